Background: an optimization exercise with open tools, aiming at a short achievable clock period and few clock cycles. Do not read the settings as production practice. Only simulation tests tie the RTL to the original design; equivalence was not proved. Runs are listed by start time; runs that overlapped did not see each other's results, and the first one shown may already differ from the original design. The series may have gaps, and a smaller design here may also do less where the tests do not look. Power is estimated from default activity; no workload was simulated.

==> design.v <==
module jnr10_core (
    input  wire        clk,
    input  wire        rst,           
    output wire        mem_req,
    output wire        mem_we,
    output wire [15:0] mem_addr,
    output wire [7:0]  mem_wdata,
    input  wire        mem_ready,
    input  wire [7:0]  mem_rdata,
    output wire        halted,
    output wire        faulted,
    output wire [1:0]  fault_kind,    
    output wire [15:0] fault_info,
    input  wire [3:0]  dbg_sel,       
    output reg  [15:0] dbg_data
);
    localparam OP_NOP   = 5'h00, OP_HALT = 5'h01, OP_MOV  = 5'h02, OP_LOAD = 5'h03,
               OP_STORE = 5'h04, OP_ADD  = 5'h05, OP_SUB  = 5'h06, OP_AND  = 5'h07,
               OP_OR    = 5'h08, OP_XOR  = 5'h09, OP_CMP  = 5'h0A, OP_SHL  = 5'h0B,
               OP_SHR   = 5'h0C, OP_JMP  = 5'h0D, OP_JZ   = 5'h0E, OP_JNZ  = 5'h0F,
               OP_JC    = 5'h10, OP_JNC  = 5'h11, OP_JN   = 5'h12, OP_CALL = 5'h13,
               OP_RET   = 5'h14, OP_PUSH = 5'h15, OP_POP  = 5'h16, OP_IN   = 5'h17,
               OP_OUT   = 5'h18;
    localparam FK_ADDR = 2'd1, FK_INV = 2'd2, FK_STACK = 2'd3;
    localparam F0 = 0,    
               F1 = 1,    
               X0 = 2,    
               X1 = 3,    
               P0 = 4,    
               P1 = 5,    
               R0 = 6,    
               R1 = 7,    
               W0 = 8,    
               W1 = 9,    
               NS = 10;
    reg [15:0] regs [0:7];
    reg [15:0] sp;
    reg [15:0] pc;
    reg [3:0]  flags;            
    reg [NS-1:0] st;
    reg        run;              
    reg        hlt, flt;
    reg [1:0]  fkind;
    reg [15:0] finfo;
    reg [15:0] fa;               
    reg        we;
    reg [7:0]  wdata;
    reg [7:0]  wd_hi;            
    reg        chk_ea;           
    reg        chk_io;           
    reg [7:0]  ir_lo;
    reg [7:0]  ir_hi;
    reg [7:0]  wlo;              
    reg [7:0]  dlo;              
    reg [15:0] npc;
    reg [15:0] tgt;              
    reg [7:0]  tlo;              
    reg        tc;               
    reg        ex_v;
    reg [4:0]  ex_op;
    reg [2:0]  ex_rd;
    reg [15:0] ex_a, ex_b;
    wire fa_ffff = &fa;
    wire fa_io   = (fa[15:8] == 8'hF0);
    wire bad     = ((st[F0] | chk_ea) & fa_ffff) | (chk_io & ~fa_io);
    assign mem_req   = run & ~bad;
    assign mem_we    = we;
    assign mem_addr  = fa;
    assign mem_wdata = wdata;
    wire   acc       = mem_ready;    
    assign halted     = hlt;
    assign faulted    = flt;
    assign fault_kind = fkind;
    assign fault_info = finfo;
    always @(*) begin
        if (dbg_sel[3]) begin
            case (dbg_sel[1:0])
                2'd0:    dbg_data = sp;
                2'd1:    dbg_data = pc;
                default: dbg_data = {12'h000, flags};
            endcase
        end else
            dbg_data = regs[dbg_sel[2:0]];
    end
    wire [2:0]  f_rd = ir_lo[7:5];
    wire [2:0]  f_rs = ir_lo[4:2];
    wire [15:0] rdv  = regs[f_rd];
    wire [15:0] rsv  = regs[f_rs];
    wire [15:0] fa_p1 = fa + 16'd1;
    wire [15:0] fa_p3 = fa + 16'd3;
    wire [15:0] sp_m2 = sp - 16'd2;
    wire [15:0] sp_p2 = sp + 16'd2;
    wire        sp_lo_bad = (sp < 16'h1002);
    wire        sp_hi_bad = (sp > 16'h7FFD);
    wire [4:0] dop   = mem_rdata[7:3];
    wire [2:0] dmode = mem_rdata[2:0];
    wire d_m0 = (dmode == 3'd0);
    wire d_m1 = (dmode == 3'd1);
    wire d_aluop = (dop == OP_MOV) || (dop >= OP_ADD && dop <= OP_SHR);
    wire d_nop   = (dop == OP_NOP)  && d_m0;
    wire d_halt  = (dop == OP_HALT) && d_m0;
    wire d_alu0  = d_aluop && d_m0;
    wire d_push  = (dop == OP_PUSH) && d_m0;
    wire d_pop   = ((dop == OP_POP) || (dop == OP_RET)) && d_m0;
    wire d_two   = (d_aluop && d_m1) ||
                   (((dop == OP_LOAD) || (dop == OP_STORE)) && (dmode >= 3'd2) && (dmode <= 3'd4)) ||
                   ((dop >= OP_JMP) && (dop <= OP_CALL) && (dmode == 3'd5)) ||
                   (((dop == OP_IN) || (dop == OP_OUT)) && (dmode >= 3'd2) && (dmode <= 3'd3));
    wire d_legal = d_nop | d_halt | d_alu0 | d_push | d_pop | d_two;
    wire [4:0] op   = ir_hi[7:3];
    wire [2:0] mode = ir_hi[2:0];
    wire is_load  = (op == OP_LOAD);
    wire is_store = (op == OP_STORE);
    wire is_in    = (op == OP_IN);
    wire is_out   = (op == OP_OUT);
    wire is_call  = (op == OP_CALL);
    wire is_ret   = (op == OP_RET);
    wire is_pop   = (op == OP_POP);
    wire is_push  = (op == OP_PUSH);
    wire is_jmp   = (mode == 3'd5) && !is_call;
    wire is_alu1  = (mode == 3'd1);
    reg cond;
    always @(*) begin
        case (op)
            OP_JZ:   cond = flags[0];
            OP_JNZ:  cond = !flags[0];
            OP_JC:   cond = flags[2];
            OP_JNC:  cond = !flags[2];
            OP_JN:   cond = flags[1];
            default: cond = 1'b1;
        endcase
    end
    wire [15:0] base   = (mode == 3'd5) ? npc : rsv;
    wire [8:0]  sum_lo = {1'b0, base[7:0]} + {1'b0, mem_rdata};
    wire [7:0]  sum_hi = base[15:8] + mem_rdata + {7'd0, tc};
    wire [15:0] target = {sum_hi, tlo};
    wire [15:0] wfull  = {mem_rdata, wlo};
    wire [15:0] pfull  = {mem_rdata, dlo};
    wire [15:0] pfull_ir = {mem_rdata, ir_lo};
    reg  [15:0] alu_r;
    reg         alu_c, alu_v;
    reg  [16:0] sum;
    reg  [16:0] shl_t, shr_t;
    always @(*) begin
        alu_r = 16'h0000;
        alu_c = 1'b0;
        alu_v = 1'b0;
        sum   = 17'd0;
        shl_t = 17'd0;
        shr_t = 17'd0;
        case (ex_op)
            OP_ADD: begin
                sum   = {1'b0, ex_a} + {1'b0, ex_b};
                alu_r = sum[15:0];
                alu_c = sum[16];
                alu_v = (ex_a[15] == ex_b[15]) && (alu_r[15] != ex_a[15]);
            end
            OP_SUB, OP_CMP: begin
                sum   = {1'b0, ex_a} - {1'b0, ex_b};
                alu_r = sum[15:0];
                alu_c = sum[16];
                alu_v = (ex_a[15] != ex_b[15]) && (alu_r[15] != ex_a[15]);
            end
            OP_AND: alu_r = ex_a & ex_b;
            OP_OR:  alu_r = ex_a | ex_b;
            OP_XOR: alu_r = ex_a ^ ex_b;
            OP_SHL: begin
                if (ex_b <= 16'd16)
                    shl_t = {1'b0, ex_a} << ex_b[4:0];
                alu_r = shl_t[15:0];
                alu_c = shl_t[16];
            end
            OP_SHR: begin
                if (ex_b <= 16'd16)
                    shr_t = {ex_a, 1'b0} >> ex_b[4:0];
                alu_r = shr_t[16:1];
                alu_c = shr_t[0];
            end
            default: alu_r = ex_b;      
        endcase
    end
    wire ex_wr = ex_v && (ex_op != OP_CMP);
    wire ex_fl = ex_v && (ex_op != OP_MOV);
    reg        ld_wr;
    reg [15:0] ld_val;
    always @(*) begin
        ld_wr  = 1'b0;
        ld_val = pfull;
        if (run && !bad && acc) begin
            if (st[R0] && is_in) begin
                ld_wr  = 1'b1;
                ld_val = {8'h00, mem_rdata};
            end
            if (st[R1] && !is_ret)
                ld_wr = 1'b1;
        end
    end
    integer i;
    always @(posedge clk) begin
        for (i = 0; i < 8; i = i + 1) begin
            if (rst)
                regs[i] <= 16'h0000;
            else if (ex_wr && ex_rd == i)
                regs[i] <= alu_r;
            else if (ld_wr && f_rd == i)
                regs[i] <= ld_val;
        end
        if (rst)
            flags <= 4'h0;
        else if (ex_fl)
            flags <= {alu_v, alu_c, alu_r[15], alu_r == 16'h0000};
    end
    always @(posedge clk) begin
        if (rst) begin
            sp     <= 16'h7FFF;
            pc     <= 16'h8000;
            st     <= {{(NS-1){1'b0}}, 1'b1};
            run    <= 1'b1;
            hlt    <= 1'b0;
            flt    <= 1'b0;
            fkind  <= 2'd0;
            finfo  <= 16'h0000;
            fa     <= 16'h8000;
            we     <= 1'b0;
            wdata  <= 8'h00;
            wd_hi  <= 8'h00;
            chk_ea <= 1'b0;
            chk_io <= 1'b0;
            ir_lo  <= 8'h00;
            ir_hi  <= 8'h00;
            wlo    <= 8'h00;
            dlo    <= 8'h00;
            npc    <= 16'h0000;
            tgt    <= 16'h0000;
            tlo    <= 8'h00;
            tc     <= 1'b0;
            ex_v   <= 1'b0;
            ex_op  <= 5'd0;
            ex_rd  <= 3'd0;
            ex_a   <= 16'h0000;
            ex_b   <= 16'h0000;
        end else begin
            ex_v <= 1'b0;
            if (run && bad) begin
                run    <= 1'b0;
                flt    <= 1'b1;
                fkind  <= FK_ADDR;
                finfo  <= fa;
                if (st[F0])
                    pc <= fa;
            end else if (run && acc) begin
                st     <= {NS{1'b0}};
                chk_ea <= 1'b0;
                chk_io <= 1'b0;
                case (1'b1)
                    st[F0]: begin
                        pc    <= fa;
                        ir_lo <= mem_rdata;
                        fa    <= fa_p1;
                        st[F1] <= 1'b1;
                    end
                    st[F1]: begin
                        ir_hi <= mem_rdata;
                        ex_op <= dop;
                        ex_rd <= f_rd;
                        ex_a  <= rdv;
                        ex_b  <= rsv;
                        npc   <= fa_p1;
                        if (!d_legal) begin
                            run   <= 1'b0;
                            flt   <= 1'b1;
                            fkind <= FK_INV;
                            finfo <= pfull_ir;
                        end else if (d_halt) begin
                            run <= 1'b0;
                            hlt <= 1'b1;
                            pc  <= fa_p1;
                        end else if (d_push) begin
                            if (sp_lo_bad) begin
                                run   <= 1'b0;
                                flt   <= 1'b1;
                                fkind <= FK_STACK;
                                finfo <= sp;
                            end else begin
                                fa    <= sp_m2;
                                we    <= 1'b1;
                                wdata <= rdv[7:0];
                                wd_hi <= rdv[15:8];
                                st[W0] <= 1'b1;
                            end
                        end else if (d_pop) begin
                            if (sp_hi_bad) begin
                                run   <= 1'b0;
                                flt   <= 1'b1;
                                fkind <= FK_STACK;
                                finfo <= sp;
                            end else begin
                                fa    <= sp;
                                st[R0] <= 1'b1;
                            end
                        end else if (d_two) begin
                            if (fa == 16'hFFFE) begin
                                run   <= 1'b0;
                                flt   <= 1'b1;
                                fkind <= FK_ADDR;
                                finfo <= 16'hFFFF;
                            end else begin
                                fa    <= fa_p1;
                                npc   <= fa_p3;
                                st[X0] <= 1'b1;
                            end
                        end else begin           
                            ex_v  <= d_alu0;
                            fa    <= fa_p1;
                            st[F0] <= 1'b1;
                        end
                    end
                    st[X0]: begin
                        wlo   <= mem_rdata;
                        tlo   <= sum_lo[7:0];
                        tc    <= sum_lo[8];
                        fa    <= fa_p1;
                        st[X1] <= 1'b1;
                    end
                    st[X1]: begin
                        ex_op <= op;
                        ex_rd <= f_rd;
                        ex_a  <= rdv;
                        ex_b  <= wfull;
                        wdata <= rdv[7:0];
                        wd_hi <= rdv[15:8];
                        tgt   <= target;
                        if (is_alu1) begin
                            ex_v  <= 1'b1;
                            fa    <= fa_p1;
                            st[F0] <= 1'b1;
                        end else if (is_jmp) begin
                            fa    <= cond ? target : fa_p1;
                            st[F0] <= 1'b1;
                        end else if (is_call) begin
                            if (sp_lo_bad) begin
                                run   <= 1'b0;
                                flt   <= 1'b1;
                                fkind <= FK_STACK;
                                finfo <= sp;
                            end else begin
                                fa    <= sp_m2;
                                we    <= 1'b1;
                                wdata <= npc[7:0];
                                wd_hi <= npc[15:8];
                                st[W0] <= 1'b1;
                            end
                        end else if (mode == 3'd3) begin
                            fa     <= wfull;
                            chk_ea <= 1'b1;
                            st[P0] <= 1'b1;
                        end else begin           
                            fa     <= (mode == 3'd4) ? target : wfull;
                            chk_ea <= is_load | is_store;
                            chk_io <= is_in | is_out;
                            we     <= is_store | is_out;
                            if (is_store | is_out) st[W0] <= 1'b1;
                            else                   st[R0] <= 1'b1;
                        end
                    end
                    st[P0]: begin
                        dlo   <= mem_rdata;
                        fa    <= fa_p1;
                        st[P1] <= 1'b1;
                    end
                    st[P1]: begin
                        fa     <= pfull;
                        chk_ea <= is_load | is_store;
                        chk_io <= is_in | is_out;
                        we     <= is_store | is_out;
                        if (is_store | is_out) st[W0] <= 1'b1;
                        else                   st[R0] <= 1'b1;
                    end
                    st[R0]: begin
                        dlo <= mem_rdata;
                        if (is_in) begin
                            fa    <= npc;
                            st[F0] <= 1'b1;
                        end else begin
                            fa    <= fa_p1;
                            st[R1] <= 1'b1;
                        end
                    end
                    st[R1]: begin
                        if (is_ret) fa <= pfull;
                        else        fa <= npc;
                        if (is_ret | is_pop) sp <= sp_p2;
                        st[F0] <= 1'b1;
                    end
                    st[W0]: begin
                        if (is_out) begin
                            we    <= 1'b0;
                            fa    <= npc;
                            st[F0] <= 1'b1;
                        end else begin
                            fa    <= fa_p1;
                            wdata <= wd_hi;
                            st[W1] <= 1'b1;
                        end
                    end
                    st[W1]: begin
                        we <= 1'b0;
                        if (is_call)      fa <= tgt;
                        else              fa <= npc;
                        if (is_call | is_push) sp <= sp_m2;
                        st[F0] <= 1'b1;
                    end
                    default: ;
                endcase
            end
        end
    end
endmodule
==> run.sh <==
#!/bin/bash
# synth_recipe.tcl (not shown) runs the flow's synth.tcl, then flattens the netlist and writes it again
# the make line also repeats each setting of config.mk as NAME=value (left out here)
make -C /OpenROAD-flow-scripts/flow DESIGN_CONFIG=/design/flow/config.mk WORK_HOME=/design/flow/orfs CLKGATE_MAP_FILE= SYNTH_SCRIPT=/design/flow/synth_recipe.tcl finish
==> config.mk <==
export PLATFORM = sky130hd
export DESIGN_NAME = jnr10_core
export DESIGN_NICKNAME = jnr10_core
export VERILOG_FILES = /design/flow/design.v
export SDC_FILE = /design/flow/constraint.sdc
export NUM_CORES = 4
export LEC_CHECK = 0
export CAP_MARGIN = 20
export CORE_MARGIN = 2
export CORE_UTILIZATION = 40
export PLACE_DENSITY = 0.6
export SLEW_MARGIN = 20
==> constraint.sdc <==
create_clock -name core_clock -period 7.0 [get_ports {clk}]
set_input_delay 1.4000 -clock core_clock [delete_from_list [all_inputs] [get_ports {clk}]]
set_output_delay 1.4000 -clock core_clock [all_outputs]
set_load 0.01 [all_outputs]
==> results_dict.tcl, run 1 <==
set metrics [dict create \
    status "no timing/DRC/antenna violations" \
    synth-compound-area-share_pct 30.09 \
    reg2reg_depth 15 \
    via_count 32180 \
    syn2layout_area_growth_pct 9.313 \
    synth_comb_area_leader "compound AO/OA/AOI/OAI gates" \
    nNetsFinal 3945 \
    hp-start "tgt[3]" \
    ys.flop_type "dfxtp_1" \
    skew_ps 31.65 \
    syn_nets 4104 \
    antenna_found_initial 6 \
    tns_ps 0 \
    yosys-mux-area-fraction_pct 9.682 \
    power.internal_uw 3606 \
    p_leak_uw 0.01035 \
    top_layer "met5" \
    wl_met2_um 59230 \
    die_h_um 270.8 \
    grt_usage_pct 36.75 \
    drt-met1-wl_um 55240 \
    worstReg2RegStart "ir_lo[2]" \
    clk_pin_slew_ps 60 \
    timing.fmax_mhz 168.8 \
    min_path_cells 2 \
    drive_gt1_share_pct 8.335 \
    start_util_pct 40.53 \
    core_area_um2 70270 \
    crit_arrival_ps 4520 \
    synth_top_cell_by_area "dfxtp_1" \
    synthTopCellsByArea "dfxtp_1, nor2_1, nand2_1, a21oi_1, o21ai_0" \
    gp_congestion 1.032 \
    std_cell_rows 97 \
    p_switching_uw 1626 \
    swShare_pct 31.08 \
    synth_top_area_share_pct 24.11 \
    routed_wl_um 140000 \
    ys_seq_area_share_pct 24.11 \
    grt_pass1_wl_um 203400 \
    hold_path.class "flip-flop to flip-flop" \
    synth_area_per_cell_um2 7.094 \
    cts_root_buf "clkbuf_16" \
    synth-xor-area-share_pct 2.759 \
    yosys_warnings 2 \
    die_area_um2 73350 \
    synth-simple-area-share_pct 23.25 \
    r2r-end "fa[15]" \
    ctsResizeCount 0 \
    cellPowerDensity_nw_per_um2 168.0 \
    path_max_fanout 44 \
    setup.worst_path.class "input pin to output pin" \
    fin_crit_sh_pct 84.62 \
    clock_latency_ps 600 \
    synthArstFlopShare_pct 0 \
    grt_max_degree 100 \
    rsz0062_at_grt "no" \
    cts_buffers 41 \
    whs_endpoint "tgt[3]" \
    cts_max_level 2 \
    worstSetupEndpointType "output pin" \
    cts_sinks 343 \
    fillCellCount 7249 \
    synth_edf_count 0 \
    postRouteAntennaNets 0 \
    cts_hold_buf 0 \
    route.detailed.drc 0 \
    drt_iter0_markers 4643 \
    boundaryPins 77 \
    post-route-util_pct 44.31 \
    p_comb_share_pct 17.3 \
    grt_pass1_vias 29120 \
    dr_wl_met3_um 14780 \
    numPortBuffers 76 \
    netlist_area_um2 28480 \
    grt-ovfl-total 0 \
    viasPerCell 6.664 \
    dp_hpwl_um 100500 \
    postSynthCellCount 4015 \
    cts_setup_buffers 0 \
    fin_crit_ps 5924 \
    synthAdderAreaFrac_pct 3.418 \
    drt_pass1_iterations 9 \
    synth.ff_latch_count 343 \
    slew_headroom_pct 18.77 \
    clockBufferDepth 3 \
    cts_tree "done" \
    reg2reg_slack_ps 1780 \
    hold_violations 0 \
    fp.dieW_um 270.8 \
    power_frac_seq_pct 38.8 \
    clockPowerShare_pct 43.9 \
    maxCapViolCount 0 \
    setup_viol 0 \
    worst_pin_slew_ps 1218 \
    peakVddDrop_mv 0.1714 \
    netlist-cell-type-count 103 \
    drv_slew 0 \
    worstSetupStartpointType "input pin" \
    routedWlPerCell_um 28.99 \
    required_ps 5600 \
]
-- worst max-delay path, stage by stage --
cell and delay (ps):
buf_2 650, clkinv_1 470, nor2_1 620, a22oi_1 200
o221ai_1 210, a21oi_1 70, o32ai_1 290, clkdlybuf4s50_1 580
-- power groups by stage --
| stage | logic, µW | registers (µW) | clock network, µW |
|---|---|---|---|
| finish | 907 | 2030 | 2300 |
| global route | 945 | 2030 | 2380 |
| CTS | 873 | 2030 | 2310 |
| detailed placement | 868 | 2070 | 0 |
| global placement | 871 | 2070 | 0 |
| floorplan | 546 | 2040 | 0 |
-- flip-flops by register name, summed over array words and instances, names as in the netlist, 8 cells and up --
register / cells
regs: 128
ex_a: 16
ex_b: 16
fa: 16
finfo: 16
npc: 16
pc: 16
tgt: 16
sp: 15
st: 10
dlo: 8
ir_hi: 8
ir_lo: 8
tlo: 8
wd_hi: 8
wdata: 8
wlo: 8
-- final cells by class --
type / instances / area (µm²) / area share [%]
Sequential cell: 343 / 6877 / 22.09
Clock buffer: 58 / 1202 / 3.862
Inverter: 107 / 401.6 / 1.290
Clock inverter: 16 / 191.4 / 0.6149
Multi-Input combinational cell: 3183 / 19740 / 63.42
Timing Repair Buffer: 180 / 1536 / 4.935
Tap cell: 940 / 1176 / 3.778
Antenna cell: 2 / 5.005 / 0.01608
-- through the flow --
step                      cell area, µm²  cells  hold WS (ps)  power (µW)  setup WS, ps
after detailed placement           29730   4753         447.1        2937          1142
after global placement             29730   4753         440.6        2940          1258
after floorplan                    28480   4015         428.1        2586          2411
final                              31130   4829         453.0        5232          1076
after global routing               31130   4827         479.7        5359         948.3
after CTS                          31120   4827         454.8        5209          1144
-- cell usage in the layout, fill, tap and decap left out, types with 32 or more instances in the layout --
cell,Yosys,layout
inv_1,101,101
nand3_1,75,75
nand2_1,486,486
o22ai_1,45,45
clkdlybuf4s50_1,0,73
o21ai_0,256,255
a211oi_1,169,168
mux2i_1,127,127
a221oi_1,56,56
a21oi_1,360,359
buf_4,5,104
nor3_1,84,83
nor2_1,622,620
o211ai_1,53,53
a31oi_1,33,33
mux2_2,44,44
mux4_2,44,44
clkbuf_16,0,43
nand2b_1,32,32
xnor2_1,59,59
dfxtp_1,343,335
ha_1,69,69
-- Yosys cell counts (10+ instances only) --
master	n
dfxtp_1	343
o211ai_1	53
o221ai_1	25
o21a_1	21
clkbuf_1	302
o31ai_1	17
a211o_1	10
a21oi_1	360
o21bai_1	11
o21ai_0	256
mux4_2	44
o32ai_1	21
nand3b_1	10
or2_2	18
a2111oi_0	11
a31oi_1	33
a21o_1	16
o22ai_1	45
nor3_1	84
nand2b_1	32
and3_1	17
xnor2_1	59
a211oi_1	169
a22o_1	19
nand3_1	75
buf_2	35
and2_1	14
a311oi_1	14
nand4_1	21
nor4_1	11
ha_1	69
a22oi_1	18
a221o_1	16
nand2_1	486
nor2_1	622
inv_1	101
xor2_1	28
mux2_2	44
nor2b_1	26
a221oi_1	56
buf_1	39
or3_1	33
mux2i_1	127
-- per-layer routing --
| layer | vias to the layer above | track usage [%] |
|---|---|---|
| met2 | 2141 | 55.58 |
| li1 | 14270 | - |
| met4 | 8 | 23.13 |
| met1 | 15250 | 47.99 |
| met5 | - | 0 |
| met3 | 510 | 6.985 |
-- kinds of logic (layout without fill, tap and decap cells) --
kind of cell               Yosys count  count (layout)
buffers and inverters              489             361
adders and majority gates           75              75
DFF                                343             343
AOI/OAI and AO/OA                 1297            1297
xor gates and xnor gates            88              88
and+or+nand+nor                   1508            1508
other                                0               2
muxes                              215             215
-- worst max-delay path by stage --
stage | startpoint | end | slack (ps) | depth (start not counted)
final | dbg_sel[1] | dbg_data[10] | 1080 | 8
after global routing | dbg_sel[1] | dbg_data[10] | 950 | 8
after global placement | dbg_sel[1] | dbg_data[10] | 1260 | 8
after floorplan | dbg_sel[0] | dbg_data[12] | 2410 | 6
after CTS | dbg_sel[1] | dbg_data[10] | 1140 | 8
after detailed placement | dbg_sel[1] | dbg_data[10] | 1140 | 8
Testbench counts, summed over its fixed seeds: cycles 286,482.
==> inputs of run 2 (changes only) <==
--- a/design.v
+++ b/design.v
@@ -33,5 +33,6 @@
                W0 = 8,    
                W1 = 9,    
-               NS = 10;
+               EA = 10,   
+               NS = 11;
     reg [15:0] regs [0:7];
     reg [15:0] sp;
@@ -52,4 +53,5 @@
     reg [7:0]  ir_hi;
     reg [7:0]  wlo;              
+    reg [7:0]  whi;              
     reg [7:0]  dlo;              
     reg [15:0] npc;
@@ -61,8 +63,15 @@
     reg [2:0]  ex_rd;
     reg [15:0] ex_a, ex_b;
+    localparam CB = 6;
+    localparam CN = 1 << CB;
+    localparam TW = 16 - CB;                  
+    reg [15:0] e_word [0:CN-1];
+    reg [15:0] e_w    [0:CN-1];
+    reg [TW-1:0] e_tag [0:CN-1];
+    reg [CN-1:0] e_val;
     wire fa_ffff = &fa;
     wire fa_io   = (fa[15:8] == 8'hF0);
     wire bad     = ((st[F0] | chk_ea) & fa_ffff) | (chk_io & ~fa_io);
-    assign mem_req   = run & ~bad;
+    assign mem_req   = run & ~bad & ~st[EA];
     assign mem_we    = we;
     assign mem_addr  = fa;
@@ -83,59 +92,55 @@
             dbg_data = regs[dbg_sel[2:0]];
     end
-    wire [2:0]  f_rd = ir_lo[7:5];
-    wire [2:0]  f_rs = ir_lo[4:2];
-    wire [15:0] rdv  = regs[f_rd];
-    wire [15:0] rsv  = regs[f_rs];
-    wire [15:0] fa_p1 = fa + 16'd1;
-    wire [15:0] fa_p3 = fa + 16'd3;
-    wire [15:0] sp_m2 = sp - 16'd2;
-    wire [15:0] sp_p2 = sp + 16'd2;
-    wire        sp_lo_bad = (sp < 16'h1002);
-    wire        sp_hi_bad = (sp > 16'h7FFD);
-    wire [4:0] dop   = mem_rdata[7:3];
-    wire [2:0] dmode = mem_rdata[2:0];
-    wire d_m0 = (dmode == 3'd0);
-    wire d_m1 = (dmode == 3'd1);
-    wire d_aluop = (dop == OP_MOV) || (dop >= OP_ADD && dop <= OP_SHR);
-    wire d_nop   = (dop == OP_NOP)  && d_m0;
-    wire d_halt  = (dop == OP_HALT) && d_m0;
-    wire d_alu0  = d_aluop && d_m0;
-    wire d_push  = (dop == OP_PUSH) && d_m0;
-    wire d_pop   = ((dop == OP_POP) || (dop == OP_RET)) && d_m0;
-    wire d_two   = (d_aluop && d_m1) ||
-                   (((dop == OP_LOAD) || (dop == OP_STORE)) && (dmode >= 3'd2) && (dmode <= 3'd4)) ||
-                   ((dop >= OP_JMP) && (dop <= OP_CALL) && (dmode == 3'd5)) ||
-                   (((dop == OP_IN) || (dop == OP_OUT)) && (dmode >= 3'd2) && (dmode <= 3'd3));
-    wire d_legal = d_nop | d_halt | d_alu0 | d_push | d_pop | d_two;
-    wire [4:0] op   = ir_hi[7:3];
-    wire [2:0] mode = ir_hi[2:0];
-    wire is_load  = (op == OP_LOAD);
-    wire is_store = (op == OP_STORE);
-    wire is_in    = (op == OP_IN);
-    wire is_out   = (op == OP_OUT);
-    wire is_call  = (op == OP_CALL);
-    wire is_ret   = (op == OP_RET);
-    wire is_pop   = (op == OP_POP);
-    wire is_push  = (op == OP_PUSH);
-    wire is_jmp   = (mode == 3'd5) && !is_call;
-    wire is_alu1  = (mode == 3'd1);
-    reg cond;
-    always @(*) begin
-        case (op)
-            OP_JZ:   cond = flags[0];
-            OP_JNZ:  cond = !flags[0];
-            OP_JC:   cond = flags[2];
-            OP_JNC:  cond = !flags[2];
-            OP_JN:   cond = flags[1];
-            default: cond = 1'b1;
+    function [7:0] dclass(input [7:0] hb);
+        reg [4:0] o;
+        reg [2:0] m;
+        reg aluop, two;
+        begin
+            o = hb[7:3];
+            m = hb[2:0];
+            aluop = (o == OP_MOV) || (o >= OP_ADD && o <= OP_SHR);
+            two   = (aluop && m == 3'd1) ||
+                    (((o == OP_LOAD) || (o == OP_STORE)) && (m >= 3'd2) && (m <= 3'd4)) ||
+                    ((o >= OP_JMP) && (o <= OP_CALL) && (m == 3'd5)) ||
+                    (((o == OP_IN) || (o == OP_OUT)) && (m >= 3'd2) && (m <= 3'd3));
+            dclass[6] = two;
+            dclass[5] = (o == OP_NOP)  && (m == 3'd0);
+            dclass[4] = (o == OP_HALT) && (m == 3'd0);
+            dclass[3] = aluop && (m == 3'd0);
+            dclass[2] = aluop && (m == 3'd1);
+            dclass[1] = (o == OP_PUSH) && (m == 3'd0);
+            dclass[0] = ((o == OP_POP) || (o == OP_RET)) && (m == 3'd0);
+            dclass[7] = two | (|dclass[5:0]);
+        end
+    endfunction
+    function fcond(input [4:0] o, input [3:0] fl);
+        case (o)
+            OP_JZ:   fcond = fl[0];
+            OP_JNZ:  fcond = !fl[0];
+            OP_JC:   fcond = fl[2];
+            OP_JNC:  fcond = !fl[2];
+            OP_JN:   fcond = fl[1];
+            default: fcond = 1'b1;
         endcase
-    end
-    wire [15:0] base   = (mode == 3'd5) ? npc : rsv;
-    wire [8:0]  sum_lo = {1'b0, base[7:0]} + {1'b0, mem_rdata};
-    wire [7:0]  sum_hi = base[15:8] + mem_rdata + {7'd0, tc};
-    wire [15:0] target = {sum_hi, tlo};
-    wire [15:0] wfull  = {mem_rdata, wlo};
-    wire [15:0] pfull  = {mem_rdata, dlo};
-    wire [15:0] pfull_ir = {mem_rdata, ir_lo};
+    endfunction
+    function [16:0] ks_add(input [15:0] a, input [15:0] b, input cin);
+        reg [15:0] p, g, pp, gg;
+        reg [16:0] c;
+        integer k, d;
+        begin
+            p  = a ^ b;
+            g  = a & b;
+            gg = g;
+            pp = p;
+            gg[0] = g[0] | (p[0] & cin);
+            for (d = 1; d < 16; d = d * 2)
+                for (k = 15; k >= d; k = k - 1) begin
+                    gg[k] = gg[k] | (pp[k] & gg[k-d]);
+                    pp[k] = pp[k] & pp[k-d];
+                end
+            c = {gg, cin};
+            ks_add = {c[16], p ^ c[15:0]};
+        end
+    endfunction
     reg  [15:0] alu_r;
     reg         alu_c, alu_v;
@@ -151,5 +156,5 @@
         case (ex_op)
             OP_ADD: begin
-                sum   = {1'b0, ex_a} + {1'b0, ex_b};
+                sum   = ks_add(ex_a, ex_b, 1'b0);
                 alu_r = sum[15:0];
                 alu_c = sum[16];
@@ -157,7 +162,7 @@
             end
             OP_SUB, OP_CMP: begin
-                sum   = {1'b0, ex_a} - {1'b0, ex_b};
+                sum   = ks_add(ex_a, ~ex_b, 1'b1);
                 alu_r = sum[15:0];
-                alu_c = sum[16];
+                alu_c = !sum[16];
                 alu_v = (ex_a[15] != ex_b[15]) && (alu_r[15] != ex_a[15]);
             end
@@ -182,4 +187,56 @@
     wire ex_wr = ex_v && (ex_op != OP_CMP);
     wire ex_fl = ex_v && (ex_op != OP_MOV);
+    wire [3:0] alu_fl = {alu_v, alu_c, alu_r[15], alu_r == 16'h0000};
+    wire [3:0] fl_now = ex_fl ? alu_fl : flags;
+    wire [2:0]  f_rd = ir_lo[7:5];
+    wire [2:0]  f_rs = ir_lo[4:2];
+    wire [15:0] rdv  = regs[f_rd];
+    wire [15:0] rsv  = regs[f_rs];
+    wire [2:0]  q_rd = e_word[fa[CB:1]][7:5];
+    wire [2:0]  q_rs = e_word[fa[CB:1]][4:2];
+    wire [15:0] q_rdv = (ex_wr && ex_rd == q_rd) ? alu_r : regs[q_rd];
+    wire [15:0] q_rsv = (ex_wr && ex_rd == q_rs) ? alu_r : regs[q_rs];
+    wire [15:0] fa_p1 = fa + 16'd1;
+    wire [15:0] fa_p2 = fa + 16'd2;
+    wire [15:0] fa_p3 = fa + 16'd3;
+    wire [15:0] fa_p4 = fa + 16'd4;
+    wire [15:0] sp_m2 = sp - 16'd2;
+    wire [15:0] sp_p2 = sp + 16'd2;
+    wire        sp_lo_bad = (sp < 16'h1002);
+    wire        sp_hi_bad = (sp > 16'h7FFD);
+    wire [7:0] dc = dclass(mem_rdata);
+    wire [4:0] dop = mem_rdata[7:3];
+    wire d_legal = dc[7], d_two = dc[6], d_halt = dc[4], d_alu0 = dc[3];
+    wire d_push = dc[1], d_pop = dc[0];
+    wire [4:0] op   = ir_hi[7:3];
+    wire [2:0] mode = ir_hi[2:0];
+    wire is_load  = (op == OP_LOAD);
+    wire is_store = (op == OP_STORE);
+    wire is_in    = (op == OP_IN);
+    wire is_out   = (op == OP_OUT);
+    wire is_call  = (op == OP_CALL);
+    wire is_ret   = (op == OP_RET);
+    wire is_pop   = (op == OP_POP);
+    wire is_push  = (op == OP_PUSH);
+    wire is_jmp   = (mode == 3'd5) && !is_call;
+    wire is_alu1  = (mode == 3'd1);
+    wire cond     = fcond(op, flags);
+    wire [15:0] base   = (mode == 3'd5) ? npc : rsv;
+    wire [8:0]  sum_lo = {1'b0, base[7:0]} + {1'b0, mem_rdata};
+    wire [7:0]  sum_hi = base[15:8] + mem_rdata + {7'd0, tc};
+    wire [15:0] target = {sum_hi, tlo};
+    wire [15:0] wfull  = {mem_rdata, wlo};
+    wire [15:0] pfull  = {mem_rdata, dlo};
+    wire [15:0] pfull_ir = {mem_rdata, ir_lo};
+    wire [CB-1:0] e_i = fa[CB:1];
+    wire [15:0] cword = e_word[e_i];
+    wire [15:0] cw    = e_w[e_i];
+    wire        c_hit = e_val[e_i] && (e_tag[e_i] == {fa[15:CB+1], fa[0]});
+    wire [7:0] c1 = cword[15:8];
+    wire [7:0] cc = dclass(c1);
+    wire [4:0] c_op = c1[7:3];
+    wire [2:0] c_mode = c1[2:0];
+    wire c_two  = cc[6];
+    wire fast   = c_hit;
     reg        ld_wr;
     reg [15:0] ld_val;
@@ -209,6 +266,46 @@
             flags <= 4'h0;
         else if (ex_fl)
-            flags <= {alu_v, alu_c, alu_r[15], alu_r == 16'h0000};
+            flags <= alu_fl;
     end
+    wire pc_nio   = (pc[15:8] != 8'hF0) && (pc[15:8] != 8'hEF);
+    wire e_fill   = run && !bad && acc && pc_nio &&
+                    ((st[F1] && d_legal && !d_two && !d_halt) || st[X1]);
+    wire [CB-1:0] f_i = pc[CB:1];
+    wire e_inv    = run && !bad && acc && we;
+    wire [15:0] fa_m1 = fa - 16'd1, fa_m2 = fa - 16'd2, fa_m3 = fa - 16'd3;
+    integer j;
+    always @(posedge clk) begin
+        for (j = 0; j < CN; j = j + 1) begin
+            if (rst)
+                e_val[j] <= 1'b0;
+            else if (e_inv && (j == fa[CB:1] || j == fa_m1[CB:1] || j == fa_m2[CB:1] || j == fa_m3[CB:1]))
+                e_val[j] <= 1'b0;
+            else if (e_fill && j == f_i)
+                e_val[j] <= 1'b1;
+        end
+        if (e_fill) begin
+            e_tag[f_i]  <= {pc[15:CB+1], pc[0]};
+            e_word[f_i] <= st[F1] ? pfull_ir : {ir_hi, ir_lo};
+            e_w[f_i]    <= (mode == 3'd5) ? target : wfull;
+        end
+    end
+    task t_fault(input [1:0] k, input [15:0] inf);
+        begin
+            run   <= 1'b0;
+            flt   <= 1'b1;
+            fkind <= k;
+            finfo <= inf;
+        end
+    endtask
+    task t_data(input [4:0] o, input [15:0] ea);
+        begin
+            fa     <= ea;
+            chk_ea <= (o == OP_LOAD) || (o == OP_STORE);
+            chk_io <= (o == OP_IN) || (o == OP_OUT);
+            we     <= (o == OP_STORE) || (o == OP_OUT);
+            if ((o == OP_STORE) || (o == OP_OUT)) st[W0] <= 1'b1;
+            else                                  st[R0] <= 1'b1;
+        end
+    endtask
     always @(posedge clk) begin
         if (rst) begin
@@ -230,4 +327,5 @@
             ir_hi  <= 8'h00;
             wlo    <= 8'h00;
+            whi    <= 8'h00;
             dlo    <= 8'h00;
             npc    <= 16'h0000;
@@ -243,10 +341,10 @@
             ex_v <= 1'b0;
             if (run && bad) begin
-                run    <= 1'b0;
-                flt    <= 1'b1;
-                fkind  <= FK_ADDR;
-                finfo  <= fa;
+                t_fault(FK_ADDR, fa);
                 if (st[F0])
                     pc <= fa;
+            end else if (run && st[EA]) begin
+                st <= {NS{1'b0}};
+                t_data(op, rsv + {whi, wlo});
             end else if (run && acc) begin
                 st     <= {NS{1'b0}};
@@ -256,7 +354,70 @@
                     st[F0]: begin
                         pc    <= fa;
-                        ir_lo <= mem_rdata;
-                        fa    <= fa_p1;
-                        st[F1] <= 1'b1;
+                        ir_lo <= mem_rdata;      
+                        ir_hi <= c1;
+                        wlo   <= cw[7:0];
+                        whi   <= cw[15:8];
+                        ex_op <= c_op;
+                        ex_rd <= q_rd;
+                        ex_a  <= q_rdv;
+                        ex_b  <= c_two ? cw : q_rsv;
+                        npc   <= c_two ? fa_p4 : fa_p2;
+                        tgt   <= cw;
+                        if (c_mode == 3'd5) begin
+                            wdata <= fa_p4[7:0];
+                            wd_hi <= fa_p4[15:8];
+                        end else begin
+                            wdata <= q_rdv[7:0];
+                            wd_hi <= q_rdv[15:8];
+                        end
+                        if (fast) begin
+                            if (cc[5] | cc[3]) begin         
+                                ex_v  <= cc[3];
+                                fa    <= fa_p2;
+                                st[F0] <= 1'b1;
+                            end else if (cc[2]) begin        
+                                ex_v  <= 1'b1;
+                                fa    <= fa_p4;
+                                st[F0] <= 1'b1;
+                            end else if (cc[1]) begin        
+                                if (sp_lo_bad)
+                                    t_fault(FK_STACK, sp);
+                                else begin
+                                    fa    <= sp_m2;
+                                    we    <= 1'b1;
+                                    st[W0] <= 1'b1;
+                                end
+                            end else if (cc[0]) begin        
+                                if (sp_hi_bad)
+                                    t_fault(FK_STACK, sp);
+                                else begin
+                                    fa    <= sp;
+                                    st[R0] <= 1'b1;
+                                end
+                            end else if (c_mode == 3'd5) begin
+                                if (c_op == OP_CALL) begin
+                                    if (sp_lo_bad)
+                                        t_fault(FK_STACK, sp);
+                                    else begin
+                                        fa    <= sp_m2;
+                                        we    <= 1'b1;
+                                        st[W0] <= 1'b1;
+                                    end
+                                end else begin
+                                    fa    <= fcond(c_op, fl_now) ? cw : fa_p4;
+                                    st[F0] <= 1'b1;
+                                end
+                            end else if (c_mode == 3'd3) begin
+                                fa     <= cw;
+                                chk_ea <= 1'b1;
+                                st[P0] <= 1'b1;
+                            end else if (c_mode == 3'd4)
+                                st[EA] <= 1'b1;
+                            else
+                                t_data(c_op, cw);
+                        end else begin
+                            fa    <= fa_p1;
+                            st[F1] <= 1'b1;
+                        end
                     end
                     st[F1]: begin
@@ -267,20 +428,14 @@
                         ex_b  <= rsv;
                         npc   <= fa_p1;
-                        if (!d_legal) begin
-                            run   <= 1'b0;
-                            flt   <= 1'b1;
-                            fkind <= FK_INV;
-                            finfo <= pfull_ir;
-                        end else if (d_halt) begin
+                        if (!d_legal)
+                            t_fault(FK_INV, pfull_ir);
+                        else if (d_halt) begin
                             run <= 1'b0;
                             hlt <= 1'b1;
                             pc  <= fa_p1;
                         end else if (d_push) begin
-                            if (sp_lo_bad) begin
-                                run   <= 1'b0;
-                                flt   <= 1'b1;
-                                fkind <= FK_STACK;
-                                finfo <= sp;
-                            end else begin
+                            if (sp_lo_bad)
+                                t_fault(FK_STACK, sp);
+                            else begin
                                 fa    <= sp_m2;
                                 we    <= 1'b1;
@@ -290,20 +445,14 @@
                             end
                         end else if (d_pop) begin
-                            if (sp_hi_bad) begin
-                                run   <= 1'b0;
-                                flt   <= 1'b1;
-                                fkind <= FK_STACK;
-                                finfo <= sp;
-                            end else begin
+                            if (sp_hi_bad)
+                                t_fault(FK_STACK, sp);
+                            else begin
                                 fa    <= sp;
                                 st[R0] <= 1'b1;
                             end
                         end else if (d_two) begin
-                            if (fa == 16'hFFFE) begin
-                                run   <= 1'b0;
-                                flt   <= 1'b1;
-                                fkind <= FK_ADDR;
-                                finfo <= 16'hFFFF;
-                            end else begin
+                            if (fa == 16'hFFFE)
+                                t_fault(FK_ADDR, 16'hFFFF);
+                            else begin
                                 fa    <= fa_p1;
                                 npc   <= fa_p3;
@@ -339,10 +488,7 @@
                             st[F0] <= 1'b1;
                         end else if (is_call) begin
-                            if (sp_lo_bad) begin
-                                run   <= 1'b0;
-                                flt   <= 1'b1;
-                                fkind <= FK_STACK;
-                                finfo <= sp;
-                            end else begin
+                            if (sp_lo_bad)
+                                t_fault(FK_STACK, sp);
+                            else begin
                                 fa    <= sp_m2;
                                 we    <= 1'b1;
@@ -355,12 +501,6 @@
                             chk_ea <= 1'b1;
                             st[P0] <= 1'b1;
-                        end else begin           
-                            fa     <= (mode == 3'd4) ? target : wfull;
-                            chk_ea <= is_load | is_store;
-                            chk_io <= is_in | is_out;
-                            we     <= is_store | is_out;
-                            if (is_store | is_out) st[W0] <= 1'b1;
-                            else                   st[R0] <= 1'b1;
-                        end
+                        end else
+                            t_data(op, (mode == 3'd4) ? target : wfull);
                     end
                     st[P0]: begin
@@ -369,12 +509,6 @@
                         st[P1] <= 1'b1;
                     end
-                    st[P1]: begin
-                        fa     <= pfull;
-                        chk_ea <= is_load | is_store;
-                        chk_io <= is_in | is_out;
-                        we     <= is_store | is_out;
-                        if (is_store | is_out) st[W0] <= 1'b1;
-                        else                   st[R0] <= 1'b1;
-                    end
+                    st[P1]:
+                        t_data(op, pfull);
                     st[R0]: begin
                         dlo <= mem_rdata;
--- a/config.mk
+++ b/config.mk
@@ -6,7 +6,9 @@
 export NUM_CORES = 4
 export LEC_CHECK = 0
+export ABC_CLOCK_PERIOD_IN_PS = 3000
 export CAP_MARGIN = 20
 export CORE_MARGIN = 2
 export CORE_UTILIZATION = 40
 export PLACE_DENSITY = 0.6
+export SETUP_SLACK_MARGIN = 3.3
 export SLEW_MARGIN = 20
==> run 2 against run 1 <==
Against the previous run: the layout now fails its checks (capacitance limit, slew limit); setup slack improved by 940 ps; die area increased to 4.8 times the previous value; combinational power increased to 12 times the previous value; final area increased to 5.9 times the previous value; non-clock buffer count increased by 1623; synthesized area increased to 4.9 times the previous value; fmax increased by 19%; flip-flop and latch count increased by 2639; sequential power increased to 10 times the previous value; via count increased to 3.4 times the previous value; worst hold slack improved by 14 ps; critical path type is now flip-flop to flip-flop; largest cell class is now registers.
==> results_dict.tcl, run 2 <==
set metrics [dict create \
    fillCellCount 27290 \
    final_common_cell "edfxtp_1" \
    multi_input_area_um2 55140 \
    top_layer "met5" \
    crit_arrival_ps 5790 \
    via_count 109000 \
    drive_gt1_share_pct 36.24 \
    maxCapViolCount 2 \
    worstSetupStartpointType "flip-flop" \
    violations "capacitance limit, slew limit" \
    syn2layout_area_growth_pct 32.79 \
    dr_wl_met3_um 92410 \
    numPortBuffers 76 \
    rsz0062_at_grt "yes" \
    status "finished with violations" \
    cellPowerDensity_nw_per_um2 261.8 \
    synth_area_per_cell_um2 14.32 \
    grt_pass1_vias 96590 \
    routed_wl_um 705000 \
    netlist_area_um2 138400 \
    die_area_um2 350800 \
    grt_usage_pct 34.11 \
    drt_pass1_iterations 8 \
    timing.fmax_mhz 200.5 \
    cts_root_buf "clkbuf_16" \
    slew_headroom_pct -4.456 \
    fin_crit_ps 4987 \
    cts_tree "done" \
    drt_iter0_markers 19210 \
    nNetsFinal 11170 \
    wl_met2_um 301900 \
    fin_crit_sh_pct 71.24 \
    clockBufferDepth 4 \
    boundaryPins 77 \
    clk_pin_slew_ps 60 \
    dp.cells 14170 \
    clock_latency_ps 980 \
    path_max_fanout 7 \
    whs_ps 466.5 \
    fp.dieW_um 592.3 \
    synth_top_area_share_pct 55.53 \
    cts_sinks 2982 \
    cts_buffers 321 \
    required_ps 7800 \
    p_leak_uw 0.06073 \
    regArea_um2 85460 \
    synth_top_cell_by_area "edfxtp_1" \
    yosys_warnings 2 \
    hold_violations 0 \
    largest_reg_flops 1024 \
    core_area_um2 345400 \
    peakVddDrop_mv 0.2625 \
    yosysMostFrequentCell "edfxtp_1" \
    tns_ps 0 \
    worstSetupEndpointType "flip-flop" \
    largest_register "e_w" \
    synth.ff_latch_count 2982 \
    std_cell_rows 216 \
    routedWlPerCell_um 44.26 \
    syn_nets 9785 \
    start_util_pct 40.08 \
    cts_max_level 5 \
    netlist-cell-type-count 100 \
    synthTopCellsByCount "edfxtp_1, nor2_1, mux4_2, nand2_1, a21oi_1" \
    drv_slew 10 \
    layout_common_cells "edfxtp_1, mux4_2, buf_4, nor2_1, nand2_1" \
    skew_ps 101.9 \
    grt_pass1_wl_um 825200 \
    setup_viol 0 \
    finalNonFillerCells 15930 \
    hold_path.class "flip-flop to flip-flop" \
    synth_edf_count 2560 \
    synthTopCellsByArea "edfxtp_1, mux4_2, dfxtp_1, nor2_1, mux2i_1" \
    synthArstFlopShare_pct 0 \
    grt_max_degree 82 \
    viasPerCell 6.844 \
    ys.flop_type "edfxtp_1" \
    worst_pin_slew_ps 1564 \
    drt-met1-wl_um 233700 \
    gp_congestion 1.039 \
    reg_top3 "e_w x1024, e_word x896, e_tag x640" \
    postSynthCellCount 9666 \
    setup.worst_path.class "flip-flop to flip-flop" \
    postRouteAntennaNets 0 \
    antenna_found_initial 57 \
    grt-ovfl-total 0 \
    route.detailed.drc 0 \
    dp_hpwl_um 373200 \
    die_h_um 592.3 \
    ys_seq_area_share_pct 61.64 \
]
-- run 2: cell type report --
class / count / area share, %
antenna: 32 / 0.04356
clock inverter: 193 / 1.019
tap: 4578 / 3.116
inverter: 141 / 0.3417
clock buffer: 392 / 4.628
multi-input combinational: 5806 / 30.00
sequential: 2982 / 46.49
timing repair buffer: 1803 / 14.36
-- run 2: layer usage --
layer  track usage [%]  up-vias
li1                  -    41280
met1             44.47    55220
met2             52.50     9713
met3             6.940     2761
met4             21.22       20
met5                 0        -
-- run 2: power by group --
group	switching [µW]	internal, µW	leakage [µW]
Sequential	430	19800	0.0269
Clock	7670	9610	0.00506
Combinational	6600	4010	0.0288
-- run 2: final timing paths --
check | from | end | slack [ps] | depth (start not counted)
worst min-delay path | whi[1] | whi[1] | 470 | 2
worst max-delay path | flip-flop | fa[1] | 2010 | 23
worst min register to register | whi[1] | whi[1] | 470 | 2
worst max register to register | flip-flop | fa[1] | 2010 | 23
-- run 2: logic make-up after synthesis --
| logic type | count (synthesis) | share of synthesized area [%] |
|---|---|---|
| adders and majority gates | 104 | 0.9726 |
| xor gates and xnor gates | 171 | 1.082 |
| and+or+nand+nor | 2247 | 7.159 |
| muxes | 1221 | 16.44 |
| buffers and inverters | 881 | 2.884 |
| AOI/OAI and AO/OA | 2060 | 9.830 |
| DFF | 2982 | 61.64 |
-- run 2: stage by stage --
stage / instance area [µm²] / utilization (%) / worst slack (ps) / total power [µW]
6_report: 183800 / 53.22 / 2013 / 48110
4_1_cts: 170600 / 49.39 / 2256 / 46800
5_1_grt: 183800 / 53.20 / 1960 / 48900
3_5_place_dp: 148000 / 42.86 / 908.5 / 28310
2_1_floorplan: 139000 / - / 2513 / 24740
3_3_place_gp: 148000 / 42.84 / 908.4 / 28270
-- run 2: worst max-delay path: stages, from the launching register on --
cell and delay (ps):
dfxtp_4 400, buf_12 160, buf_12 130, buf_16 130, buf_12 150, buf_16 140
mux4_2 540, mux4_2 520, mux2i_2 220, buf_4 220, xnor2_2 90, o21ai_2 230
nand4_1 110, and4b_4 500, buf_6 150, nand2b_4 220, buf_8 160, buf_6 110
o21ai_2 50, nand3b_1 110, a21oi_2 50, a21oi_1 160, o21ai_1 90, buf_4 180
-- run 2: repair_timing --
| item | CTS | global route |
|---|---|---|
| endpoints found under the setup margin | 3521 | 2849 |
| pin swaps | 282 | 287 |
| gates resized for setup | 1290 | 999 |
| gates cloned | 91 | 247 |
| hold buffers | 0 | 0 |
| setup buffers | 430 | 365 |
Testbench counts for the RTL of run 2, summed over its fixed seeds: cycles 175,496.
==> inputs of run 3 (changes only) <==
--- a/design.v
+++ b/design.v
@@ -63,5 +63,5 @@
     reg [2:0]  ex_rd;
     reg [15:0] ex_a, ex_b;
-    localparam CB = 6;
+    localparam CB = 5;
     localparam CN = 1 << CB;
     localparam TW = 16 - CB;                  
@@ -69,5 +69,15 @@
     reg [15:0] e_w    [0:CN-1];
     reg [TW-1:0] e_tag [0:CN-1];
+    reg [12:0] e_cls  [0:CN-1];               
     reg [CN-1:0] e_val;
+    reg [CN-1:0] e_oh;                        
+    reg [15:0] fa_t;                          
+    function [CN-1:0] onehot(input [CB-1:0] x);
+        integer k;
+        begin
+            for (k = 0; k < CN; k = k + 1)
+                onehot[k] = (x == k);
+        end
+    endfunction
     wire fa_ffff = &fa;
     wire fa_io   = (fa[15:8] == 8'hF0);
@@ -189,10 +199,22 @@
     wire [3:0] alu_fl = {alu_v, alu_c, alu_r[15], alu_r == 16'h0000};
     wire [3:0] fl_now = ex_fl ? alu_fl : flags;
+    wire        ex_sub   = (ex_op == OP_SUB) || (ex_op == OP_CMP);
+    wire        ex_add   = (ex_op == OP_ADD) || ex_sub;
+    wire        ex_shift = (ex_op == OP_SHL) || (ex_op == OP_SHR);
+    wire [15:0] zb       = ex_sub ? ~ex_b : ex_b;
+    wire [15:0] zp       = ex_a ^ zb;
+    wire [15:0] zt       = {ex_a[14:0] | zb[14:0], ex_sub};
+    wire        z_add    = &(zp ~^ zt);
+    wire [15:0] lg_r     = (ex_op == OP_AND) ? (ex_a & ex_b) :
+                           (ex_op == OP_OR)  ? (ex_a | ex_b) : (ex_a ^ ex_b);
+    wire        z_fast   = ex_add ? z_add : ex_shift ? (alu_r == 16'h0000) : (lg_r == 16'h0000);
+    wire [3:0]  fl_fast  = ex_fl ? {1'b0, 1'b0, lg_r[15], z_fast} : flags;
+    wire        ex_cn    = ex_fl && (ex_add || ex_shift);    
     wire [2:0]  f_rd = ir_lo[7:5];
     wire [2:0]  f_rs = ir_lo[4:2];
     wire [15:0] rdv  = regs[f_rd];
     wire [15:0] rsv  = regs[f_rs];
-    wire [2:0]  q_rd = e_word[fa[CB:1]][7:5];
-    wire [2:0]  q_rs = e_word[fa[CB:1]][4:2];
+    wire [2:0]  q_rd = cword[7:5];
+    wire [2:0]  q_rs = cword[4:2];
     wire [15:0] q_rdv = (ex_wr && ex_rd == q_rd) ? alu_r : regs[q_rd];
     wire [15:0] q_rsv = (ex_wr && ex_rd == q_rs) ? alu_r : regs[q_rs];
@@ -230,13 +252,48 @@
     wire [15:0] pfull_ir = {mem_rdata, ir_lo};
     wire [CB-1:0] e_i = fa[CB:1];
-    wire [15:0] cword = e_word[e_i];
-    wire [15:0] cw    = e_w[e_i];
-    wire        c_hit = e_val[e_i] && (e_tag[e_i] == {fa[15:CB+1], fa[0]});
+    reg [15:0]   cword, cw;
+    reg [12:0]   ccls;
+    reg          cval;
+    integer r;
+    always @(*) begin
+        cword = 16'd0;
+        cw    = 16'd0;
+        ccls  = 13'd0;
+        cval  = 1'b0;
+        for (r = 0; r < CN; r = r + 1) begin
+            cword = cword | ({16{e_oh[r]}} & e_word[r]);
+            cw    = cw    | ({16{e_oh[r]}} & e_w[r]);
+            ccls  = ccls  | ({13{e_oh[r]}} & e_cls[r]);
+            cval  = cval  | (e_oh[r] & e_val[r] & (e_tag[r] == {fa[15:CB+1], fa[0]}));
+        end
+    end
+    wire        c_hit = cval;
     wire [7:0] c1 = cword[15:8];
-    wire [7:0] cc = dclass(c1);
     wire [4:0] c_op = c1[7:3];
-    wire [2:0] c_mode = c1[2:0];
-    wire c_two  = cc[6];
-    wire fast   = c_hit;
+    wire k_mem = ccls[12], k_m2w = ccls[11], k_m2r = ccls[10];
+    wire k_two = ccls[9], k_jmp = ccls[8], k_call = ccls[7], k_m3 = ccls[6], k_m4 = ccls[5];
+    wire k_nop = ccls[4], k_alu0 = ccls[3], k_alu1 = ccls[2], k_push = ccls[1], k_pop = ccls[0];
+    wire k_m2  = k_m2w | k_m2r;
+    wire c_two  = k_two;
+    wire        f_cond  = fcond(c_op, fl_fast);
+    wire        c_cn    = (c_op == OP_JC) || (c_op == OP_JNC) || (c_op == OP_JN);
+    wire        f_wait  = k_jmp && c_cn && ex_cn;
+    wire fast   = c_hit && !f_wait;
+    wire [15:0] fa_fast = ({16{k_nop | k_alu0}}                  & fa_p2) |
+                          ({16{k_alu1 | (k_jmp & !f_cond)}}      & fa_p4) |
+                          ({16{k_push | k_call}}                 & sp_m2) |
+                          ({16{k_pop}}                           & sp)    |
+                          ({16{k_m3 | k_m2 | (k_jmp & f_cond)}}  & cw)    |
+                          ({16{k_m4}}                            & fa);
+    reg [NS-1:0] st_fast;
+    always @(*) begin
+        st_fast     = {NS{1'b0}};
+        st_fast[F0] = k_nop | k_alu0 | k_alu1 | k_jmp;
+        st_fast[W0] = k_push | k_call | k_m2w;
+        st_fast[R0] = k_pop | k_m2r;
+        st_fast[P0] = k_m3;
+        st_fast[EA] = k_m4;
+    end
+    wire f_fault = ((k_push | k_call) & sp_lo_bad) | (k_pop & sp_hi_bad);
     reg        ld_wr;
     reg [15:0] ld_val;
@@ -272,4 +329,17 @@
                     ((st[F1] && d_legal && !d_two && !d_halt) || st[X1]);
     wire [CB-1:0] f_i = pc[CB:1];
+    wire [7:0]  f_hb  = st[F1] ? mem_rdata : ir_hi;
+    wire [7:0]  f_dc  = dclass(f_hb);
+    wire        f_two = f_dc[6];
+    wire        f_m2  = f_two && (f_hb[2:0] == 3'd2);
+    wire        f_wr  = (f_hb[7:3] == OP_STORE) || (f_hb[7:3] == OP_OUT);
+    wire [12:0] f_cls = {(f_hb[7:3] == OP_LOAD) || (f_hb[7:3] == OP_STORE),
+                         f_m2 && f_wr, f_m2 && !f_wr,
+                         f_dc[6],
+                         (f_hb[2:0] == 3'd5) && (f_hb[7:3] != OP_CALL),
+                         (f_hb[2:0] == 3'd5) && (f_hb[7:3] == OP_CALL),
+                         f_dc[6] && (f_hb[2:0] == 3'd3),
+                         f_dc[6] && (f_hb[2:0] == 3'd4),
+                         f_dc[5], f_dc[3], f_dc[2], f_dc[1], f_dc[0]};
     wire e_inv    = run && !bad && acc && we;
     wire [15:0] fa_m1 = fa - 16'd1, fa_m2 = fa - 16'd2, fa_m3 = fa - 16'd3;
@@ -286,4 +356,5 @@
         if (e_fill) begin
             e_tag[f_i]  <= {pc[15:CB+1], pc[0]};
+            e_cls[f_i]  <= f_cls;
             e_word[f_i] <= st[F1] ? pfull_ir : {ir_hi, ir_lo};
             e_w[f_i]    <= (mode == 3'd5) ? target : wfull;
@@ -300,5 +371,5 @@
     task t_data(input [4:0] o, input [15:0] ea);
         begin
-            fa     <= ea;
+            fa_t    = ea;
             chk_ea <= (o == OP_LOAD) || (o == OP_STORE);
             chk_io <= (o == OP_IN) || (o == OP_OUT);
@@ -309,4 +380,5 @@
     endtask
     always @(posedge clk) begin
+        fa_t = fa;
         if (rst) begin
             sp     <= 16'h7FFF;
@@ -318,5 +390,5 @@
             fkind  <= 2'd0;
             finfo  <= 16'h0000;
-            fa     <= 16'h8000;
+            fa_t      = 16'h8000;
             we     <= 1'b0;
             wdata  <= 8'h00;
@@ -364,5 +436,7 @@
                         npc   <= c_two ? fa_p4 : fa_p2;
                         tgt   <= cw;
-                        if (c_mode == 3'd5) begin
+                        fkind <= FK_STACK;       
+                        finfo <= sp;
+                        if (k_call) begin
                             wdata <= fa_p4[7:0];
                             wd_hi <= fa_p4[15:8];
@@ -372,50 +446,18 @@
                         end
                         if (fast) begin
-                            if (cc[5] | cc[3]) begin         
-                                ex_v  <= cc[3];
-                                fa    <= fa_p2;
-                                st[F0] <= 1'b1;
-                            end else if (cc[2]) begin        
-                                ex_v  <= 1'b1;
-                                fa    <= fa_p4;
-                                st[F0] <= 1'b1;
-                            end else if (cc[1]) begin        
-                                if (sp_lo_bad)
-                                    t_fault(FK_STACK, sp);
-                                else begin
-                                    fa    <= sp_m2;
-                                    we    <= 1'b1;
-                                    st[W0] <= 1'b1;
-                                end
-                            end else if (cc[0]) begin        
-                                if (sp_hi_bad)
-                                    t_fault(FK_STACK, sp);
-                                else begin
-                                    fa    <= sp;
-                                    st[R0] <= 1'b1;
-                                end
-                            end else if (c_mode == 3'd5) begin
-                                if (c_op == OP_CALL) begin
-                                    if (sp_lo_bad)
-                                        t_fault(FK_STACK, sp);
-                                    else begin
-                                        fa    <= sp_m2;
-                                        we    <= 1'b1;
-                                        st[W0] <= 1'b1;
-                                    end
-                                end else begin
-                                    fa    <= fcond(c_op, fl_now) ? cw : fa_p4;
-                                    st[F0] <= 1'b1;
-                                end
-                            end else if (c_mode == 3'd3) begin
-                                fa     <= cw;
-                                chk_ea <= 1'b1;
-                                st[P0] <= 1'b1;
-                            end else if (c_mode == 3'd4)
-                                st[EA] <= 1'b1;
-                            else
-                                t_data(c_op, cw);
+                            fa_t    = fa_fast;
+                            st     <= st_fast;
+                            we     <= k_push | k_call | k_m2w;
+                            chk_ea <= k_m3 | (k_m2 & k_mem);
+                            chk_io <= k_m2 & !k_mem;
+                            ex_v   <= k_alu0 | k_alu1;
+                            if (f_fault) begin
+                                run <= 1'b0;
+                                flt <= 1'b1;
+                            end
+                        end else if (c_hit) begin
+                            st[F0] <= 1'b1;      
                         end else begin
-                            fa    <= fa_p1;
+                            fa_t     = fa_p1;
                             st[F1] <= 1'b1;
                         end
@@ -438,5 +480,5 @@
                                 t_fault(FK_STACK, sp);
                             else begin
-                                fa    <= sp_m2;
+                                fa_t     = sp_m2;
                                 we    <= 1'b1;
                                 wdata <= rdv[7:0];
@@ -448,5 +490,5 @@
                                 t_fault(FK_STACK, sp);
                             else begin
-                                fa    <= sp;
+                                fa_t     = sp;
                                 st[R0] <= 1'b1;
                             end
@@ -455,5 +497,5 @@
                                 t_fault(FK_ADDR, 16'hFFFF);
                             else begin
-                                fa    <= fa_p1;
+                                fa_t     = fa_p1;
                                 npc   <= fa_p3;
                                 st[X0] <= 1'b1;
@@ -461,5 +503,5 @@
                         end else begin           
                             ex_v  <= d_alu0;
-                            fa    <= fa_p1;
+                            fa_t     = fa_p1;
                             st[F0] <= 1'b1;
                         end
@@ -469,5 +511,5 @@
                         tlo   <= sum_lo[7:0];
                         tc    <= sum_lo[8];
-                        fa    <= fa_p1;
+                        fa_t     = fa_p1;
                         st[X1] <= 1'b1;
                     end
@@ -482,8 +524,8 @@
                         if (is_alu1) begin
                             ex_v  <= 1'b1;
-                            fa    <= fa_p1;
+                            fa_t     = fa_p1;
                             st[F0] <= 1'b1;
                         end else if (is_jmp) begin
-                            fa    <= cond ? target : fa_p1;
+                            fa_t     = cond ? target : fa_p1;
                             st[F0] <= 1'b1;
                         end else if (is_call) begin
@@ -491,5 +533,5 @@
                                 t_fault(FK_STACK, sp);
                             else begin
-                                fa    <= sp_m2;
+                                fa_t     = sp_m2;
                                 we    <= 1'b1;
                                 wdata <= npc[7:0];
@@ -498,5 +540,5 @@
                             end
                         end else if (mode == 3'd3) begin
-                            fa     <= wfull;
+                            fa_t      = wfull;
                             chk_ea <= 1'b1;
                             st[P0] <= 1'b1;
@@ -506,5 +548,5 @@
                     st[P0]: begin
                         dlo   <= mem_rdata;
-                        fa    <= fa_p1;
+                        fa_t     = fa_p1;
                         st[P1] <= 1'b1;
                     end
@@ -514,14 +556,14 @@
                         dlo <= mem_rdata;
                         if (is_in) begin
-                            fa    <= npc;
+                            fa_t     = npc;
                             st[F0] <= 1'b1;
                         end else begin
-                            fa    <= fa_p1;
+                            fa_t     = fa_p1;
                             st[R1] <= 1'b1;
                         end
                     end
                     st[R1]: begin
-                        if (is_ret) fa <= pfull;
-                        else        fa <= npc;
+                        if (is_ret) fa_t  = pfull;
+                        else        fa_t  = npc;
                         if (is_ret | is_pop) sp <= sp_p2;
                         st[F0] <= 1'b1;
@@ -530,8 +572,8 @@
                         if (is_out) begin
                             we    <= 1'b0;
-                            fa    <= npc;
+                            fa_t     = npc;
                             st[F0] <= 1'b1;
                         end else begin
-                            fa    <= fa_p1;
+                            fa_t     = fa_p1;
                             wdata <= wd_hi;
                             st[W1] <= 1'b1;
@@ -540,6 +582,6 @@
                     st[W1]: begin
                         we <= 1'b0;
-                        if (is_call)      fa <= tgt;
-                        else              fa <= npc;
+                        if (is_call)      fa_t  = tgt;
+                        else              fa_t  = npc;
                         if (is_call | is_push) sp <= sp_m2;
                         st[F0] <= 1'b1;
@@ -549,4 +591,6 @@
             end
         end
+        fa   <= fa_t;
+        e_oh <= onehot(fa_t[CB:1]);
     end
 endmodule
--- a/config.mk
+++ b/config.mk
@@ -7,8 +7,8 @@
 export LEC_CHECK = 0
 export ABC_CLOCK_PERIOD_IN_PS = 3000
-export CAP_MARGIN = 20
+export CAP_MARGIN = 40
 export CORE_MARGIN = 2
 export CORE_UTILIZATION = 40
 export PLACE_DENSITY = 0.6
 export SETUP_SLACK_MARGIN = 3.3
-export SLEW_MARGIN = 20
+export SLEW_MARGIN = 40
==> run 3 against run 2 <==
Against the previous run: now clean on timing, DRC and antenna; synthesized cell count fell by 7.3%; wire length shrank 23%; synthesized area down 25%; sequential share of layout area shrank 0.26 points; fmax up 0.91%; largest cell class unchanged; highest routed layer unchanged.
==> results_dict.tcl, run 3 <==
set metrics [dict create \
    path_max_fanout 27 \
    cts_buffers 226 \
    drv_slew 0 \
    postRouteAntennaNets 0 \
    synthTopCellsByCount "edfxtp_1, nor2_1, nand2_1, a22oi_1, clkbuf_1" \
    die_h_um 512.0 \
    p_leak_uw 0.04472 \
    worstSetupEndpointType "flip-flop" \
    path_cells "buf_4 -> a22oi_1 -> nand4_1 -> nor4_2 -> bufbuf_16 -> nand2_1 -> buf_4 -> a21oi_1 -> a21oi_1 -> nor3_2 -> a221oi_1 -> o21a_1 -> o211ai_1 -> buf_4 -> nor3_1" \
    maxCapViolCount 0 \
    grt_pass1_wl_um 715700 \
    die_area_um2 262200 \
    cts_hold_buf 0 \
    whs_ps 453.5 \
    fin_crit_ps 4942 \
    timing.fmax_mhz 202.4 \
    crit_buf_inv 4 \
    p_comb_share_pct 39.1 \
    grt_usage_pct 39.14 \
    cp_num_cells 15 \
    largest_register "e_w" \
    nNetsFinal 9765 \
    ys_seq_area_share_pct 58.33 \
    clockPowerShare_pct 27.8 \
    drt_iter0_markers 16940 \
    netlist-cell-type-count 105 \
    min_path_cells 2 \
    rsz0062_at_grt "yes" \
    crit_family "compound AO/OA/AOI/OAI gates" \
    grt-ovfl-total 0 \
    synth.ff_latch_count 2144 \
    via_count 92210 \
    synthArstFlopShare_pct 0 \
    layout_common_cells "edfxtp_1, buf_4, nor2_1, nand2_1, a22oi_1" \
    worst_pin_slew_ps 1002 \
    hold_violations 0 \
    reg2reg_depth 15 \
    syn2layout_area_growth_pct 26.73 \
    fp.dieW_um 512.0 \
    max_stage_delay_ps 690 \
    use_met2_pct 56.67 \
    synth_top_cell_by_area "edfxtp_1" \
    regArea_um2 60480 \
    cts_tree "done" \
    start_util_pct 40.22 \
    cellPowerDensity_nw_per_um2 345.5 \
    crit_slowest_cell "dfxtp_4" \
    worstSetupStartpointType "flip-flop" \
    swShare_pct 38.85 \
    dp.cells 12170 \
    cts_root_buf "clkbuf_16" \
    peakVddDrop_mv 0.2949 \
    clockBufferDepth 3 \
    grt_use_met3_pct 11.60 \
    p_switching_uw 17560 \
    grt-busiest-layer "met2" \
    status "no timing/DRC/antenna violations" \
    routed_wl_um 540000 \
    synth_top_area_share_pct 50.27 \
    syn_nets 9092 \
    synth_edf_count 1728 \
    std_cell_rows 186 \
    multi_input_area_um2 44660 \
    numPortBuffers 76 \
    power_frac_seq_pct 33.1 \
    largest_reg_flops 512 \
    cts_sinks 2144 \
    setup_viol 0 \
    use_met1_pct 51.12 \
    required_ps 7760 \
    drive_gt1_share_pct 25.75 \
    route.detailed.drc 0 \
    cts_max_level 4 \
    clk_pin_slew_ps 60 \
    yosysMostFrequentCell "edfxtp_1" \
    grt_pass1_vias 83400 \
    hold_path.class "flip-flop to flip-flop" \
    crit_arrival_ps 5700 \
    finalNonFillerCells 13230 \
    drt_pass1_iterations 10 \
    core_area_um2 256700 \
    skew_ps 114.8 \
    synthTopCellsByArea "edfxtp_1, dfxtp_1, a22oi_1, xor2_1, nor2_1" \
    tns_ps 0 \
    routedWlPerCell_um 40.80 \
    dp_hpwl_um 325300 \
    clock_latency_ps 930 \
    yosys_warnings 2 \
    postSynthCellCount 8961 \
    ys.flop_type "edfxtp_1" \
    reg_top3 "e_w x512, e_word x448, e_cls x416" \
    fin_crit_sh_pct 70.60 \
    setup.worst_path.class "flip-flop to flip-flop" \
    grt_max_degree 83 \
    final_common_cell "edfxtp_1" \
    antenna_found_initial 38 \
    slew_headroom_pct 32.49 \
    timing.critical_path.mode_cell "buf_4" \
    netlist_area_um2 103200 \
    fillCellCount 21950 \
    viasPerCell 6.967 \
    power.internal_uw 27640 \
    synth_area_per_cell_um2 11.52 \
    gp_congestion 1.049 \
    reg2reg_slack_ps 2060 \
    boundaryPins 77 \
]
## run 3: changes by cell type after synthesis, moves of 122 or more
cell / change
a22oi_1: +447
mux4_2: -762
xor2_1: +344
nor4_1: +122
edfxtp_1: -832
nand4_1: +131
## run 3: timing repair
action	CTS	global route
resized for setup	966	458
endpoints found under the setup margin	2609	1780
pin swaps	206	252
setup buffers	354	196
cloned	39	24
## run 3: final timing paths
check,startpoint,to
hold / removal,tgt[13],tgt[13]
setup / recovery,e_oh[13],e_oh[18]
hold reg to reg,tgt[13],tgt[13]
setup reg to reg,e_oh[13],e_oh[18]
## run 3: routing by layer
metal  share of wire [%]  up-vias
met4                 8.2       22
met2                  42     8171
met5               0.029        -
li1                    -    36110
met3                  14     1880
met1                  36    46020
## run 3: power groups by stage
stage,clock network [µW],registers (µW),logic [µW]
finish,12600,15000,17700
global route,13100,14900,17700
CTS,12600,14900,15000
detailed placement,0,15400,12200
global placement,0,15400,12100
floorplan,0,14800,6530
## run 3: layout make-up
| cell class | count | area share (%) |
|---|---|---|
| sequential | 2144 | 46.23 |
| multi-input combinational | 5953 | 34.14 |
| timing repair buffer | 1164 | 9.978 |
| clock buffer | 275 | 4.603 |
| tap | 3384 | 3.237 |
| clock inverter | 151 | 1.320 |
| inverter | 145 | 0.4620 |
| antenna | 18 | 0.03443 |
## run 3: worst min-delay path, cell delays in order (launching register included)
cell and delay, ps:
dfxtp_1 310, nand2_1 50, a21oi_1 50
## run 3: logic make-up (layout without fill, tap and decap cells)
kind of cell / Yosys count / in the layout / share of synthesized area, %
adder cells (fa/ha/maj): 116 / 116 / 1.450
multiplexers: 321 / 321 / 3.829
other: 0 / 18 / 0
AND/OR/NAND/NOR: 2396 / 2401 / 11.10
buffers and inverters: 870 / 1735 / 3.258
flip-flops: 2144 / 2144 / 58.33
AO/OA/AOI/OAI: 2600 / 2601 / 17.67
XOR/XNOR: 514 / 514 / 4.361
## run 3: through the flow
step                      total power [µW]  setup WS (ps)  util, %  cell area, µm²
after floorplan                      21340           1980        -          103500
after global routing                 45780           2050    50.95          130800
final                                45200           2058    50.96          130800
after CTS                            42500           2172    49.31          126600
after detailed placement             27610          783.7    43.12          110700
after global placement               27510          826.9    42.76          109800
Testbench counts for the RTL of run 3, summed over its fixed seeds: cycles 185,011.
==> inputs of run 4 (changes only) <==
--- a/design.v
+++ b/design.v
@@ -73,4 +73,5 @@
     reg [CN-1:0] e_oh;                        
     reg [15:0] fa_t;                          
+    reg [15:0] fa_t2;
     function [CN-1:0] onehot(input [CB-1:0] x);
         integer k;
@@ -296,4 +297,13 @@
     end
     wire f_fault = ((k_push | k_call) & sp_lo_bad) | (k_pop & sp_hi_bad);
+    wire [CN-1:0] oh_p2 = {e_oh[CN-2:0], e_oh[CN-1]};         
+    wire [CN-1:0] oh_p4 = {e_oh[CN-3:0], e_oh[CN-1:CN-2]};    
+    wire [CN-1:0] oh_fast = ({CN{k_nop | k_alu0}}                 & oh_p2) |
+                            ({CN{k_alu1 | (k_jmp & !f_cond)}}     & oh_p4) |
+                            ({CN{k_push | k_call}}                & onehot(sp_m2[CB:1])) |
+                            ({CN{k_pop}}                          & onehot(sp[CB:1])) |
+                            ({CN{k_m3 | k_m2 | (k_jmp & f_cond)}} & onehot(cw[CB:1])) |
+                            ({CN{k_m4}}                           & e_oh);
+    wire f0_fast = run && !bad && !rst && acc && st[F0] && fast;
     reg        ld_wr;
     reg [15:0] ld_val;
@@ -380,5 +390,6 @@
     endtask
     always @(posedge clk) begin
-        fa_t = fa;
+        fa_t  = fa;
+        fa_t2 = fa;              
         if (rst) begin
             sp     <= 16'h7FFF;
@@ -390,5 +401,5 @@
             fkind  <= 2'd0;
             finfo  <= 16'h0000;
-            fa_t      = 16'h8000;
+            begin fa_t      = 16'h8000; fa_t2 = 16'h8000; end
             we     <= 1'b0;
             wdata  <= 8'h00;
@@ -446,5 +457,4 @@
                         end
                         if (fast) begin
-                            fa_t    = fa_fast;
                             st     <= st_fast;
                             we     <= k_push | k_call | k_m2w;
@@ -459,5 +469,5 @@
                             st[F0] <= 1'b1;      
                         end else begin
-                            fa_t     = fa_p1;
+                            begin fa_t     = fa_p1; fa_t2 = fa_p1; end
                             st[F1] <= 1'b1;
                         end
@@ -480,5 +490,5 @@
                                 t_fault(FK_STACK, sp);
                             else begin
-                                fa_t     = sp_m2;
+                                begin fa_t     = sp_m2; fa_t2 = sp_m2; end
                                 we    <= 1'b1;
                                 wdata <= rdv[7:0];
@@ -490,5 +500,5 @@
                                 t_fault(FK_STACK, sp);
                             else begin
-                                fa_t     = sp;
+                                begin fa_t     = sp; fa_t2 = sp; end
                                 st[R0] <= 1'b1;
                             end
@@ -497,5 +507,5 @@
                                 t_fault(FK_ADDR, 16'hFFFF);
                             else begin
-                                fa_t     = fa_p1;
+                                begin fa_t     = fa_p1; fa_t2 = fa_p1; end
                                 npc   <= fa_p3;
                                 st[X0] <= 1'b1;
@@ -503,5 +513,5 @@
                         end else begin           
                             ex_v  <= d_alu0;
-                            fa_t     = fa_p1;
+                            begin fa_t     = fa_p1; fa_t2 = fa_p1; end
                             st[F0] <= 1'b1;
                         end
@@ -511,5 +521,5 @@
                         tlo   <= sum_lo[7:0];
                         tc    <= sum_lo[8];
-                        fa_t     = fa_p1;
+                        begin fa_t     = fa_p1; fa_t2 = fa_p1; end
                         st[X1] <= 1'b1;
                     end
@@ -524,8 +534,8 @@
                         if (is_alu1) begin
                             ex_v  <= 1'b1;
-                            fa_t     = fa_p1;
+                            begin fa_t     = fa_p1; fa_t2 = fa_p1; end
                             st[F0] <= 1'b1;
                         end else if (is_jmp) begin
-                            fa_t     = cond ? target : fa_p1;
+                            begin fa_t     = cond ? target : fa_p1; fa_t2 = cond ? target : fa_p1; end
                             st[F0] <= 1'b1;
                         end else if (is_call) begin
@@ -533,5 +543,5 @@
                                 t_fault(FK_STACK, sp);
                             else begin
-                                fa_t     = sp_m2;
+                                begin fa_t     = sp_m2; fa_t2 = sp_m2; end
                                 we    <= 1'b1;
                                 wdata <= npc[7:0];
@@ -540,5 +550,5 @@
                             end
                         end else if (mode == 3'd3) begin
-                            fa_t      = wfull;
+                            begin fa_t      = wfull; fa_t2 = wfull; end
                             chk_ea <= 1'b1;
                             st[P0] <= 1'b1;
@@ -548,5 +558,5 @@
                     st[P0]: begin
                         dlo   <= mem_rdata;
-                        fa_t     = fa_p1;
+                        begin fa_t     = fa_p1; fa_t2 = fa_p1; end
                         st[P1] <= 1'b1;
                     end
@@ -556,14 +566,14 @@
                         dlo <= mem_rdata;
                         if (is_in) begin
-                            fa_t     = npc;
+                            begin fa_t     = npc; fa_t2 = npc; end
                             st[F0] <= 1'b1;
                         end else begin
-                            fa_t     = fa_p1;
+                            begin fa_t     = fa_p1; fa_t2 = fa_p1; end
                             st[R1] <= 1'b1;
                         end
                     end
                     st[R1]: begin
-                        if (is_ret) fa_t  = pfull;
-                        else        fa_t  = npc;
+                        if (is_ret) begin fa_t  = pfull; fa_t2 = pfull; end
+                        else        begin fa_t  = npc; fa_t2 = npc; end
                         if (is_ret | is_pop) sp <= sp_p2;
                         st[F0] <= 1'b1;
@@ -572,8 +582,8 @@
                         if (is_out) begin
                             we    <= 1'b0;
-                            fa_t     = npc;
+                            begin fa_t     = npc; fa_t2 = npc; end
                             st[F0] <= 1'b1;
                         end else begin
-                            fa_t     = fa_p1;
+                            begin fa_t     = fa_p1; fa_t2 = fa_p1; end
                             wdata <= wd_hi;
                             st[W1] <= 1'b1;
@@ -582,6 +592,6 @@
                     st[W1]: begin
                         we <= 1'b0;
-                        if (is_call)      fa_t  = tgt;
-                        else              fa_t  = npc;
+                        if (is_call)      begin fa_t  = tgt; fa_t2 = tgt; end
+                        else              begin fa_t  = npc; fa_t2 = npc; end
                         if (is_call | is_push) sp <= sp_m2;
                         st[F0] <= 1'b1;
@@ -591,6 +601,11 @@
             end
         end
-        fa   <= fa_t;
-        e_oh <= onehot(fa_t[CB:1]);
+        if (f0_fast) begin
+            fa   <= fa_fast;
+            e_oh <= oh_fast;
+        end else begin
+            fa   <= fa_t;
+            e_oh <= onehot(fa_t2[CB:1]);    
+        end
     end
 endmodule
==> run 4 against run 3 <==
Against the previous run: still clean; combinational power fell by 17%; via count rose by 9.5%; sequential power barely moved; clock-buffer cell count rose by 4; final area rose by 8.7%; synthesized cell count rose by 4.1%; sequential share of layout area fell by 3.6 points; register-to-register slack got worse by 300 ps; flip-flop and latch count did not move; clock power barely moved; global-route usage rose by 4.8 points; die area rose by 1.6%; largest cell class unchanged; largest power group is now sequential cells; highest routed layer unchanged.
==> results_dict.tcl, run 4 <==
set metrics [dict create \
    reg2reg_depth 18 \
    synthTopCellsByArea "edfxtp_1, dfxtp_1, a22oi_1, nor2_1, a21oi_1" \
    post-route-util_pct 54.68 \
    core_area_um2 260200 \
    status "no timing/DRC/antenna violations" \
    min_path_cells 2 \
    dp.cells 12730 \
    std_cell_rows 187 \
    synthArstFlopShare_pct 0 \
    netlist_area_um2 104900 \
    routed_wl_um 622900 \
    cts_sinks 2144 \
    fp.dieW_um 516.1 \
    rsz0062_at_grt "yes" \
    grt_usage_pct 43.98 \
    hold_path.class "flip-flop to flip-flop" \
    cts_max_level 4 \
    routedWlPerCell_um 43.98 \
    yosys_warnings 2 \
    cts_hold_buf 0 \
    timing.fmax_mhz 190.8 \
    r2r-end "fa[11]" \
    postRouteAntennaNets 0 \
    via_count 101000 \
    reg2reg_slack_ps 1760 \
    grt_max_degree 136 \
    p_leak_uw 0.04927 \
    viasPerCell 7.130 \
    drt_pass1_iterations 17 \
    drv_slew 0 \
    gp_congestion 1.028 \
    worstSetupStartpointType "flip-flop" \
    dp_hpwl_um 348200 \
    die_area_um2 266300 \
    start_util_pct 40.31 \
    whs_endpoint "tgt[1]" \
    worst_pin_slew_ps 1057 \
    antenna_found_initial 58 \
    path_max_fanout 5 \
    syn_nets 9461 \
    netlist-cell-type-count 99 \
    ys.flop_type "edfxtp_1" \
    drive_gt1_share_pct 27.05 \
    yosysMostFrequentCell "edfxtp_1" \
    fin_crit_sh_pct 74.86 \
    fin_crit_ps 5240 \
    clockBufferDepth 4 \
    crit_arrival_ps 5870 \
    worstSetupEndpointType "flip-flop" \
    synthTopCellsByCount "edfxtp_1, nor2_1, nand2_1, a22oi_1, a21oi_1" \
    cts_tree "done" \
    peakVddDrop_mv 0.2593 \
    grt_pass1_wl_um 800300 \
    hp-start "tgt[1]" \
    cellPowerDensity_nw_per_um2 297.3 \
    largest_reg_flops 512 \
    syn2layout_area_growth_pct 35.65 \
    nNetsFinal 10560 \
    synth_area_per_cell_um2 11.25 \
    worstReg2RegStart "ex_a[1]" \
    boundaryPins 77 \
    largest_register "e_w" \
    route.detailed.drc 0 \
    skew_ps 153.9 \
    ys_seq_area_share_pct 57.57 \
    grt-ovfl-total 0 \
    cts_buffers 234 \
    setup_viol 0 \
    final_common_cell "edfxtp_1" \
    required_ps 7630 \
    die_h_um 516.1 \
    slew_headroom_pct 29.51 \
    layout_common_cells "edfxtp_1, nor2_1, nand2_1, buf_4, a22oi_1" \
    grt_pass1_vias 90510 \
    clk_pin_slew_ps 60 \
    synth_top_cell_by_area "edfxtp_1" \
    drt_iter0_markers 19210 \
    reg_top3 "e_w x512, e_word x448, e_cls x416" \
    clock_latency_ps 1010 \
    postSynthCellCount 9324 \
    cts_root_buf "clkbuf_16" \
    synth_top_area_share_pct 49.93 \
    setup.worst_path.class "flip-flop to flip-flop" \
    tns_ps 0 \
    finalNonFillerCells 14160 \
    numPortBuffers 76 \
    synth_edf_count 1744 \
    synth.ff_latch_count 2144 \
    maxCapViolCount 0 \
    hold_violations 0 \
]
[run 4: cell types whose count changed after synthesis, sizes merged, moves of 41 or more]
cell | before | now
a21oi | 504 | 602
nand2 | 626 | 755
buf | 149 | 200
nor3 | 166 | 125
xnor2 | 104 | 197
xor2 | 410 | 319
nor2 | 737 | 866
[run 4: kinds of logic after synthesis]
kind of cell               share of synthesized area, %
DFF                                               57.57
and+or+nand+nor                                   11.27
xor gates and xnor gates                          4.309
adders and majority gates                         1.498
buffers and inverters                             3.289
AOI/OAI and AO/OA                                 18.36
muxes                                             3.705
[run 4: worst max-delay path by stage]
stage | start | to | slack, ps
global placement | mem_rdata[4] | e_oh[12] | 270
detailed placement | mem_rdata[4] | e_oh[12] | 410
finish | ex_a[1] | fa[11] | 1760
CTS | ex_a[0] | fa[10] | 1790
global route | ex_a[1] | fa[10] | 1690
floorplan | mem_rdata[3] | e_cls[0][10] | 2360
[run 4: critical path: stages (launching register included)]
cell,delay [ps]
dfxtp_4,370
clkinvlp_4,180
buf_4,200
ha_4,240
o21bai_4,190
a21oi_1,110
a221o_1,400
a211oi_4,300
o21ai_2,120
o31a_1,280
or3b_4,400
nor4_4,410
buf_4,210
mux2_4,340
or3_4,410
a21oi_4,180
buf_6,140
nor2_4,70
a221o_1,380
[run 4: power by group]
group	switching [µW]	internal (µW)	total, µW
combinational	10100	4660	14700
sequential	523	14300	14800
clock	5670	7060	12700
[run 4: layout make-up]
type | instances | area [µm²]
Fill cell | 21120 | 117900
Clock inverter | 149 | 1430
Inverter | 131 | 523.0
Sequential cell | 2144 | 60580
Tap cell | 3496 | 4374
Multi-Input combinational cell | 6319 | 46100
Timing Repair Buffer | 1596 | 22990
Clock buffer | 279 | 6137
Antenna cell | 49 | 122.6
[run 4: layer usage]
metal | track usage (%) | vias up | share of wire [%]
met3 | 18.07 | 2932 | 16
met5 | 1.712 | - | 0.21
met2 | 61.00 | 10310 | 40
li1 | - | 38280 | -
met4 | 32.72 | 71 | 10
met1 | 54.37 | 49390 | 34
[run 4: stage by stage]
stage | setup WS [ps] | hold WS [ps] | power [µW] | instance area [µm²]
floorplan | 2359 | 426.7 | 20740 | 105400
detailed placement | 411.1 | 446.0 | 26290 | 113400
global placement | 269.3 | 437.2 | 26230 | 113000
finish | 1760 | 456.6 | 42290 | 142300
global route | 1686 | 477.0 | 42600 | 142200
CTS | 1793 | 453.1 | 39970 | 136600
[run 4: repair_timing]
| action | 4_1_cts | 5_1_grt |
|---|---|---|
| gates resized for setup | 1283 | 582 |
| endpoints found under the setup margin | 2623 | 2220 |
| pin swaps | 156 | 221 |
| gates cloned | 210 | 29 |
| setup buffers | 476 | 238 |
Testbench counts for the RTL of run 4, summed over its fixed seeds: cycles 185,011.
==> inputs of run 5 (changes only) <==
--- a/config.mk
+++ b/config.mk
@@ -11,4 +11,4 @@
 export CORE_UTILIZATION = 40
 export PLACE_DENSITY = 0.6
-export SETUP_SLACK_MARGIN = 3.3
+export SETUP_SLACK_MARGIN = 2.8
 export SLEW_MARGIN = 40
==> run 5 against run 4 <==
Against the previous run: still clean on timing, DRC and antenna; non-clock buffer count fell by 688; clock skew is 33 ps lower; combinational power shrank 11%; critical endpoint is now fa[10]; largest cell class unchanged; largest power group unchanged.
==> results_dict.tcl, run 5 <==
set metrics [dict create \
    clockPowerShare_pct 30.9 \
    p_switching_uw 15150 \
    cp_num_cells 17 \
    regArea_um2 60570 \
    fin_crit_sh_pct 71.82 \
    syn_nets 9461 \
    setup.worst_path.class "flip-flop to flip-flop" \
    reg2reg_slack_ps 1970 \
    yosysMostFrequentCell "edfxtp_1" \
    timing.fmax_mhz 198.9 \
    tns_ps 0 \
    via_count 91930 \
    synthAdderAreaFrac_pct 1.498 \
    hold_path.class "flip-flop to flip-flop" \
    gp_congestion 1.025 \
    clock_latency_ps 960 \
    cts_root_buf "clkbuf_16" \
    ys.flop_type "edfxtp_1" \
    crit_slowest_cell "or3b_4" \
    power.internal_uw 25340 \
    worst_pin_slew_ps 1037 \
    numPortBuffers 76 \
    maxCapViolCount 0 \
    final_common_cell "edfxtp_1" \
    finalNonFillerCells 13430 \
    drt_iter0_markers 16500 \
    synth-xor-area-share_pct 4.309 \
    r2r-end "fa[10]" \
    peakVddDrop_mv 0.2299 \
    cts_sinks 2144 \
    route.detailed.drc 0 \
    p_comb_share_pct 32.3 \
    drt_pass1_iterations 11 \
    cellPowerDensity_nw_per_um2 318.1 \
    grt_max_degree 142 \
    std_cell_rows 187 \
    design_area_um2 127300 \
    swShare_pct 37.41 \
    path_max_fanout 26 \
    ys_seq_area_share_pct 57.57 \
    p_leak_uw 0.04287 \
    drv_slew 0 \
    viasPerCell 6.843 \
    synth.ff_latch_count 2144 \
    largest_reg_flops 512 \
    grt_pass1_vias 84220 \
    hold_violations 0 \
    crit_family "compound AO/OA/AOI/OAI gates" \
    crit_arrival_ps 5630 \
    yosys_warnings 2 \
    routedWlPerCell_um 40.29 \
    dp.cells 12700 \
    grt-ovfl-total 0 \
    required_ps 7610 \
    antenna_found_initial 39 \
    max_stage_delay_ps 430 \
    syn2layout_area_growth_pct 21.37 \
    status "no timing/DRC/antenna violations" \
    synth_edf_count 1744 \
    skew_ps 121.2 \
    path_cells "buf_4 -> ha_2 -> a21oi_1 -> o22ai_4 -> o22a_1 -> nand3b_1 -> nand4_1 -> o32ai_2 -> or3b_4 -> nor4_4 -> buf_4 -> mux2_4 -> or3_4 -> a21oi_4 -> buf_12 -> o2111ai_2 -> a221o_1" \
    worstSetupEndpointType "flip-flop" \
    cts_max_level 4 \
    nNetsFinal 9864 \
    yosys-mux-area-fraction_pct 3.705 \
    worstReg2RegStart "ex_b[3]" \
    die_h_um 516.1 \
    worstSetupStartpointType "flip-flop" \
    reg_top3 "e_w x512, e_word x448, e_cls x416" \
    power_frac_seq_pct 36.8 \
    cts_tree "done" \
    routed_wl_um 541300 \
    fp.dieW_um 516.1 \
    largest_register "e_w" \
    core_area_um2 260200 \
    dp_hpwl_um 345500 \
    placed_area_um2 113400 \
    clockBufferDepth 4 \
    rsz0062_at_grt "yes" \
    drive_gt1_share_pct 20.08 \
    multi_input_area_um2 44520 \
    die_area_um2 266300 \
    postSynthCellCount 9324 \
    synth_comb_area_leader "compound AO/OA/AOI/OAI gates" \
    critPathCapture "fa[10]" \
    boundaryPins 77 \
    netlist-cell-type-count 99 \
    synth-simple-area-share_pct 11.27 \
    slew_headroom_pct 30.40 \
    timing.critical_path.mode_cell "buf_4" \
    layout_common_cells "edfxtp_1, nor2_1, nand2_1, a22oi_1, buf_4" \
    crit_start "ex_b[3]" \
    start_util_pct 40.31 \
    netlist_area_um2 104900 \
    crit_buf_inv 3 \
    synthTopCellsByCount "edfxtp_1, nor2_1, nand2_1, a22oi_1, a21oi_1" \
    synthTopCellsByArea "edfxtp_1, dfxtp_1, a22oi_1, nor2_1, a21oi_1" \
    total_power_uw 40490 \
    postRouteAntennaNets 0 \
    cts_buffers 233 \
    fin_crit_ps 5027 \
    synth_top_area_share_pct 49.93 \
    setup_viol 0 \
    synth_area_per_cell_um2 11.25 \
    grt_pass1_wl_um 722300 \
    fillCellCount 23140 \
    synth_top_cell_by_area "edfxtp_1" \
    whs_ps 452.9 \
    synthArstFlopShare_pct 0 \
    synth-compound-area-share_pct 18.36 \
    clk_pin_slew_ps 60 \
    grt_usage_pct 39.06 \
    reg2reg_depth 17 \
]
## run 5: logic make-up after synthesis
| kind of cell | Yosys count |
|---|---|
| buffers and inverters | 875 |
| muxes | 309 |
| xor gates and xnor gates | 516 |
| DFF | 2144 |
| and+or+nand+nor | 2570 |
| adders and majority gates | 122 |
| AOI/OAI and AO/OA | 2788 |
## run 5: tightest hold or removal path: cells and delay by family (launching register included)
kind / cells / cell delay, ps
simple gates: 1 / 50
compound gates: 1 / 50
flops: 1 / 310
## run 5: area by class of cell
cell class                 count  share of cell area [%]
sequential                  2144                   47.58
multi-input combinational   6309                   34.97
timing repair buffer         908                   7.586
clock buffer                 277                   4.759
tap                         3496                   3.436
clock inverter               148                   1.206
inverter                     131                  0.4168
antenna                       21                 0.04128
## run 5: power groups by stage
stage	Sequential [µW]	Combinational, µW	Clock [µW]
floorplan	14800	5880	0
global placement	15200	11100	0
detailed placement	15200	11200	0
CTS	14800	12000	12500
global route	14900	13300	13000
finish	14900	13100	12500
## run 5: how the worst min path moves through the flow
stage / from / end / slack (ps) / cells past startpoint
after detailed placement: tgt[6] / tgt[6] / 440 / 2
after floorplan: tgt[4] / tgt[4] / 430 / 2
final: tgt[1] / tgt[1] / 450 / 2
after CTS: tgt[6] / tgt[6] / 450 / 2
after global routing: tgt[1] / tgt[1] / 470 / 2
after global placement: tgt[9] / tgt[9] / 440 / 2
## run 5: routing by layer
layer | global-route usage, % | share of wire (%) | vias up
li1 | - | - | 36720
met1 | 53.28 | 38 | 46390
met2 | 56.91 | 42 | 7367
met3 | 9.668 | 13 | 1447
met4 | 21.29 | 6.8 | 12
met5 | 0 | 0.015 | -
## run 5: repair_timing
| action | in CTS | in global routing |
|---|---|---|
| setup buffers | 181 | 69 |
| endpoints found under the hold margin | 0 | 0 |
| gates resized for setup | 540 | 252 |
| pin swaps | 117 | 85 |
| cloned | 22 | 12 |
| endpoints found under the setup margin | 2413 | 640 |
| hold buffers | 0 | 0 |
## run 5: through the flow
stage | worst slack (ps) | util (%)
final | 1973 | 48.92
after global routing | 1874 | 48.91
after CTS | 2025 | 48.15
after detailed placement | 446.0 | 43.58
after global placement | 12.03 | 43.36
after floorplan | 2066 | -
==> inputs of run 6 (changes only) <==
==> design.v: back to that of run 3 <==
==> run 6 against run 5 <==
Against the previous run: wire length decreased by 3.8%; synthesized cell count decreased by 3.9%; sequential power about the same; die area decreased by 1.6%; largest power group is now combinational cells; clock power about the same; still clean on timing, DRC and antenna; setup slack improved by 40 ps.
==> results_dict.tcl, run 6 <==
set metrics [dict create \
    skew_ps 103.7 \
    start_util_pct 40.22 \
    worstSetupEndpointType "flip-flop" \
    yosys_warnings 2 \
    postRouteAntennaNets 0 \
    grt_usage_pct 38.12 \
    via_count 89860 \
    gp_congestion 1.049 \
    drt_pass1_iterations 8 \
    cts_hold_buf 0 \
    synth_area_per_cell_um2 11.52 \
    fin_crit_ps 4988 \
    synth_top_cell_by_area "edfxtp_1" \
    cts_buffers 226 \
    route.detailed.drc 0 \
    peakVddDrop_mv 0.2972 \
    status "no timing/DRC/antenna violations" \
    drt_iter0_markers 15750 \
    reg_top3 "e_w x512, e_word x448, e_cls x416" \
    grt-ovfl-total 0 \
    hold_path.class "flip-flop to flip-flop" \
    synthTopCellsByArea "edfxtp_1, dfxtp_1, a22oi_1, xor2_1, nor2_1" \
    synth.ff_latch_count 2144 \
    synthArstFlopShare_pct 0 \
    cts_sinks 2144 \
    syn2layout_area_growth_pct 21.33 \
    slew_headroom_pct 33.04 \
    netlist-cell-type-count 105 \
    clock_latency_ps 930 \
    core_area_um2 256700 \
    total_power_uw 42650 \
    timing.fmax_mhz 200.5 \
    worst_pin_slew_ps 996.8 \
    grt_pass1_vias 81740 \
    ys.flop_type "edfxtp_1" \
    rsz0062_at_grt "yes" \
    largest_reg_flops 512 \
    synth_top_area_share_pct 50.27 \
    layout_common_cells "edfxtp_1, nor2_1, nand2_1, a22oi_1, buf_4" \
    die_area_um2 262200 \
    numPortBuffers 76 \
    hold_violations 0 \
    p_leak_uw 0.04224 \
    cellPowerDensity_nw_per_um2 340.5 \
    die_h_um 512.0 \
    netlist_area_um2 103200 \
    grt_pass1_wl_um 699000 \
    required_ps 7800 \
    clockBufferDepth 3 \
    cts_max_level 4 \
    syn_nets 9092 \
    setup.worst_path.class "flip-flop to flip-flop" \
    fillCellCount 22510 \
    clk_pin_slew_ps 60 \
    grt_max_degree 83 \
    crit_arrival_ps 5790 \
    cts_tree "done" \
    nNetsFinal 9471 \
    largest_register "e_w" \
    setup_viol 0 \
    dp_hpwl_um 325300 \
    drv_slew 0 \
    viasPerCell 6.940 \
    ys_seq_area_share_pct 58.33 \
    routedWlPerCell_um 40.22 \
    routed_wl_um 520700 \
    synth_edf_count 1728 \
    fin_crit_sh_pct 71.25 \
    std_cell_rows 186 \
    cts_root_buf "clkbuf_16" \
    antenna_found_initial 45 \
    path_max_fanout 22 \
    worstSetupStartpointType "flip-flop" \
    yosysMostFrequentCell "edfxtp_1" \
    boundaryPins 77 \
    final_common_cell "edfxtp_1" \
    drive_gt1_share_pct 21.44 \
    postSynthCellCount 8961 \
    tns_ps 0 \
    synthTopCellsByCount "edfxtp_1, nor2_1, nand2_1, a22oi_1, clkbuf_1" \
    maxCapViolCount 0 \
    fp.dieW_um 512.0 \
]
[run 6: changes by cell type after synthesis, moves of 38 or more]
| cell | delta |
|---|---|
| a21oi_1 | -98 |
| buf_2 | -44 |
| nand2_1 | -130 |
| nor2_1 | -127 |
| nor3_1 | +40 |
| nor4_1 | +38 |
| xnor2_1 | -93 |
| xor2_1 | +91 |
[run 6: timing repair]
item	4_1_cts	5_1_grt
cloned	16	9
endpoints found under the setup margin	2244	850
endpoints found under the hold margin	0	0
pin swaps	115	119
resized for setup	594	284
setup buffers	180	114
[run 6: area by class of cell]
type | count | area (µm²) | share of cell area (%)
antenna | 26 | 65.06 | 0.05194
sequential | 2144 | 60480 | 48.29
timing repair buffer | 869 | 8867 | 7.079
clock inverter | 151 | 1727 | 1.379
tap | 3384 | 4234 | 3.380
inverter | 145 | 593.1 | 0.4735
multi-input combinational | 5954 | 43270 | 34.54
clock buffer | 275 | 6022 | 4.808
[run 6: kinds of logic (layout without fill, tap and decap cells)]
logic type | count (synthesis) | after routing | share of synthesized area (%)
and+or+nand+nor | 2396 | 2402 | 11.10
muxes | 321 | 321 | 3.829
xor gates and xnor gates | 514 | 514 | 4.361
AOI/OAI and AO/OA | 2600 | 2601 | 17.67
adders and majority gates | 116 | 116 | 1.450
other | 0 | 26 | 0
DFF | 2144 | 2144 | 58.33
buffers and inverters | 870 | 1440 | 3.258
[run 6: metal layers]
layer	track usage [%]	share of wire, %	up-vias
met5	0	0.024	-
met4	21.97	7.2	16
met3	10.14	14	1591
met2	56.14	42	7785
met1	50.56	37	44950
li1	-	-	35520
[run 6: power by group]
part           internal, µW  switching (µW)  leakage, µW
Clock                  7150            5430      0.00376
Sequential            14300             699       0.0191
Combinational          4630           10400       0.0194
[run 6: critical path: stages (launching register included)]
cell      delay [ps]
dfxtp_4          530
buf_4            320
a22oi_1          430
nand4_1          130
or4_1            940
or2_2            480
nor2_2           470
nand2_1          210
and2_1           190
a221o_2          430
a221oi_4         390
buf_6            160
and3b_1          180
[run 6: worst paths after layout]
| check | start | to | slack [ps] | cells past startpoint |
|---|---|---|---|---|
| setup reg to reg | e_oh[3] | e_oh[9] | 2010 | 12 |
| setup / recovery | e_oh[3] | e_oh[9] | 2010 | 12 |
| hold reg to reg | tgt[13] | tgt[13] | 460 | 2 |
| hold / removal | tgt[13] | tgt[13] | 460 | 2 |
[run 6: metrics by stage]
step	cell area (µm²)	utilization (%)	std cells	worst slack [ps]	hold slack [ps]
2_1_floorplan	103500	-	8961	1980	431.6
6_report	125300	48.80	12950	2012	457.4
4_1_cts	122700	47.79	12790	2170	451.9
5_1_grt	125200	48.77	12930	2048	479.1
3_3_place_gp	109800	42.76	12140	826.9	441.8
3_5_place_dp	110700	43.12	12170	783.7	444.5
Testbench counts for the RTL of run 6, summed over its fixed seeds: cycles 185,011.

## what the ideal ports hide
No port has a modelled driver above. Below, the same layouts with a new extraction and two added sets of constraints.
Step 1, drivers: a clkbuf_16 drives clk and a buf_2 each remaining input, both assumed.
Step 2 also shifts input and output timing later by t, the mid clock arrival at the registers, as if the neighbouring blocks saw the same clock.
a / b / c = no drivers / after step 1 / after step 2; a / b = the first two.
run | t, ns | setup WS [ns] | worst slew at a driven data input, ns
run 1 | 0.655 | 1.076 / 1.051 / 1.051 | 0.05
run 2 | 1.035 | 2.013 / 2.013 / 1.732 | 0.13
run 3 | 0.975 | 2.058 / 2.058 / 1.662 | 0.25
run 4 | 1.026 | 1.760 / 1.760 / 1.510 | 0.22
run 5 | 0.983 | 1.973 / 1.973 / 1.298 | 0.24
run 6 | 0.979 | 2.012 / 2.012 / 1.359 | 0.25
The setup slack of run 5, which loses most, moves by 0.000 ns with the drivers and by -0.675 ns with both steps.
